Background: an optimization exercise with open tools, aiming at small area. Do not read the settings as production practice.
At most, simulation tests tie the RTL to the original design; equivalence was not proved.
Runs are listed by start time; runs that overlapped did not see each other's results, and the first one shown may already differ from the original design.
Some runs may be left out. An edit can pass the tests and still lose a function that they never use.
Only the layout flow was run in runs 2 to 6; the RTL was not checked for function there.
Power figures rest on the tool's default switching activity, not on a simulated workload.

File: flow/design.v
module sisops_cpu (
    input  wire         clk,
    input  wire         rst,
    input  wire         start,
    input  wire [31:0]  pc_in,
    input  wire [319:0] regs_in,
    input  wire [63:0]  pt_in,
    input  wire [4:0]   pt_len_in,
    input  wire [7:0]   quantum,
    output wire         busy,
    output reg          done,
    output reg  [2:0]   cause,
    output reg  [47:0]  info,
    output reg  [31:0]  fpc,
    output wire [31:0]  pc_out,
    output wire [319:0] regs_out,
    output reg          mem_req,
    output reg          mem_we,
    output reg  [7:0]   mem_addr,
    output reg  [47:0]  mem_wdata,
    input  wire         mem_ready,
    input  wire         mem_rvalid,
    input  wire [47:0]  mem_rdata
);
    localparam [2:0] C_TIMER   = 3'd0;
    localparam [2:0] C_ADDR    = 3'd1;
    localparam [2:0] C_INVOP   = 3'd2;
    localparam [2:0] C_INVSYS  = 3'd3;
    localparam [2:0] C_STOP    = 3'd4;
    localparam [2:0] C_READ    = 3'd5;
    localparam [2:0] C_WRITE   = 3'd6;
    localparam [7:0] OP_LDI   = 8'd0;
    localparam [7:0] OP_LDD   = 8'd1;
    localparam [7:0] OP_STD   = 8'd2;
    localparam [7:0] OP_ADD   = 8'd3;
    localparam [7:0] OP_SUB   = 8'd4;
    localparam [7:0] OP_MULT  = 8'd5;
    localparam [7:0] OP_JMP   = 8'd6;
    localparam [7:0] OP_JMPIL = 8'd7;
    localparam [7:0] OP_JMPIE = 8'd8;
    localparam [7:0] OP_JMPIG = 8'd9;
    localparam [7:0] OP_SYS   = 8'd10;
    localparam [7:0] OP_STOP  = 8'd11;
    localparam [2:0] S_IDLE  = 3'd0;
    localparam [2:0] S_FETCH = 3'd1;
    localparam [2:0] S_FWAIT = 3'd2;
    localparam [2:0] S_EXEC  = 3'd3;
    localparam [2:0] S_MEM   = 3'd4;
    localparam [2:0] S_MWAIT = 3'd5;
    reg  [2:0]  state;
    reg  [31:0] pc;
    reg  [31:0] x [0:9];
    reg  [3:0]  pt [0:15];
    reg  [4:0]  pt_len;
    reg  [7:0]  qcnt;
    reg  [47:0] ir;
    reg  [7:0]  dpa;         
    integer i;
    assign busy   = (state != S_IDLE);
    assign pc_out = pc;
    genvar g;
    generate
        for (g = 0; g < 10; g = g + 1) begin : g_regs_out
            assign regs_out[32*g +: 32] = x[g];
        end
    endgenerate
    function automatic trans_ok(input [31:0] la, input [4:0] len);
        trans_ok = (la[31:8] == 24'd0) && ({1'b0, la[7:4]} < len);
    endfunction
    wire [7:0] fetch_pa = {pt[pc[7:4]], pc[3:0]};
    wire [7:0]  op   = ir[47:40];
    wire [3:0]  ra   = ir[39:36];
    wire [3:0]  rb   = ir[35:32];
    wire [31:0] imm  = ir[31:0];
    wire uses_a = (op <= OP_MULT) || (op == OP_JMPIL) || (op == OP_JMPIE) || (op == OP_JMPIG);
    wire uses_b = (op == OP_ADD) || (op == OP_SUB) || (op == OP_MULT);
    wire illegal = (op >= 8'd12) || (uses_a && ra > 4'd9) || (uses_b && rb > 4'd9);
    wire [31:0] va = x[ra];
    wire [31:0] vb = x[rb];
    wire [31:0] x8 = x[8];
    wire [31:0] x9 = x[9];
    wire [31:0] sum  = va + vb;
    wire [31:0] diff = va - vb;
    wire [31:0] prod = va * vb;
    wire [31:0] pc_next = pc + 32'd1;
    wire imm_ok = trans_ok(imm, pt_len);
    wire [7:0] imm_pa = {pt[imm[7:4]], imm[3:0]};
    wire x9_ok = trans_ok(x9, pt_len);
    wire [7:0] x9_pa = {pt[x9[7:4]], x9[3:0]};
    always @(*) begin
        mem_req   = 1'b0;
        mem_we    = 1'b0;
        mem_addr  = 8'd0;
        mem_wdata = 48'd0;
        if (state == S_FETCH && trans_ok(pc, pt_len)) begin
            mem_req  = 1'b1;
            mem_addr = fetch_pa;
        end else if (state == S_MEM) begin
            mem_req   = 1'b1;
            mem_addr  = dpa;
            mem_we    = (op == OP_STD);
            mem_wdata = {16'h0CFF, va};
        end
    end
    reg         cmp;         
    reg         fin;         
    reg  [2:0]  fin_cause;
    reg  [47:0] fin_info;
    reg         wr_x;        
    reg  [31:0] wr_val;
    reg         wr_pc;       
    reg  [31:0] pc_val;
    reg         go_mem;      
    reg  [7:0]  go_pa;
    always @(*) begin
        cmp       = 1'b0;
        fin       = 1'b0;
        fin_cause = C_TIMER;
        fin_info  = 48'd0;
        wr_x      = 1'b0;
        wr_val    = 32'd0;
        wr_pc     = 1'b0;
        pc_val    = pc_next;
        go_mem    = 1'b0;
        go_pa     = imm_pa;
        case (state)
            S_FETCH: begin
                if (!trans_ok(pc, pt_len)) begin
                    fin = 1'b1; fin_cause = C_ADDR; fin_info = {16'd0, pc};
                end
            end
            S_EXEC: begin
                if (illegal) begin
                    fin = 1'b1; fin_cause = C_INVOP; fin_info = ir;
                end else begin
                    case (op)
                        OP_LDI: begin
                            wr_x = 1'b1; wr_val = imm; wr_pc = 1'b1; cmp = 1'b1;
                        end
                        OP_LDD, OP_STD: begin
                            if (!imm_ok) begin
                                fin = 1'b1; fin_cause = C_ADDR; fin_info = {16'd0, imm};
                            end else begin
                                go_mem = 1'b1; go_pa = imm_pa;
                            end
                        end
                        OP_ADD: begin
                            wr_x = 1'b1; wr_val = sum; wr_pc = 1'b1; cmp = 1'b1;
                        end
                        OP_SUB: begin
                            wr_x = 1'b1; wr_val = diff; wr_pc = 1'b1; cmp = 1'b1;
                        end
                        OP_MULT: begin
                            wr_x = 1'b1; wr_val = prod; wr_pc = 1'b1; cmp = 1'b1;
                        end
                        OP_JMP: begin
                            wr_pc = 1'b1; pc_val = imm; cmp = 1'b1;
                        end
                        OP_JMPIL: begin
                            wr_pc = 1'b1; pc_val = va[31] ? imm : pc_next; cmp = 1'b1;
                        end
                        OP_JMPIE: begin
                            wr_pc = 1'b1; pc_val = (va == 32'd0) ? imm : pc_next; cmp = 1'b1;
                        end
                        OP_JMPIG: begin
                            wr_pc = 1'b1; pc_val = (!va[31] && va != 32'd0) ? imm : pc_next;
                            cmp = 1'b1;
                        end
                        OP_SYS: begin
                            if (x8 != 32'd1 && x8 != 32'd2) begin
                                fin = 1'b1; fin_cause = C_INVSYS; fin_info = {16'd0, x8};
                            end else if (!x9_ok) begin
                                fin = 1'b1; fin_cause = C_ADDR; fin_info = {16'd0, x9};
                            end else if (x8 == 32'd1) begin
                                wr_pc = 1'b1; fin = 1'b1; fin_cause = C_READ;
                            end else begin
                                go_mem = 1'b1; go_pa = x9_pa;
                            end
                        end
                        default: begin  
                            fin = 1'b1; fin_cause = C_STOP;
                        end
                    endcase
                end
            end
            S_MEM: begin
                if (mem_ready && op == OP_STD) begin
                    wr_pc = 1'b1; cmp = 1'b1;
                end
            end
            S_MWAIT: begin
                if (mem_rvalid) begin
                    wr_pc = 1'b1;
                    if (op == OP_LDD) begin
                        wr_x = 1'b1; wr_val = mem_rdata[31:0]; cmp = 1'b1;
                    end else begin  
                        fin = 1'b1; fin_cause = C_WRITE; fin_info = mem_rdata;
                    end
                end
            end
            default: ;
        endcase
        if (cmp && qcnt == 8'd1) begin
            fin = 1'b1; fin_cause = C_TIMER; fin_info = 48'd0;
        end
    end
    always @(posedge clk) begin
        if (rst) begin
            state <= S_IDLE;
            done  <= 1'b0;
        end else begin
            done <= fin;
            if (state == S_IDLE && start) begin
                pc     <= pc_in;
                for (i = 0; i < 10; i = i + 1)
                    x[i] <= regs_in[32*i +: 32];
                for (i = 0; i < 16; i = i + 1)
                    pt[i] <= pt_in[4*i +: 4];
                pt_len <= pt_len_in;
                qcnt   <= quantum;
            end
            if (wr_x)
                x[ra] <= wr_val;
            if (wr_pc)
                pc <= pc_val;
            if (cmp)
                qcnt <= qcnt - 8'd1;
            if (state == S_FWAIT && mem_rvalid)
                ir <= mem_rdata;
            if (go_mem)
                dpa <= go_pa;
            if (fin) begin
                cause <= fin_cause;
                info  <= fin_info;
                fpc   <= pc;
            end
            if (fin)
                state <= S_IDLE;
            else case (state)
                S_IDLE:  if (start)      state <= S_FETCH;
                S_FETCH: if (mem_ready)  state <= S_FWAIT;
                S_FWAIT: if (mem_rvalid) state <= S_EXEC;
                S_EXEC:  state <= go_mem ? S_MEM : S_FETCH;
                S_MEM:   if (mem_ready)  state <= (op == OP_STD) ? S_FETCH : S_MWAIT;
                S_MWAIT: if (mem_rvalid) state <= S_FETCH;
                default: state <= S_IDLE;
            endcase
        end
    end
endmodule
File: flow/constraint.sdc
create_clock -name core_clock -period 11.0 [get_ports {clk}]
set_input_delay 2.2000 -clock core_clock [delete_from_list [all_inputs] [get_ports {clk}]]
set_output_delay 2.2000 -clock core_clock [all_outputs]
set_load 0.01 [all_outputs]
File: flow/config.mk
export PLATFORM = sky130hd
export DESIGN_NAME = sisops_cpu
export DESIGN_NICKNAME = sisops_cpu
export VERILOG_FILES = /design/flow/design.v
export SDC_FILE = /design/flow/constraint.sdc
export NUM_CORES = 4
export LEC_CHECK = 0
export CAP_MARGIN = 20
export CORE_MARGIN = 2
export CORE_UTILIZATION = 40
export SLEW_MARGIN = 20
File: flow/run.sh
#!/bin/bash
# synth_recipe.tcl (not shown) runs the flow's synth.tcl, then flattens the netlist and writes it again
# the make line also repeats each setting of config.mk as NAME=value (left out here)
make -C /OpenROAD-flow-scripts/flow DESIGN_CONFIG=/design/flow/config.mk WORK_HOME=/design/flow/orfs CLKGATE_MAP_FILE= SYNTH_SCRIPT=/design/flow/synth_recipe.tcl finish
==> metrics.md, run 1 <==
| Metric | Value |
|---|---|
| Outcome | timing/DRC/antenna clean |
| CTS tree | built |
| Hold Vio Cnt, Final | 0 |
| Setup TNS | 0 ns |
| FF+latch count, synth | 772 |
| DIE HEIGHT | 389 um |
| Clock latency (worst-skew pair) | 0.75 ns |
| Post-DP HPWL | 239000 um |
| Syn avg cell area | 11.3 um^2 |
| CTS resizes | 0 |
| Max-cap violations | 0 |
| WS Path Type | reg -> reg |
| Post-synth top flop | edfxtp_1 |
| Grt total ovfl | 0 |
| Clock Tree Buf Depth | 3 |
| Tcrit/Tclk final | 0.929 |
| Total GRT Usage | 0.392 |
| Effective utilization at floorplan | 0.402 |
| Vias in the first global route | 50700 |
| DR vias/cell | 6.30 |
| Nets | 7249 |
| Number of synthesized flops with an enable pin | 760 |
| Largest stage delay, worst path | 0.67 ns |
| Vias | 51800 |
| # Post-CTS Setup Buffers | 0 |
| Crit path arrival time | 10.66 ns |
| Synth Warn # | 2 |
| Seq/Total Area, Yosys | 0.390 |
| Worst Tran Pin Value | 1.26 ns |
| Final setup vio count | 0 |
| Critical Path Fanout Max | 27 |
| Largest net degree at the start of global routing | 64 |
| Mapped cell area | 59200 um^2 |
| First-pass GRT wire length | 411000 um |
| Max Clk Rate | 0.0978 GHz |
| Die Area | 151000 um^2 |
| DRC | 0 |
| Routed Antenna Nets | 0 |
| Cells after synthesis | 5247 |
| Layout cell share with drive strength beyond 1 | 0.144 |
| WL final | 302000 um |
| Drt wl/cell | 36.8 um |
| Die Wd | 389 um |
| Delay-heaviest family, CP | adder cells |
| Hold-fix buffers at CTS | 0 |
| Slew Viols, Final | 0 |
| HP Class | reg -> reg |
| Area growth syn-to-layout | 26.5% |
| Total core area | 147000 um^2 |
| # port buffers | 970 |
| Async SR Flop Fraction | 0 |
| Critical Path Most Common Cell | fa_1 |
| Rel. slew slack | 0.151 |
| Initial antenna violation count | 44 |
| # rows | 141 |
| Worst setup SP type | register |
| CTS root buf | clkbuf_16 |
| Period minus WS final | 10.22 ns |
| Slowest stage cell, crit path | dfxtp_4 |
| Number of library cell types mapped by synthesis | 90 |
| Pre-Repair DR Iteration Count | 8 |
| Crit path capture type | register |
| Gpl congestion | 1.00 |
| CTS HTree Levels | 3 |
| Reg clk slew, reported paths | 0.06 ns |
| I/O pin total | 977 |
| CTS buffer count | 87 |
| Critical Path RT | 11.44 ns |
| Skew final | 0.0578 ns |
| Initial drt markers | 6795 |
| Unrepaired setup endpoints after global routing | false |
| Clk sinks | 772 |
| Buf/Inv on CP | 7 |
## area by class of cell
type / instances / area (um^2)
Clock buffer: 108 / 2300
Sequential cell: 772 / 23100
Multi-Input combinational cell: 3627 / 33000
Timing Repair Buffer: 1191 / 11600
Fill cell: 13300 / 72400
Tap cell: 1930 / 2410
Antenna cell: 21 / 52.6
Inverter: 511 / 1920
Clock inverter: 53 / 553
## cells by family after synthesis
| kind of cell | share of synthesized area |
|---|---|
| compound gates | 0.103 |
| buf+inv | 0.0591 |
| fa+ha+maj | 0.174 |
| mux | 0.140 |
| xor+xnor | 0.0247 |
| other cells | 0.0000633 |
| simple gates | 0.109 |
| flops | 0.390 |
## layout by cell type (no fill, tap or decap), types with 77 or more instances in the layout
cell and n:
xnor2_1 104, edfxtp_1 760, mux2i_1 77, clkbuf_16 87
mux4_2 271, nand2_1 552, a22oi_1 78, buf_4 205
o21ai_0 339, mux2_2 119, fa_1 409, ha_1 168
clkdlybuf4s50_1 970, a21oi_1 171, nor2_1 484, inv_1 505
## worst paths after layout
path,start,slack [ns],end,cells past startpoint
worst max register to register,register,0.78,x[0][31],32
worst min register to register,ir[46],0.57,info[46],1
worst max-delay path,register,0.78,x[0][31],32
worst min-delay path,ir[46],0.57,info[46],1
## synthesized netlist by cell type (31+ instances only)
master | instances | share of area
o21ai_0 | 346 | 0.029
nor4_1 | 39 | 0.0041
clkbuf_1 | 239 | 0.015
or2_2 | 56 | 0.0059
a21oi_1 | 173 | 0.015
a31oi_1 | 36 | 0.0038
nand2_1 | 567 | 0.036
edfxtp_1 | 760 | 0.39
mux2_2 | 119 | 0.023
a21o_1 | 42 | 0.0053
buf_4 | 31 | 0.0039
a22oi_1 | 79 | 0.010
xnor2_1 | 104 | 0.015
o31ai_1 | 40 | 0.0051
inv_1 | 506 | 0.032
nor3_1 | 42 | 0.0036
a22o_1 | 47 | 0.0070
xor2_1 | 49 | 0.0072
ha_1 | 168 | 0.036
nor2_1 | 493 | 0.031
nor2b_1 | 40 | 0.0042
mux2i_1 | 81 | 0.014
fa_1 | 409 | 0.14
nand3_1 | 62 | 0.0052
mux4_2 | 271 | 0.10
## layer usage
layer | up-vias | wire [um] | GRT usage
met3 | 713 | 39300 | 0.120
met4 | 32 | 19400 | 0.217
met1 | 26400 | 112000 | 0.511
met2 | 3978 | 132000 | 0.583
met5 | - | 225 | 0
li1 | 20700 | - | -
## flip-flops by register name, indices dropped and copies added, names as in the netlist, named ones only
register / cells
ir: 48
pc: 32
qcnt: 8
state: 3
pt_len: 5
pt: 64
x: 512
dpa: 8
done: 1
cause: 3
info: 48
fpc: 32
## through the flow
step	setup WS, ns	std cells	util	area (um^2)	hold WS, ns
2_1_floorplan	1.24	5252	-	59200	0.478
3_3_place_gp	0.914	8029	0.488	71900	0.550
4_1_cts	0.820	8191	0.508	74800	0.565
3_5_place_dp	0.857	8030	0.488	72000	0.546
5_1_grt	0.375	8205	0.508	74800	0.591
6_report	0.780	8213	0.508	74900	0.569
Power of run 1 is not shown: the default activity estimate is doubtful for this run.
==> run 2, diff against run 1 <==
==> flow/design.v (replaced) <==
module sisops_cpu (
    input  wire         clk,
    input  wire         rst,
    input  wire         start,
    input  wire [31:0]  pc_in,
    input  wire [319:0] regs_in,
    input  wire [63:0]  pt_in,
    input  wire [4:0]   pt_len_in,
    input  wire [7:0]   quantum,
    output wire         busy,
    output reg          done,
    output reg  [2:0]   cause,
    output wire [47:0]  info,
    output reg  [31:0]  fpc,
    output wire [31:0]  pc_out,
    output wire [319:0] regs_out,
    output wire         mem_req,
    output wire         mem_we,
    output reg  [7:0]   mem_addr,
    output wire [47:0]  mem_wdata,
    input  wire         mem_ready,
    input  wire         mem_rvalid,
    input  wire [47:0]  mem_rdata
);
    localparam [2:0] C_TIMER   = 3'd0;
    localparam [2:0] C_ADDR    = 3'd1;
    localparam [2:0] C_INVOP   = 3'd2;
    localparam [2:0] C_INVSYS  = 3'd3;
    localparam [2:0] C_STOP    = 3'd4;
    localparam [2:0] C_READ    = 3'd5;
    localparam [2:0] C_WRITE   = 3'd6;
    localparam [3:0] S_IDLE = 4'd0;    
    localparam [3:0] S_FT   = 4'd1;    
    localparam [3:0] S_FR   = 4'd2;    
    localparam [3:0] S_FW   = 4'd3;    
    localparam [3:0] S_DEC  = 4'd4;    
    localparam [3:0] S_PASS = 4'd5;    
    localparam [3:0] S_DT   = 4'd6;    
    localparam [3:0] S_MR   = 4'd7;    
    localparam [3:0] S_MW   = 4'd8;    
    localparam [3:0] S_SYS  = 4'd9;    
    localparam [3:0] S_CMP  = 4'd10;   
    localparam [3:0] S_FIN  = 4'd11;   
    localparam [3:0] P_LDI  = 4'd0;    
    localparam [3:0] P_ALU  = 4'd1;    
    localparam [3:0] P_MA   = 4'd2;    
    localparam [3:0] P_MM   = 4'd3;    
    localparam [3:0] P_STD  = 4'd4;    
    localparam [3:0] P_SCAN = 4'd5;    
    localparam [3:0] P_JMP  = 4'd6;    
    localparam [3:0] P_X8   = 4'd7;    
    localparam [3:0] P_X9   = 4'd8;    
    localparam [3:0] P_PCI  = 4'd9;    
    localparam [3:0] P_FPC  = 4'd10;   
    reg  [3:0]  state;
    reg  [3:0]  ptype;
    reg  [4:0]  bc;          
    reg  [31:0] x [0:9];
    reg  [31:0] pc;
    reg  [47:0] ir;
    reg  [63:0] ptr;         
    reg  [3:0]  pcnt;
    reg  [4:0]  pt_len;
    reg  [7:0]  qcnt;
    reg         ac;          
    reg         pcc;         
    reg         nz;          
    reg         fl;          
    reg  [30:0] ms;          
    reg  [30:0] mc;          
    integer i;
    wire idle = (state == S_IDLE);
    wire ld   = idle & start;
    wire pass = (state == S_PASS);
    wire last = (bc == 5'd31);
    wire first = (bc == 5'd0);
    assign busy     = ~idle;
    assign pc_out   = pc;
    assign info     = ir;
    assign mem_req  = (state == S_FR) | (state == S_MR);
    assign mem_wdata = {16'h0CFF, ir[31:0]};
    genvar g;
    generate
        for (g = 0; g < 10; g = g + 1) begin : g_regs_out
            assign regs_out[32*g +: 32] = x[g];
        end
    endgenerate
    wire [7:0] op = ir[47:40];
    wire [3:0] ra = ir[39:36];
    wire [3:0] rb = ir[35:32];
    wire op_hi0  = (op[7:4] == 4'd0);
    wire is_ldi  = op_hi0 & (op[3:0] == 4'd0);
    wire is_ldd  = op_hi0 & (op[3:0] == 4'd1);
    wire is_std  = op_hi0 & (op[3:0] == 4'd2);
    wire is_alu  = op_hi0 & ((op[3:0] == 4'd3) | (op[3:0] == 4'd4));
    wire is_mul  = op_hi0 & (op[3:0] == 4'd5);
    wire is_jmp  = op_hi0 & (op[3:0] == 4'd6);
    wire is_jcc  = op_hi0 & ((op[3:0] == 4'd7) | (op[3:0] == 4'd8) | (op[3:0] == 4'd9));
    wire is_sys  = op_hi0 & (op[3:0] == 4'd10);
    wire is_stop = op_hi0 & (op[3:0] == 4'd11);
    wire uses_a  = op_hi0 & ((op[3:0] <= 4'd5) | is_jcc);
    wire uses_b  = op_hi0 & (op[3:0] >= 4'd3) & (op[3:0] <= 4'd5);
    wire illegal = ~op_hi0 | (op[3:0] >= 4'd12) | (uses_a & (ra > 4'd9)) | (uses_b & (rb > 4'd9));
    wire [3:0] rsa = (ptype == P_X8) ? 4'd8 : (ptype == P_X9) ? 4'd9 : ra;
    reg a_bit, b_bit;
    always @(*) begin
        a_bit = 1'b0;
        b_bit = 1'b0;
        for (i = 0; i < 10; i = i + 1) begin
            if (rsa == i) a_bit = x[i][0];
            if (rb == i)  b_bit = x[i][0];
        end
    end
    wire sub   = op[2];
    wire a_cin = first ? sub : ac;
    wire bx    = b_bit ^ sub;
    wire alu_s = a_bit ^ bx ^ a_cin;
    wire alu_c = (a_bit & bx) | (a_bit & a_cin) | (bx & a_cin);
    wire mb = b_bit & pass & (ptype == P_MM);
    wire [31:0] pp = ir[31:0] & {32{mb}};
    wire [31:0] msum, mcar;
    assign msum[31] = pp[31];
    assign mcar[31] = 1'b0;
    generate
        for (g = 0; g < 31; g = g + 1) begin : g_mul
            assign msum[g] = ms[g] ^ mc[g] ^ pp[g];
            assign mcar[g] = (ms[g] & mc[g]) | (ms[g] & pp[g]) | (mc[g] & pp[g]);
        end
    endgenerate
    wire prod = msum[0];
    wire take = is_jmp
              | (op[3:0] == 4'd7 & fl)
              | (op[3:0] == 4'd8 & ~nz)
              | (op[3:0] == 4'd9 & nz & ~fl);
    wire pc_inc = (ptype == P_LDI) | (ptype == P_ALU) | (ptype == P_MM) | (ptype == P_STD)
                | (ptype == P_JMP) | (ptype == P_PCI);
    wire p_cin = first ? pc_inc : pcc;
    wire pc_bit = (ptype == P_JMP && take) ? ir[0] : (pc[0] ^ p_cin);
    wire x_wr = pass & ((ptype == P_LDI) | (ptype == P_ALU) | (ptype == P_MM));
    wire w_bit = (ptype == P_ALU) ? alu_s : (ptype == P_MM) ? prod : ir[0];
    wire ir_from_a = (ptype == P_MA) | (ptype == P_STD) | (ptype == P_X8) | (ptype == P_X9);
    wire ir_sin = ir_from_a ? a_bit : (ptype == P_FPC) ? pc[0] : ir[0];
    wire ir_sh  = pass & (ptype != P_MM);
    wire fetch_tr = (state == S_FT);
    wire [7:0] la = fetch_tr ? pc[7:0] : ir[7:0];
    wire hi_zero  = fetch_tr ? (pc[31:8] == 24'd0) : (ir[31:8] == 24'd0);
    wire tr_ok    = hi_zero & ({1'b0, la[7:4]} < pt_len);
    wire tr_hit   = (pcnt == la[7:4]);
    wire code_ok  = (ir[31:2] == 30'd0) & (ir[1] ^ ir[0]);
    wire ir_ld_lo = mem_rvalid & ((state == S_FW) | (state == S_MW));
    wire ir_ld_hi = mem_rvalid & ((state == S_FW) | (state == S_MW & ~is_ldd));
    wire fin      = (state == S_FIN);
    wire clr_hi   = fin & (cause != C_INVOP) & (cause != C_WRITE);
    wire clr_lo   = fin & ((cause == C_TIMER) | (cause == C_STOP) | (cause == C_READ));
    always @(posedge clk) begin
        for (i = 0; i < 10; i = i + 1) begin
            if (ld)
                x[i] <= regs_in[32*i +: 32];
            else if (pass)
                x[i] <= {(x_wr && ra == i) ? w_bit : x[i][0], x[i][31:1]};
        end
        if (ld)
            pc <= pc_in;
        else if (pass)
            pc <= {pc_bit, pc[31:1]};
        if (ir_ld_lo | ir_sh | clr_lo)
            ir[31:0] <= ir_ld_lo ? mem_rdata[31:0] : ir_sh ? {ir_sin, ir[31:1]} : 32'd0;
        if (ir_ld_hi | clr_hi)
            ir[47:32] <= ir_ld_hi ? mem_rdata[47:32] : 16'd0;
        if (ld)
            ptr <= pt_in;
        else
            ptr <= {ptr[3:0], ptr[63:4]};
        pcnt <= ld ? 4'd0 : pcnt + 4'd1;
        if (ld) begin
            pt_len <= pt_len_in;
        end
        if (ld)
            qcnt <= quantum;
        else if (state == S_CMP)
            qcnt <= qcnt - 8'd1;
        ac  <= alu_c;
        pcc <= pc[0] & p_cin;
        if (pass && ptype == P_SCAN) begin
            nz <= (nz & ~first) | a_bit;
            fl <= a_bit;
        end
        if (state == S_SYS)
            fl <= ir[1];
        ms <= msum[31:1];
        mc <= mcar[30:0];
        if (state == S_FT)
            fpc <= pc;
        if ((state == S_FT || state == S_DT) && tr_hit)
            mem_addr <= {ptr[3:0], la[3:0]};
        if (rst) begin
            state <= S_IDLE;
            done  <= 1'b0;
            bc    <= 5'd0;
        end else begin
            done <= fin;
            if (pass)
                bc <= bc + 5'd1;
            case (state)
                S_IDLE: if (start) state <= S_FT;
                S_FT: begin
                    if (!tr_ok) begin
                        cause <= C_ADDR; ptype <= P_FPC; state <= S_PASS;
                    end else if (tr_hit)
                        state <= S_FR;
                end
                S_FR: if (mem_ready) state <= S_FW;
                S_FW: if (mem_rvalid) state <= S_DEC;
                S_DEC: begin
                    state <= S_PASS;
                    if (illegal) begin
                        cause <= C_INVOP; state <= S_FIN;
                    end else if (is_stop) begin
                        cause <= C_STOP; state <= S_FIN;
                    end else if (is_ldd | is_std)
                        state <= S_DT;
                    else if (is_ldi) ptype <= P_LDI;
                    else if (is_alu) ptype <= P_ALU;
                    else if (is_mul) ptype <= P_MA;
                    else if (is_jmp) ptype <= P_JMP;
                    else if (is_jcc) ptype <= P_SCAN;
                    else             ptype <= P_X8;
                end
                S_PASS: if (last) begin
                    case (ptype)
                        P_MA:   ptype <= P_MM;
                        P_SCAN: ptype <= P_JMP;
                        P_STD:  state <= S_MR;
                        P_X8:   state <= S_SYS;
                        P_X9:   state <= S_DT;
                        P_PCI, P_FPC: state <= S_FIN;
                        default: state <= S_CMP;
                    endcase
                end
                S_SYS: begin
                    if (!code_ok) begin
                        cause <= C_INVSYS; state <= S_FIN;
                    end else begin
                        ptype <= P_X9; state <= S_PASS;
                    end
                end
                S_DT: begin
                    if (!tr_ok) begin
                        cause <= C_ADDR; state <= S_FIN;
                    end else if (tr_hit) begin
                        if (is_ldd) state <= S_MR;
                        else if (is_std) begin
                            ptype <= P_STD; state <= S_PASS;
                        end else if (fl) state <= S_MR;
                        else begin
                            cause <= C_READ; ptype <= P_PCI; state <= S_PASS;
                        end
                    end
                end
                S_MR: if (mem_ready) state <= is_std ? S_CMP : S_MW;
                S_MW: if (mem_rvalid) begin
                    state <= S_PASS;
                    if (is_ldd) ptype <= P_LDI;
                    else begin
                        cause <= C_WRITE; ptype <= P_PCI;
                    end
                end
                S_CMP: begin
                    if (qcnt == 8'd1) begin
                        cause <= C_TIMER; state <= S_FIN;
                    end else
                        state <= S_FT;
                end
                S_FIN: state <= S_IDLE;
                default: state <= S_IDLE;
            endcase
        end
    end
    assign mem_we = (state == S_MR) & is_std;
endmodule
==> run 2 against run 1 <==
  * The run now fails in I/O pin placement (3_2_place_iop)
  * Synthesized cell count decreased by 49%
  * Synthesized area decreased by 55%
==> metrics.md, run 2 <==
| Metric | Value |
|---|---|
| Outcome | did not finish |
| Last stage reached | I/O pin placement (3_2_place_iop) |
| Error | [ERROR PPL-0024] Number of IO pins (977) exceeds maximum number of available positions (938). Increase the die perimeter from 1042.62um to 1328.72um. |
| DIE HEIGHT | 261 um (-33%) |
| Syn avg cell area | 9.86 um^2 (-13%) |
| Synth top area share | 0.527 (+0.141) |
| Synth Warn # | 2 (unchanged) |
| Number of library cell types mapped by synthesis | 70 (-22%) |
| Synth area leaders | edfxtp_1 (53%), nand2_1 (19%), dfxtp_1 (11%), fa_1 (2.4%), inv_1 (2.1%) |
| Post-synth top flop | edfxtp_1 |
| Seq/Total Area, Yosys | 0.634 (+0.245) |
| Cell with the most instances after synthesis | nand2_1 |
| Number of synthesized flops with an enable pin | 462 (-39%) |
| Mapped cell area | 26300 um^2 (-55%) |
| # rows | 94 (-33%) |
| Effective utilization at floorplan | 0.402 (about the same) |
| Async SR Flop Fraction | 0 (unchanged) |
| FF+latch count, synth | 604 (-22%) |
| Cell taking the most area after synthesis | edfxtp_1 |
| Cells after synthesis | 2671 (-49%) |
| Commonest cells post-synth | nand2_1 (1313), edfxtp_1 (462), inv_1 (145) |
| Die Wd | 261 um (-33%) |
## run 2: cells by family after synthesis
| family | after synthesis | share of synthesized area |
|---|---|---|
| DFF | 604 | 0.634 |
| xor gates and xnor gates | 20 | 0.00665 |
| AOI/OAI and AO/OA | 147 | 0.0376 |
| buffers and inverters | 324 | 0.0533 |
| muxes | 23 | 0.00988 |
| and+or+nand+nor | 1509 | 0.229 |
| adders and majority gates | 42 | 0.0291 |
| other | 2 | 0.000285 |
==> run 3, diff against run 2 <==
--- a/flow/design.v
+++ b/flow/design.v
@@ -154,23 +154,17 @@
     wire clr_lo   = fin & ((cause == C_TIMER) | (cause == C_STOP) | (cause == C_READ));
     always @(posedge clk) begin
         for (i = 0; i < 10; i = i + 1) begin
-            if (ld)
-                x[i] <= regs_in[32*i +: 32];
-            else if (pass)
-                x[i] <= {(x_wr && ra == i) ? w_bit : x[i][0], x[i][31:1]};
-        end
-        if (ld)
-            pc <= pc_in;
-        else if (pass)
-            pc <= {pc_bit, pc[31:1]};
+            if (ld | pass)
+                x[i] <= ({32{ld}} & regs_in[32*i +: 32])
+                      | ({32{pass}} & {(x_wr && ra == i) ? w_bit : x[i][0], x[i][31:1]});
+        end
+        if (ld | pass)
+            pc <= ({32{ld}} & pc_in) | ({32{pass}} & {pc_bit, pc[31:1]});
         if (ir_ld_lo | ir_sh | clr_lo)
-            ir[31:0] <= ir_ld_lo ? mem_rdata[31:0] : ir_sh ? {ir_sin, ir[31:1]} : 32'd0;
+            ir[31:0] <= ({32{ir_ld_lo}} & mem_rdata[31:0]) | ({32{ir_sh}} & {ir_sin, ir[31:1]});
         if (ir_ld_hi | clr_hi)
-            ir[47:32] <= ir_ld_hi ? mem_rdata[47:32] : 16'd0;
-        if (ld)
-            ptr <= pt_in;
-        else
-            ptr <= {ptr[3:0], ptr[63:4]};
+            ir[47:32] <= {16{ir_ld_hi}} & mem_rdata[47:32];
+        ptr <= ({64{ld}} & pt_in) | ({64{busy}} & {ptr[3:0], ptr[63:4]});
         pcnt <= ld ? 4'd0 : pcnt + 4'd1;
         if (ld) begin
             pt_len <= pt_len_in;
==> flow/flow/run.sh (new file) <==
#!/bin/bash
# The standard layout (standard.sh: ORFS synthesis through finish),
# with the ports buffered by the smallest buffer cell instead of the one
# buffer_ports picks by default.
set -euo pipefail
bash standard.sh "BUFFER_PORTS_ARGS=-buffer_cell sky130_fd_sc_hd__buf_1" finish > standard_make.log 2>&1
==> flow/standard.sh (new file) <==
#!/bin/bash
# synth_recipe.tcl (not shown) runs the flow's synth.tcl, then flattens the netlist and writes it again
# the make line also repeats each setting of config.mk as NAME=value (left out here)
make -C /OpenROAD-flow-scripts/flow DESIGN_CONFIG=/design/flow/config.mk WORK_HOME=/design/flow/orfs CLKGATE_MAP_FILE= SYNTH_SCRIPT=/design/flow/synth_recipe.tcl "${@:-finish}"
--- a/flow/config.mk
+++ b/flow/config.mk
@@ -6,6 +6,6 @@
 export NUM_CORES = 4
 export LEC_CHECK = 0
 export CAP_MARGIN = 20
-export CORE_MARGIN = 2
-export CORE_UTILIZATION = 40
+export CORE_AREA = 10 10 350 350
+export DIE_AREA = 0 0 360 360
 export SLEW_MARGIN = 20
removed: flow/run.sh
==> run 3 against run 2 <==
  * Now clean on timing, DRC and antenna
  * Synthesized cell count fell by 25%
  * Synthesized area is 2.4% lower
==> metrics.md, run 3 <==
| Metric | Value |
|---|---|
| Tcrit/Tclk final | 0.486 |
| Die Wd | 360 um (+38%) |
| # port buffers | 960 |
| Largest register FFs | 320 |
| Clock Tree Buf Depth | 3 |
| Clk sinks | 604 |
| Outcome | timing/DRC/antenna clean |
| Vias | 20800 |
| CTS tree | built |
| HP Class | reg -> reg |
| Critical Path Fanout Max | 10 |
| Most frequent cells in the layout | buf_1 (959), edfxtp_1 (462), a22o_1 (370), nand2_1 (226), inv_1 (146) |
| Cells after synthesis | 1998 (-25%) |
| Maximum VDD drop | 0.000264 V |
| Worst Tran Pin Value | 1.07 ns |
| Setup crit start | ir[43] |
| Post-DP HPWL | 93000 um |
| Gpl congestion | 0.896 |
| Crit path arrival time | 3.15 ns |
| Largest net degree at the start of global routing | 182 |
| WL final | 118000 um |
| Effective utilization at floorplan | 0.225 (-0.178) |
| Reg2reg setup slack | 6.51 ns |
| Syn avg cell area | 12.9 um^2 (+30%) |
| DIE HEIGHT | 360 um (+38%) |
| Routed Antenna Nets | 0 |
| Post-synth top flop | edfxtp_1 |
| Cell with the most instances after synthesis | edfxtp_1 |
| Hold_sp | ptr[55] |
| Initial drt markers | 2045 |
| DRC | 0 |
| Drt wl/cell | 26.5 um |
| Skew final | 0.0371 ns |
| WS Path Type | reg -> out |
| Grt total ovfl | 0 |
| Slew Viols, Final | 0 |
| # Post-CTS Setup Buffers | 0 |
| Hold-fix buffers at CTS | 0 |
| Max Clk Rate | 0.187 GHz |
| Mapped cell area | 25700 um^2 (-2.4%) |
| Fin util | 0.289 |
| Period minus WS final | 5.35 ns |
| Leakage Power | 11.5 nW |
| Initial antenna violation count | 36 |
| Worst r2r src | state[0] |
| Crit path capture type | primary output |
| First-pass GRT wire length | 161000 um |
| Worst setup SP type | register |
| Async SR Flop Fraction | 0 (unchanged) |
| Nets | 3408 |
| Commonest cells post-synth | edfxtp_1 (462), a22o_1 (370), nand2_1 (228) |
| CTS HTree Levels | 3 |
| Reg clk slew, reported paths | 0.06 ns |
| Die Area | 130000 um^2 |
| Unrepaired setup endpoints after global routing | false |
| I/O pin total | 977 |
| Commonest non-fill, non-tap cell in the layout | buf_1 |
| Largest register by flop count | x |
| Synth Warn # | 2 (unchanged) |
| Hold Vio Cnt, Final | 0 |
| DR vias/cell | 4.66 |
| Final setup vio count | 0 |
| Setup TNS | 0 ns |
| Critical Path RT | 8.80 ns |
| Fill cells | 12000 |
| # rows | 124 (+32%) |
| Rel. slew slack | 0.279 |
| Total core area | 115000 um^2 |
| Vias in the first global route | 20700 |
| Pwr Density | 325 nW/um^2 |
| Layout cell share with drive strength beyond 1 | 0.0557 |
| Area growth syn-to-layout | 28.8% |
| FF+latch count, synth | 604 (unchanged) |
| Number of synthesized flops with an enable pin | 462 (unchanged) |
| Seq/Total Area, Yosys | 0.650 (+0.0157) |
| Pre-Repair DR Iteration Count | 5 |
| Clock latency (worst-skew pair) | 0.64 ns |
| CTS resizes | 0 |
| Cell taking the most area after synthesis | edfxtp_1 |
| Max-cap violations | 0 |
| Number of library cell types mapped by synthesis | 76 (+8.6%) |
| CTS buffer count | 72 |
| Synth area leaders | edfxtp_1 (54%), a22o_1 (13%), dfxtp_1 (11%), nand2_1 (3.3%), fa_1 (2.5%) |
| Total GRT Usage | 0.173 |
| Synth top area share | 0.540 (+0.0130) |
| Top flop regs | x x320, ptr x64, ir x48 |
| CTS root buf | clkbuf_16 |
==> run 3: cell types whose count changed after synthesis, sizes merged, moves of 7 or more <==
| cell | previous run | this run |
|---|---|---|
| nand2 | 1314 | 228 |
| o21ai | 45 | 96 |
| buf | 51 | 63 |
| nor2 | 62 | 55 |
| a22o | 36 | 370 |
==> run 3: layer usage <==
layer  vias up  GRT usage  wire (um)
met3       171     0.0643      11200
li1       9149          -          -
met2       960      0.285      56500
met4        50     0.0475       2670
met1     10400      0.210      47500
met5         -          0        331
==> run 3: layout make-up <==
| cell class | count | area [um^2] | area share |
|---|---|---|---|
| Antenna cell | 4 | 10.0 | 0.000302 |
| Clock buffer | 95 | 1980 | 0.0599 |
| Clock inverter | 39 | 474 | 0.0143 |
| Inverter | 148 | 576 | 0.0174 |
| Multi-Input combinational cell | 1073 | 7630 | 0.230 |
| Sequential cell | 604 | 16700 | 0.505 |
| Tap cell | 1512 | 1890 | 0.0571 |
| Timing Repair Buffer | 985 | 3830 | 0.116 |
==> run 3: kinds of logic after synthesis <==
group | count (synthesis) | share of synthesized area
mux | 24 | 0.00993
simple gates | 417 | 0.0750
flops | 604 | 0.650
buf+inv | 335 | 0.0573
xor+xnor | 19 | 0.00647
fa+ha+maj | 42 | 0.0298
compound gates | 555 | 0.171
other cells | 2 | 0.000292
==> run 3: per-stage QoR <==
step           power [mW]  hold slack (ns)  worst slack (ns)  area, um^2  std cells
2_1_floorplan        6.57            0.401              3.54       25800       2012
3_3_place_gp         8.29            0.405              4.69       30600       4322
3_5_place_dp         8.33            0.412              4.68       30600       4322
4_1_cts              10.9            0.423              5.38       33100       4456
5_1_grt              11.3            0.441              5.53       33100       4459
6_report             10.7            0.417              5.65       33100       4460
==> run 3: path summary, 6_finish.rpt <==
kind	end	cells past startpoint
hold reg to reg	ptr[51]	2
setup / recovery	mem_we	4
hold / removal	ptr[51]	2
setup reg to reg	ptype[3]	11
==> run 3: power by group <==
group	switching [mW]	total, mW	internal (mW)	leakage [nW]
Sequential	0.872	4.73	3.86	5.63
Clock	1.03	2.49	1.46	1.20
Combinational	2.49	3.52	1.03	4.67
==> run 3: critical path, stage by stage, from the launching register on <==
cell	delay, ns
edfxtp_1	0.64
nor2_1	0.63
nand4b_1	0.72
nor2_1	0.28
buf_1	0.23
==> run 4, diff against run 3 <==
--- a/flow/design.v
+++ b/flow/design.v
@@ -67,11 +67,11 @@
     reg         nz;          
     reg         fl;          
     reg  [30:0] ms;          
-    reg  [30:0] mc;          
     integer i;
     wire idle = (state == S_IDLE);
     wire ld   = idle & start;
     wire pass = (state == S_PASS);
+    wire hold = ~ld & ~pass;
     wire last = (bc == 5'd31);
     wire first = (bc == 5'd0);
     assign busy     = ~idle;
@@ -118,15 +118,17 @@
     wire alu_c = (a_bit & bx) | (a_bit & a_cin) | (bx & a_cin);
     wire mb = b_bit & pass & (ptype == P_MM);
     wire [31:0] pp = ir[31:0] & {32{mb}};
-    wire [31:0] msum, mcar;
-    assign msum[31] = pp[31];
-    assign mcar[31] = 1'b0;
+    wire [31:0] msum;
+    wire [31:0] mcar;
     generate
         for (g = 0; g < 31; g = g + 1) begin : g_mul
-            assign msum[g] = ms[g] ^ mc[g] ^ pp[g];
-            assign mcar[g] = (ms[g] & mc[g]) | (ms[g] & pp[g]) | (mc[g] & pp[g]);
+            wire cin = (g == 0) ? 1'b0 : mcar[g-1];
+            assign msum[g] = ms[g] ^ pp[g] ^ cin;
+            assign mcar[g] = (ms[g] & pp[g]) | (ms[g] & cin) | (pp[g] & cin);
         end
     endgenerate
+    assign msum[31] = pp[31] ^ mcar[30];
+    assign mcar[31] = 1'b0;
     wire prod = msum[0];
     wire take = is_jmp
               | (op[3:0] == 4'd7 & fl)
@@ -153,13 +155,11 @@
     wire clr_hi   = fin & (cause != C_INVOP) & (cause != C_WRITE);
     wire clr_lo   = fin & ((cause == C_TIMER) | (cause == C_STOP) | (cause == C_READ));
     always @(posedge clk) begin
-        for (i = 0; i < 10; i = i + 1) begin
-            if (ld | pass)
-                x[i] <= ({32{ld}} & regs_in[32*i +: 32])
-                      | ({32{pass}} & {(x_wr && ra == i) ? w_bit : x[i][0], x[i][31:1]});
-        end
-        if (ld | pass)
-            pc <= ({32{ld}} & pc_in) | ({32{pass}} & {pc_bit, pc[31:1]});
+        for (i = 0; i < 10; i = i + 1)
+            x[i] <= ({32{ld}} & regs_in[32*i +: 32])
+                  | ({32{pass}} & {(x_wr && ra == i) ? w_bit : x[i][0], x[i][31:1]})
+                  | ({32{hold}} & x[i]);
+        pc <= ({32{ld}} & pc_in) | ({32{pass}} & {pc_bit, pc[31:1]}) | ({32{hold}} & pc);
         if (ir_ld_lo | ir_sh | clr_lo)
             ir[31:0] <= ({32{ir_ld_lo}} & mem_rdata[31:0]) | ({32{ir_sh}} & {ir_sin, ir[31:1]});
         if (ir_ld_hi | clr_hi)
@@ -182,7 +182,6 @@
         if (state == S_SYS)
             fl <= ir[1];
         ms <= msum[31:1];
-        mc <= mcar[30:0];
         if (state == S_FT)
             fpc <= pc;
         if ((state == S_FT || state == S_DT) && tr_hit)
==> flow/flow/run.sh (replaced) <==
#!/bin/bash
# The standard layout (standard.sh: ORFS synthesis through finish),
# with two changes that only affect which cells are used:
#  - the ports are buffered by the smallest buffer cell;
#  - clock tree synthesis inserts no dummy loads.
set -euo pipefail
bash standard.sh \
  "BUFFER_PORTS_ARGS=-buffer_cell sky130_fd_sc_hd__buf_1" \
  "CTS_ARGS=-sink_clustering_enable -repair_clock_nets -dont_use_dummy_load -buf_list sky130_fd_sc_hd__clkbuf_4" \
  finish > standard_make.log 2>&1
--- a/flow/config.mk
+++ b/flow/config.mk
@@ -7,5 +7,6 @@
 export LEC_CHECK = 0
 export CAP_MARGIN = 20
 export CORE_AREA = 10 10 350 350
+export CTS_BUF_LIST = sky130_fd_sc_hd__clkbuf_4
 export DIE_AREA = 0 0 360 360
 export SLEW_MARGIN = 20
==> run 4 against run 3 <==
  * The layout now fails its checks (setup timing)
  * Synthesized cell count grew 29%
  * Combinational power is 3% higher
  * Non-clock buffer count grew 42
  * Via count grew 14%
  * Clock power decreased by about 40%
  * Final cell count increased by 14%
  * Hold slack got worse by 0.11 ns
  * Die area unchanged
  * Sequential share of layout area fell by 8.5 points
  * Largest cell class unchanged
  * Highest routed layer unchanged
==> metrics.md, run 4 <==
| Metric | Value |
|---|---|
| Switching share of power | 0.460 (+0.0503) |
| HP Class | reg -> reg |
| Outcome | finished with violations |
| Number of synthesized flops with an enable pin | 110 (-76%) |
| Tcrit/Tclk final | 1.13 (+0.641) |
| Initial drt markers | 2235 (+9.3%) |
| Clock latency (worst-skew pair) | 1.08 ns (+0.44 ns) |
| Critical Path Most Common Cell | fa_2 |
| Critical Path RT | 11.95 ns (+3.15 ns) |
| Critical path depth in cells | 40 (+36) |
| DRC | 0 (unchanged) |
| Worst R2R End | ms[29] |
| Clk sinks | 573 (-5.1%) |
| Nets | 4085 (+20%) |
| Clock Tree Buf Depth | 3 (unchanged) |
| Number of library cell types mapped by synthesis | 63 (-17%) |
| Sequential cell area | 12600 um^2 (-25%) |
| Maximum VDD drop | 0.000154 V (-41%) |
| Setup crit start | ir[32] |
| Synth area leaders | dfxtp_1 (40%), edfxtp_1 (14%), nand2_1 (14%), a22oi_1 (11%), fa_1 (2.6%) |
| Effective utilization at floorplan | 0.205 (-0.0197) |
| Skew final | 0.122 ns (+0.0849 ns) |
| WS Path Type | reg -> reg |
| Fill cells | 12600 (+4.7%) |
| Register share of total power | 0.437 (-0.003) |
| Blocking Checks | setup timing |
| Rel. slew slack | 0.290 (+0.0115) |
| Cell with the most instances after synthesis | nand2_1 |
| Crit path capture type | register |
| Clock Power Share | 0.164 (-0.068) |
| Largest register FFs | 320 (unchanged) |
| Final setup vio count | 6 (+6) |
| R2r worst-path depth | 40 (+29) |
| Reg2reg setup slack | -1.40 ns (-7.91 ns) |
| Async SR Flop Fraction | 0 (unchanged) |
| Cell taking the most area after synthesis | dfxtp_1 |
| # rows | 124 (unchanged) |
| WL final | 118000 um (about the same) |
| Top flop regs | x x320, ptr x64, ir x48 |
| Largest stage delay, worst path | 0.54 ns (-0.18 ns) |
| Area of the multi-input gates | 9950 um^2 (+30%) |
| CTS root buf | clkbuf_4 |
| Post-DP HPWL | 93500 um (+0.59%) |
| Gpl congestion | 0.923 (+3.0%) |
| End of the critical path | ms[29] |
| Unrepaired setup endpoints after global routing | true |
| Placed Area | 28600 um^2 (-6.6%) |
| Hold Vio Cnt, Final | 0 (unchanged) |
| Fin Hold WS | 0.307 ns (-0.110 ns) |
| Initial antenna violation count | 28 (-22%) |
| Worst setup SP type | register |
| CTS buffer count | 160 (+120%) |
| Buf/Inv on CP | 3 (+2) |
| Total GRT Usage | 0.173 (about the same) |
| Routed Antenna Nets | 0 (unchanged) |
| Synth top area share | 0.395 (-0.144) |
| Leakage Power | 12.1 nW (+5.1%) |
| # port buffers | 960 (unchanged) |
| Critical Path Fanout Max | 6 (-4) |
| Comb power frac | 0.399 (+0.071) |
| Layout cell share with drive strength beyond 1 | 0.0806 (+0.0249) |
| CTS tree | built |
| Commonest non-fill, non-tap cell in the layout | buf_1 |
| Max Clk Rate | 0.0806 GHz (-57%) |
| FF+latch count, synth | 573 (-5.1%) |
| CTS HTree Levels | 4 (+1) |
| Most frequent cells in the layout | buf_1 (959), nand2_1 (874), dfxtp_1 (463), a22oi_1 (353), clkbuf_4 (160) |
| Largest register by flop count | x |
| Cells after synthesis | 2579 (+29%) |
| Grt total ovfl | 0 (unchanged) |
| Slowest stage cell, crit path | mux4_2 |
| Post-route cell area | 29900 um^2 (-9.7%) |
| Area growth syn-to-layout | 27.5% |
| Total core area | 115000 um^2 (unchanged) |
| Setup TNS | -4.98 ns (-4.98 ns) |
| Vias in the first global route | 22900 (+11%) |
| Final worst setup slack | -1.40 ns (-7.05 ns) |
| Pwr Density | 304 nW/um^2 (-6.4%) |
| Net Switching | 4.17 mW (-5.1%) |
| Seq/Total Area, Yosys | 0.536 (-0.114) |
| Worst r2r src | ir[32] |
| Delay-heaviest family, CP | adder cells |
| Syn avg cell area | 9.10 um^2 (-29%) |
| Pre-Repair DR Iteration Count | 6 (+1) |
| Mapped cell area | 23500 um^2 (-8.8%) |
| Crit path arrival time | 13.35 ns (+10.20 ns) |
| First-pass GRT wire length | 166000 um (+2.7%) |
| Die Wd | 360 um (unchanged) |
| Largest net degree at the start of global routing | 171 (-6.0%) |
| Die Area | 130000 um^2 (unchanged) |
| Dpl ws | -1.49 ns (-6.16 ns) |
| Pint | 4.91 mW (-23%) |
| Worst Tran Pin Value | 1.06 ns (-0.00741 ns) |
| Commonest cells post-synth | nand2_1 (875), dfxtp_1 (463), a22oi_1 (353) |
| Vias | 23700 (+14%) |
| Period minus WS final | 12.40 ns (+7.05 ns) |
| DR vias/cell | 4.66 (+0.15%) |
| Synth Warn # | 2 (unchanged) |
| DIE HEIGHT | 360 um (unchanged) |
| Post-synth top flop | dfxtp_1 |
| Slew Viols, Final | 0 (unchanged) |
| Reg clk slew, reported paths | 0.07 ns (about the same) |
| Drt wl/cell | 23.3 um (-12%) |
| Hold-fix buffers at CTS | 0 (unchanged) |
| I/O pin total | 977 (unchanged) |
| Max-cap violations | 0 (unchanged) |
[run 4: cell types whose count changed after synthesis, sizes merged, moves of 30 or more]
cell / before / now
a22o: 370 / 34
a22oi: 3 / 353
and2: 21 / 51
dfxtp: 142 / 463
edfxtp: 462 / 110
inv: 146 / 34
nand2: 228 / 876
nand3: 13 / 77
o21ai: 96 / 44
[run 4: cell families after synthesis]
group | synth area share
AOI/OAI and AO/OA | 0.158
muxes | 0.00965
other | 0.000320
buffers and inverters | 0.0492
and+or+nand+nor | 0.207
DFF | 0.536
adders and majority gates | 0.0323
xor gates and xnor gates | 0.00747
[run 4: cell type report]
type | count | share of cell area
Sequential cell | 573 | 0.420
Inverter | 34 | 0.00452
Multi-Input combinational cell | 1765 | 0.333
Tap cell | 1512 | 0.0633
Antenna cell | 11 | 0.000920
Timing Repair Buffer | 1027 | 0.138
Clock buffer | 160 | 0.0402
[run 4: routing by layer]
| layer | share of wire | global-route usage |
|---|---|---|
| met5 | 0.0019 | 0 |
| met4 | 0.019 | 0.0471 |
| met3 | 0.11 | 0.0730 |
| met2 | 0.45 | 0.269 |
| met1 | 0.42 | 0.218 |
[run 4: timing repair]
item,in CTS,in global routing
gates resized for setup,2,7
endpoints found under the setup margin,6,7
setup buffers,5,1
pin swaps,1,0
[run 4: worst min-delay path by stage]
stage | from | cells after the start | end
CTS | ptr[53] | 2 | ptr[49]
global placement | ptr[19] | 2 | ptr[15]
finish | ptr[58] | 2 | ptr[54]
detailed placement | ptr[59] | 2 | ptr[55]
global route | ptr[53] | 2 | ptr[49]
floorplan | ptr[4] | 2 | ptr[0]
[run 4: per-stage QoR]
step | instances | total power [mW] | util
6_report | 5082 | 9.08 | 0.261
5_1_grt | 5078 | 9.75 | 0.261
4_1_cts | 5070 | 9.19 | 0.261
3_5_place_dp | 4905 | 7.65 | 0.250
3_3_place_gp | 4905 | 7.59 | 0.250
2_1_floorplan | 2593 | 5.79 | -
[run 4: worst min-delay path: stages (launching register included)]
cell and delay [ns]:
dfxtp_1 0.30, nand2_1 0.04, nand2_1 0.05
[run 4: power groups by stage]
| stage | combinational (mW) | sequential (mW) | clock (mW) |
|---|---|---|---|
| 2_1_floorplan | 1.72 | 4.07 | 0 |
| 3_3_place_gp | 3.65 | 3.95 | 0 |
| 3_5_place_dp | 3.67 | 3.98 | 0 |
| 4_1_cts | 3.68 | 3.95 | 1.55 |
| 5_1_grt | 4.03 | 4.07 | 1.65 |
| 6_report | 3.62 | 3.97 | 1.49 |
==> run 5, diff against run 4 <==
--- a/flow/design.v
+++ b/flow/design.v
@@ -11,7 +11,7 @@
     output reg          done,
     output reg  [2:0]   cause,
     output wire [47:0]  info,
-    output reg  [31:0]  fpc,
+    output wire [31:0]  fpc,
     output wire [31:0]  pc_out,
     output wire [319:0] regs_out,
     output wire         mem_req,
@@ -41,17 +41,19 @@
     localparam [3:0] S_SYS  = 4'd9;    
     localparam [3:0] S_CMP  = 4'd10;   
     localparam [3:0] S_FIN  = 4'd11;   
+    localparam [3:0] S_CPY  = 4'd12;   
     localparam [3:0] P_LDI  = 4'd0;    
     localparam [3:0] P_ALU  = 4'd1;    
-    localparam [3:0] P_MA   = 4'd2;    
     localparam [3:0] P_MM   = 4'd3;    
-    localparam [3:0] P_STD  = 4'd4;    
-    localparam [3:0] P_SCAN = 4'd5;    
-    localparam [3:0] P_JMP  = 4'd6;    
-    localparam [3:0] P_X8   = 4'd7;    
-    localparam [3:0] P_X9   = 4'd8;    
-    localparam [3:0] P_PCI  = 4'd9;    
-    localparam [3:0] P_FPC  = 4'd10;   
+    localparam [3:0] P_MA   = 4'd4;    
+    localparam [3:0] P_STD  = 4'd5;    
+    localparam [3:0] P_X8   = 4'd6;    
+    localparam [3:0] P_X9   = 4'd7;    
+    localparam [3:0] P_SCAN = 4'd8;    
+    localparam [3:0] P_JMP  = 4'd9;    
+    localparam [3:0] P_PCI  = 4'd10;   
+    localparam [3:0] P_FPC  = 4'd11;   
+    localparam [3:0] P_FIN  = 4'd12;   
     reg  [3:0]  state;
     reg  [3:0]  ptype;
     reg  [4:0]  bc;          
@@ -59,6 +61,7 @@
     reg  [31:0] pc;
     reg  [47:0] ir;
     reg  [63:0] ptr;         
+    reg         frz;         
     reg  [3:0]  pcnt;
     reg  [4:0]  pt_len;
     reg  [7:0]  qcnt;
@@ -77,6 +80,7 @@
     assign busy     = ~idle;
     assign pc_out   = pc;
     assign info     = ir;
+    assign fpc      = ptr[31:0];
     assign mem_req  = (state == S_FR) | (state == S_MR);
     assign mem_wdata = {16'h0CFF, ir[31:0]};
     genvar g;
@@ -101,7 +105,7 @@
     wire uses_a  = op_hi0 & ((op[3:0] <= 4'd5) | is_jcc);
     wire uses_b  = op_hi0 & (op[3:0] >= 4'd3) & (op[3:0] <= 4'd5);
     wire illegal = ~op_hi0 | (op[3:0] >= 4'd12) | (uses_a & (ra > 4'd9)) | (uses_b & (rb > 4'd9));
-    wire [3:0] rsa = (ptype == P_X8) ? 4'd8 : (ptype == P_X9) ? 4'd9 : ra;
+    wire [3:0] rsa = (ptype[3:1] == 3'b011) ? {3'b100, ptype[0]} : ra;
     reg a_bit, b_bit;
     always @(*) begin
         a_bit = 1'b0;
@@ -116,19 +120,29 @@
     wire bx    = b_bit ^ sub;
     wire alu_s = a_bit ^ bx ^ a_cin;
     wire alu_c = (a_bit & bx) | (a_bit & a_cin) | (bx & a_cin);
+    localparam integer ML = 19;
     wire mb = b_bit & pass & (ptype == P_MM);
     wire [31:0] pp = ir[31:0] & {32{mb}};
     wire [31:0] msum;
     wire [31:0] mcar;
+    wire [31:0] msum0, msum1, mcar0, mcar1;
     generate
-        for (g = 0; g < 31; g = g + 1) begin : g_mul
+        for (g = 0; g < ML; g = g + 1) begin : g_mul_lo
             wire cin = (g == 0) ? 1'b0 : mcar[g-1];
             assign msum[g] = ms[g] ^ pp[g] ^ cin;
             assign mcar[g] = (ms[g] & pp[g]) | (ms[g] & cin) | (pp[g] & cin);
         end
+        for (g = ML; g < 31; g = g + 1) begin : g_mul_hi
+            wire cin0 = (g == ML) ? 1'b0 : mcar0[g-1];
+            wire cin1 = (g == ML) ? 1'b1 : mcar1[g-1];
+            assign msum0[g] = ms[g] ^ pp[g] ^ cin0;
+            assign mcar0[g] = (ms[g] & pp[g]) | (ms[g] & cin0) | (pp[g] & cin0);
+            assign msum1[g] = ms[g] ^ pp[g] ^ cin1;
+            assign mcar1[g] = (ms[g] & pp[g]) | (ms[g] & cin1) | (pp[g] & cin1);
+            assign msum[g] = mcar[ML-1] ? msum1[g] : msum0[g];
+        end
     endgenerate
-    assign msum[31] = pp[31] ^ mcar[30];
-    assign mcar[31] = 1'b0;
+    assign msum[31] = pp[31] ^ (mcar[ML-1] ? mcar1[30] : mcar0[30]);
     wire prod = msum[0];
     wire take = is_jmp
               | (op[3:0] == 4'd7 & fl)
@@ -138,9 +152,9 @@
                 | (ptype == P_JMP) | (ptype == P_PCI);
     wire p_cin = first ? pc_inc : pcc;
     wire pc_bit = (ptype == P_JMP && take) ? ir[0] : (pc[0] ^ p_cin);
-    wire x_wr = pass & ((ptype == P_LDI) | (ptype == P_ALU) | (ptype == P_MM));
+    wire x_wr = pass & (ptype[3:2] == 2'b00);
     wire w_bit = (ptype == P_ALU) ? alu_s : (ptype == P_MM) ? prod : ir[0];
-    wire ir_from_a = (ptype == P_MA) | (ptype == P_STD) | (ptype == P_X8) | (ptype == P_X9);
+    wire ir_from_a = (ptype[3:2] == 2'b01);
     wire ir_sin = ir_from_a ? a_bit : (ptype == P_FPC) ? pc[0] : ir[0];
     wire ir_sh  = pass & (ptype != P_MM);
     wire fetch_tr = (state == S_FT);
@@ -154,22 +168,32 @@
     wire fin      = (state == S_FIN);
     wire clr_hi   = fin & (cause != C_INVOP) & (cause != C_WRITE);
     wire clr_lo   = fin & ((cause == C_TIMER) | (cause == C_STOP) | (cause == C_READ));
+    wire ir_hold_lo = ~ir_ld_lo & ~ir_sh & ~clr_lo;
+    wire ir_hold_hi = ~ir_ld_hi & ~clr_hi;
+    wire q_last = (qcnt == 8'd1);
+    wire cp     = (state == S_CPY);
+    wire rot    = ~frz & ~cp & ~ld;
+    wire r_hold = frz & ~ld;
     always @(posedge clk) begin
         for (i = 0; i < 10; i = i + 1)
             x[i] <= ({32{ld}} & regs_in[32*i +: 32])
                   | ({32{pass}} & {(x_wr && ra == i) ? w_bit : x[i][0], x[i][31:1]})
                   | ({32{hold}} & x[i]);
         pc <= ({32{ld}} & pc_in) | ({32{pass}} & {pc_bit, pc[31:1]}) | ({32{hold}} & pc);
-        if (ir_ld_lo | ir_sh | clr_lo)
-            ir[31:0] <= ({32{ir_ld_lo}} & mem_rdata[31:0]) | ({32{ir_sh}} & {ir_sin, ir[31:1]});
-        if (ir_ld_hi | clr_hi)
-            ir[47:32] <= {16{ir_ld_hi}} & mem_rdata[47:32];
-        ptr <= ({64{ld}} & pt_in) | ({64{busy}} & {ptr[3:0], ptr[63:4]});
-        pcnt <= ld ? 4'd0 : pcnt + 4'd1;
-        if (ld) begin
+        ir[31:0] <= ({32{ir_ld_lo}} & mem_rdata[31:0]) | ({32{ir_sh}} & {ir_sin, ir[31:1]})
+                  | ({32{ir_hold_lo}} & ir[31:0]);
+        ir[47:32] <= ({16{ir_ld_hi}} & mem_rdata[47:32]) | ({16{ir_hold_hi}} & ir[47:32]);
+        ptr[63:32] <= ({32{idle}} & pt_in[63:32]) | ({32{busy}} & {ptr[3:0], ptr[63:36]});
+        ptr[31:0]  <= ({32{ld}} & pt_in[31:0]) | ({32{rot}} & ptr[35:4])
+                    | ({32{cp}} & pc) | ({32{r_hold}} & ptr[31:0]);
+        if (ld)
+            frz <= 1'b0;
+        else if (cp)
+            frz <= 1'b1;
+        pcnt <= idle ? 4'd0 : pcnt + 4'd1;
+        if (idle)
             pt_len <= pt_len_in;
-        end
-        if (ld)
+        if (idle)
             qcnt <= quantum;
         else if (state == S_CMP)
             qcnt <= qcnt - 8'd1;
@@ -182,8 +206,6 @@
         if (state == S_SYS)
             fl <= ir[1];
         ms <= msum[31:1];
-        if (state == S_FT)
-            fpc <= pc;
         if ((state == S_FT || state == S_DT) && tr_hit)
             mem_addr <= {ptr[3:0], la[3:0]};
         if (rst) begin
@@ -198,26 +220,28 @@
                 S_IDLE: if (start) state <= S_FT;
                 S_FT: begin
                     if (!tr_ok) begin
-                        cause <= C_ADDR; ptype <= P_FPC; state <= S_PASS;
+                        cause <= C_ADDR; ptype <= P_FPC; state <= S_CPY;
                     end else if (tr_hit)
                         state <= S_FR;
                 end
                 S_FR: if (mem_ready) state <= S_FW;
                 S_FW: if (mem_rvalid) state <= S_DEC;
                 S_DEC: begin
-                    state <= S_PASS;
+                    state <= q_last ? S_CPY : S_PASS;
                     if (illegal) begin
-                        cause <= C_INVOP; state <= S_FIN;
+                        cause <= C_INVOP; ptype <= P_FIN; state <= S_CPY;
                     end else if (is_stop) begin
-                        cause <= C_STOP; state <= S_FIN;
+                        cause <= C_STOP; ptype <= P_FIN; state <= S_CPY;
                     end else if (is_ldd | is_std)
                         state <= S_DT;
+                    else if (is_sys) begin
+                        ptype <= P_X8; state <= S_PASS;
+                    end
                     else if (is_ldi) ptype <= P_LDI;
                     else if (is_alu) ptype <= P_ALU;
                     else if (is_mul) ptype <= P_MA;
                     else if (is_jmp) ptype <= P_JMP;
-                    else if (is_jcc) ptype <= P_SCAN;
-                    else             ptype <= P_X8;
+                    else             ptype <= P_SCAN;
                 end
                 S_PASS: if (last) begin
                     case (ptype)
@@ -232,38 +256,39 @@
                 end
                 S_SYS: begin
                     if (!code_ok) begin
-                        cause <= C_INVSYS; state <= S_FIN;
+                        cause <= C_INVSYS; ptype <= P_FIN; state <= S_CPY;
                     end else begin
                         ptype <= P_X9; state <= S_PASS;
                     end
                 end
                 S_DT: begin
                     if (!tr_ok) begin
-                        cause <= C_ADDR; state <= S_FIN;
+                        cause <= C_ADDR; ptype <= P_FIN; state <= S_CPY;
                     end else if (tr_hit) begin
                         if (is_ldd) state <= S_MR;
                         else if (is_std) begin
-                            ptype <= P_STD; state <= S_PASS;
+                            ptype <= P_STD; state <= q_last ? S_CPY : S_PASS;
                         end else if (fl) state <= S_MR;
                         else begin
-                            cause <= C_READ; ptype <= P_PCI; state <= S_PASS;
+                            cause <= C_READ; ptype <= P_PCI; state <= S_CPY;
                         end
                     end
                 end
                 S_MR: if (mem_ready) state <= is_std ? S_CMP : S_MW;
                 S_MW: if (mem_rvalid) begin
-                    state <= S_PASS;
-                    if (is_ldd) ptype <= P_LDI;
-                    else begin
-                        cause <= C_WRITE; ptype <= P_PCI;
+                    if (is_ldd) begin
+                        ptype <= P_LDI; state <= q_last ? S_CPY : S_PASS;
+                    end else begin
+                        cause <= C_WRITE; ptype <= P_PCI; state <= S_CPY;
                     end
                 end
                 S_CMP: begin
-                    if (qcnt == 8'd1) begin
+                    if (q_last) begin
                         cause <= C_TIMER; state <= S_FIN;
                     end else
                         state <= S_FT;
                 end
+                S_CPY: state <= (ptype == P_FIN) ? S_FIN : S_PASS;
                 S_FIN: state <= S_IDLE;
                 default: state <= S_IDLE;
             endcase
==> flow/flow/run.sh (replaced) <==
#!/bin/bash
# The standard layout (standard.sh: ORFS synthesis through finish),
# with changes that only affect which cells are used:
#  - the ports are buffered by the smallest buffer cell;
#  - clock tree synthesis uses clkbuf_4 and clkbuf_8 on sink clusters of up to 12 and
#    inserts no dummy loads.
set -euo pipefail
bash standard.sh \
  "BUFFER_PORTS_ARGS=-buffer_cell sky130_fd_sc_hd__buf_1" \
  "CTS_ARGS=-sink_clustering_enable -sink_clustering_size 12 -sink_clustering_max_diameter 60 -repair_clock_nets -dont_use_dummy_load -buf_list {sky130_fd_sc_hd__clkbuf_4 sky130_fd_sc_hd__clkbuf_8}" \
  finish > standard_make.log 2>&1
==> run 5 against run 4 <==
  * The run now finishes clean
  * Routed wire length grew 5.1%
  * Worst setup slack better by 1.9 ns
  * Via count grew 0.46%
==> metrics.md, run 5 <==
| Metric | Value |
|---|---|
| Outcome | timing/DRC/antenna clean |
| Pre-Repair DR Iteration Count | 9 (+3) |
| Max Clk Rate | 0.0949 GHz (+18%) |
| Nets | 4073 (-0.29%) |
| Worst Tran Pin Value | 1.16 ns (+0.0991 ns) |
| Number of library cell types mapped by synthesis | 83 (+32%) |
| Crit path capture type | register |
| Number of synthesized flops with an enable pin | 30 (-73%) |
| DR vias/cell | 4.70 (+0.89%) |
| Placed instance count | 4988 (+1.7%) |
| Hold Vio Cnt, Final | 0 (unchanged) |
| WL final | 124000 um (+5.1%) |
| Top flop regs | x x320, ptr x64, ir x48 |
| XOR/XNOR Fraction of Synth Area | 0.0113 (+0.00386) |
| Post-synthesis simple-gate area fraction | 0.195 (-0.0116) |
| Total core area | 115000 um^2 (unchanged) |
| Fill cells | 12700 (+1.1%) |
| Drt wl/cell | 24.6 um (+5.5%) |
| Max-cap violations | 0 (unchanged) |
| Largest stage delay, worst path | 0.44 ns (-0.10 ns) |
| Skew final | 0.106 ns (-0.0164 ns) |
| Compound-Gate Fraction of Synth Area | 0.199 (+0.0408) |
| FF+latch count, synth | 542 (-5.4%) |
| Dpl ws | 0.0803 ns (+1.57 ns) |
| Hold Path Depth | 2 (unchanged) |
| Final setup vio count | 0 (-6) |
| Initial antenna violation count | 26 (-7.1%) |
| CTS tree | built |
| Commonest non-fill, non-tap cell in the layout | buf_1 |
| Mapped cell area | 23200 um^2 (-1.1%) |
| Worst setup SP type | register |
| HP Class | reg -> reg |
| Setup TNS | 0 ns (+4.98 ns) |
| Synth area leaders | dfxtp_1 (44%), nand2_1 (14%), a22oi_1 (11%), edfxtp_1 (3.9%), buf_4 (2.6%) |
| Synth Warn # | 2 (unchanged) |
| CTS HTree Levels | 3 (-1) |
| Syn avg cell area | 8.58 um^2 (-5.7%) |
| Synth top area share | 0.442 (+0.0468) |
| Reg clk slew, reported paths | 0.08 ns (about the same) |
| R2r worst-path depth | 32 (-20%) |
| Reg2reg setup slack | 0.46 ns (+1.86 ns) |
| Total GRT Usage | 0.180 (+0.00713) |
| DIE HEIGHT | 360 um (unchanged) |
| Grt total ovfl | 0 (unchanged) |
| Async SR Flop Fraction | 0 (unchanged) |
| First-pass GRT wire length | 173000 um (+4.4%) |
| PnR Total Power | 9.79 mW (+7.8%) |
| Post-synth top flop | dfxtp_1 |
| Clk sinks | 542 (-5.4%) |
| # port buffers | 960 (unchanged) |
| Cells after synthesis | 2704 (+4.8%) |
| Commonest cells post-synth | nand2_1 (885), dfxtp_1 (512), a22oi_1 (355) |
| Initial drt markers | 2232 (-0.13%) |
| Worst r2r src | ir[34] |
| Setup crit start | ir[34] |
| Unrepaired setup endpoints after global routing | false |
| Tcrit/Tclk final | 0.958 (-0.169) |
| CTS buffer count | 67 (-58%) |
| Vias | 23800 (+0.46%) |
| WS Path Type | reg -> reg |
| DRC | 0 (unchanged) |
| I/O pin total | 977 (unchanged) |
| Die Area | 130000 um^2 (unchanged) |
| Hold_sp | ptr[36] |
| Worst R2R End | ms[30] |
| Routed Antenna Nets | 0 (unchanged) |
| Gpl congestion | 0.950 (+2.9%) |
| Final worst setup slack | 0.464 ns (+1.86 ns) |
| Clock Tree Buf Depth | 3 (unchanged) |
| Critical Path Most Common Cell | fa_1 |
| # rows | 124 (unchanged) |
| Critical Path RT | 11.54 ns (-0.41 ns) |
| Most frequent cells in the layout | buf_1 (960), nand2_1 (885), dfxtp_1 (511), a22oi_1 (355), o21ai_0 (78) |
| Period minus WS final | 10.54 ns (-1.86 ns) |
| Area growth syn-to-layout | 24.8% |
| Pwr Density | 338 nW/um^2 (+11%) |
| Largest register by flop count | x |
| Layout cell share with drive strength beyond 1 | 0.0519 (-0.0288) |
| Seq/Total Area, Yosys | 0.481 (-0.0552) |
| Cell taking the most area after synthesis | dfxtp_1 |
| Vias in the first global route | 23000 (+0.36%) |
| Critical Path Fanout Max | 4 (-2) |
| Crit path arrival time | 11.07 ns (-2.28 ns) |
| Die Wd | 360 um (unchanged) |
| Rel. slew slack | 0.224 (-0.0661) |
| Cell Count, Final, Fillers Out | 5060 (-0.43%) |
| Cell with the most instances after synthesis | nand2_1 |
| Adder-Cell Fraction of Synth Area | 0.0298 (-0.00255) |
| Largest family of logic cells by synthesized area | compound AO/OA/AOI/OAI gates |
| Clock latency (worst-skew pair) | 0.70 ns (-0.38 ns) |
| Mux share of post-synthesis cell area | 0.0137 (+0.00405) |
| Post-DP HPWL | 99500 um (+6.5%) |
| Worst hold endpoint | ptr[32] |
| Largest register FFs | 320 (unchanged) |
| Leakage Power | 12.0 nW (-0.76%) |
| Slowest stage cell, crit path | fa_1 |
| CTS root buf | clkbuf_8 |
| Largest net degree at the start of global routing | 193 (+13%) |
| Maximum VDD drop | 0.000197 V (+27%) |
| Slew Viols, Final | 0 (unchanged) |
| Effective utilization at floorplan | 0.203 (-0.00229) |
==> run 5: cell types whose count changed after synthesis, moves of 13 or more <==
cell	change
dfxtp_1	+49
nor2_1	+21
ha_1	+13
a222oi_1	+31
a221o_1	+31
and2_1	-26
o21ai_0	+35
a22o_1	-18
nand3_1	-61
buf_4	+31
edfxtp_1	-80
buf_2	+33
inv_1	+37
==> run 5: critical path, delay by kind of cell, from the launching register on <==
kind / cells / cell delay, ns
adder cells (fa/ha/maj): 19 / 7.18
AND/OR/NAND/NOR: 3 / 0.46
flip-flops: 1 / 0.37
multiplexers: 2 / 0.53
buffers and inverters: 2 / 0.13
AO/OA/AOI/OAI: 6 / 1.69
==> run 5: per-stage QoR <==
stage	utilization	hold WS, ns	cell area (um^2)
after floorplan	-	0.399	23300
after global placement	0.244	0.403	28000
after detailed placement	0.244	0.414	28000
after CTS	0.252	0.385	28900
after global routing	0.253	0.401	28900
final	0.253	0.378	29000
==> run 5: power breakdown <==
part | switching (mW) | internal (mW) | leakage, nW
Sequential | 1.02 | 2.96 | 4.57
Clock | 0.733 | 0.540 | 0.482
Combinational | 3.11 | 1.43 | 6.95
==> run 5: worst max path at each step <==
stage / endpoint / slack, ns
floorplan: ms[30] / 0.004
global placement: ms[30] / 0.16
detailed placement: ms[30] / 0.08
CTS: ms[30] / 0.01
global route: ms[30] / 0.006
finish: ms[30] / 0.46
==> run 5: layer usage <==
metal | track usage | part of all wire
met1 | 0.219 | 0.41
met2 | 0.307 | 0.48
met3 | 0.0513 | 0.083
met4 | 0.0522 | 0.028
met5 | 0 | 0.0021
==> run 5: cells by family after synthesis <==
kind of cell,count (synthesis)
simple gates,1103
flops,542
buf+inv,337
mux,30
fa+ha+maj,44
other cells,2
compound gates,616
xor+xnor,30
==> run 5: area by class of cell <==
class	count	area, um^2	share of cell area
multi-input combinational	1839	10600	0.365
sequential	542	11200	0.385
antenna	2	5.00	0.000173
clock buffer	67	922	0.0318
tap	1512	1890	0.0653
inverter	71	267	0.00920
timing repair buffer	1027	4140	0.143
==> run 5: repair_timing <==
action,4_1_cts,5_1_grt
setup buffers,0,3
setup endpoints to repair,0,3
resized for setup,0,7
hold buffers,0,0
hold endpoints to repair,0,0
==> run 6, diff against run 5 <==
==> flow/flow/run.sh (replaced) <==
#!/bin/bash
# The standard layout (standard.sh: ORFS synthesis through finish),
# with changes that only affect which cells are used:
#  - the ports are buffered by the smallest buffer cell;
#  - clock tree synthesis uses clkbuf_4 on sink clusters of up to 8 and
#    inserts no dummy loads.
set -euo pipefail
bash standard.sh \
  "BUFFER_PORTS_ARGS=-buffer_cell sky130_fd_sc_hd__buf_1" \
  "CTS_ARGS=-sink_clustering_enable -sink_clustering_size 8 -sink_clustering_max_diameter 60 -repair_clock_nets -dont_use_dummy_load -buf_list sky130_fd_sc_hd__clkbuf_4" \
  finish > standard_make.log 2>&1
==> run 6 against run 5 <==
  * Still clean on timing, DRC and antenna
  * Combinational power barely moved
  * Routed wire length rose by 0.22%
  * Sequential power barely moved
  * Global-route usage barely moved
  * Non-clock buffer count fell by 1
  * Sequential cell count did not move
  * Synthesized cell count did not move
  * Design area fell by 0.98%
  * Critical endpoint unchanged
  * Largest power group unchanged
==> metrics.md, run 6 <==
| Metric | Value |
|---|---|
| Max Clk Rate | 0.0948 GHz (about the same) |
| Fin Hold WS | 0.376 ns (-0.00219 ns) |
| Reg clk slew, reported paths | 0.09 ns (about the same) |
| Slowest stage cell, crit path | fa_1 |
| Cell with the most instances after synthesis | nand2_1 |
| Crit path capture type | register |
| Worst hold endpoint | ptr[32] |
| Initial antenna violation count | 21 (-19%) |
| Top flop regs | x x320, ptr x64, ir x48 |
| DIE HEIGHT | 360 um (unchanged) |
| # rows | 124 (unchanged) |
| Skew final | 0.168 ns (+0.0622 ns) |
| Drt wl/cell | 24.5 um (-0.22%) |
| Synth Warn # | 2 (unchanged) |
| First-pass GRT wire length | 174000 um (+0.28%) |
| Buf/Inv on CP | 2 (unchanged) |
| Post-synth top flop | dfxtp_1 |
| Slew Viols, Final | 0 (unchanged) |
| Gpl congestion | 0.950 (unchanged) |
| WS Path Type | reg -> reg |
| Period minus WS final | 10.54 ns (+0.00855 ns) |
| Largest register by flop count | x |
| DR vias/cell | 4.70 (about the same) |
| Clock Power Share | 0.112 (-0.018) |
| Synth top area share | 0.442 (unchanged) |
| Fin util | 0.250 (-0.00248) |
| Crit path arrival time | 11.34 ns (+0.27 ns) |
| Commonest non-fill, non-tap cell in the layout | buf_1 |
| Effective utilization at floorplan | 0.203 (unchanged) |
| # port buffers | 960 (unchanged) |
| Critical Path RT | 11.80 ns (+0.26 ns) |
| Unrepaired setup endpoints after global routing | false |
| Worst Tran Pin Value | 1.13 ns (-0.0314 ns) |
| CTS tree | built |
| Worst r2r src | ir[34] |
| DRC | 0 (unchanged) |
| Max-cap violations | 0 (unchanged) |
| Total core area | 115000 um^2 (unchanged) |
| Cells after synthesis | 2704 (unchanged) |
| Dpl ws | 0.0803 ns (unchanged) |
| Final worst setup slack | 0.455 ns (-0.00855 ns) |
| Most frequent cells in the layout | buf_1 (960), nand2_1 (885), dfxtp_1 (511), a22oi_1 (355), clkbuf_4 (84) |
| Leakage Power | 11.9 nW (-0.81%) |
| Pint | 4.74 mW (-3.9%) |
| R2r worst-path depth | 32 (unchanged) |
| Vias in the first global route | 23000 (+0.43%) |
| Post-DP HPWL | 99500 um (unchanged) |
| Switching share of power | 0.506 (+0.00974) |
| Hold Path Depth | 2 (unchanged) |
| CTS buffer count | 84 (+25%) |
| Routed Antenna Nets | 0 (unchanged) |
| Comb power frac | 0.473 (+0.009) |
| Clk sinks | 542 (unchanged) |
| Net Switching | 4.85 mW (-0.11%) |
| Worst R2R End | ms[30] |
| Syn avg cell area | 8.58 um^2 (unchanged) |
| Area growth syn-to-layout | 23.6% |
| Async SR Flop Fraction | 0 (unchanged) |
| Die Area | 130000 um^2 (unchanged) |
| PnR Total Power | 9.59 mW (-2.0%) |
| Largest stage delay, worst path | 0.44 ns (about the same) |
| Grt total ovfl | 0 (unchanged) |
| Pwr Density | 335 nW/um^2 (-1.1%) |
| I/O pin total | 977 (unchanged) |
| Initial drt markers | 2273 (+1.8%) |
| Worst setup SP type | register |
| Total GRT Usage | 0.181 (+0.000462) |
| Mapped cell area | 23200 um^2 (unchanged) |
| Rel. slew slack | 0.241 (+0.0168) |
| CTS HTree Levels | 3 (unchanged) |
| Vias | 23900 (+0.34%) |
| Register share of total power | 0.415 (+0.009) |
| Final setup vio count | 0 (unchanged) |
| Hold_sp | ptr[36] |
| Critical Path Most Common Cell | fa_1 |
| Commonest cells post-synth | nand2_1 (885), dfxtp_1 (512), a22oi_1 (355) |
| Pre-Repair DR Iteration Count | 10 (+1) |
| Clock latency (worst-skew pair) | 0.99 ns (+0.29 ns) |
| WL final | 125000 um (+0.22%) |
| Layout cell share with drive strength beyond 1 | 0.0559 (+0.00398) |
| Outcome | timing/DRC/antenna clean |
| Seq/Total Area, Yosys | 0.481 (unchanged) |
| FF+latch count, synth | 542 (unchanged) |
| Maximum VDD drop | 0.000197 V (+0.33%) |
| Setup TNS | 0 ns (unchanged) |
| Hold Vio Cnt, Final | 0 (unchanged) |
| Tcrit/Tclk final | 0.959 (about the same) |
| HP Class | reg -> reg |
| Clock Tree Buf Depth | 3 (unchanged) |
| Reg2reg setup slack | 0.46 ns (about the same) |
| Nets | 4089 (+0.39%) |
| Synth area leaders | dfxtp_1 (44%), nand2_1 (14%), a22oi_1 (11%), edfxtp_1 (3.9%), buf_4 (2.6%) |
| Number of synthesized flops with an enable pin | 30 (unchanged) |
| Die Wd | 360 um (unchanged) |
| Largest register FFs | 320 (unchanged) |
| CTS root buf | clkbuf_4 |
| Number of library cell types mapped by synthesis | 83 (unchanged) |
| Delay-heaviest family, CP | adder cells |
| Cell taking the most area after synthesis | dfxtp_1 |
| Critical Path Fanout Max | 4 (unchanged) |
| Largest net degree at the start of global routing | 193 (unchanged) |
[run 6: cell counts after synthesis]
Identical to the previous run, type by type.
[run 6: stage by stage]
stage,cell area [um^2],std cells
CTS,28600,5072
global placement,28000,4987
finish,28700,5082
floorplan,23300,2718
global route,28700,5078
detailed placement,28000,4988
[run 6: worst max-delay path by stage]
| stage | endpoint | from | cells past startpoint | slack (ns) |
|---|---|---|---|---|
| 2_1_floorplan | ms[30] | ir[34] | 35 | 0.004 |
| 3_3_place_gp | ms[30] | ir[34] | 32 | 0.16 |
| 3_5_place_dp | ms[30] | ir[34] | 32 | 0.08 |
| 4_1_cts | ms[30] | ir[34] | 34 | 0.09 |
| 5_1_grt | ms[30] | ir[34] | 34 | 0.002 |
| 6_report | ms[30] | ir[34] | 32 | 0.46 |
[run 6: final cells by class]
cell class / count / area, um^2
diodes: 8 / 20.0
clock buffers: 84 / 631
fillers: 12800 / 85800
inverters: 71 / 267
multi-input cells: 1839 / 10600
flip-flops and latches: 542 / 11200
well taps: 1512 / 1890
repair buffers: 1026 / 4130
[run 6: logic make-up (layout without fill, tap and decap cells)]
group           after synthesis  count (layout)  synth area share
buf+inv                     337            1181            0.0698
other cells                   2              24          0.000324
xor+xnor                     30              30            0.0113
simple gates               1103            1103             0.195
compound gates              616             616             0.199
flops                       542             542             0.481
mux                          30              30            0.0137
fa+ha+maj                    44              44            0.0298
[run 6: power by group through the flow]
stage          clock (mW)  combinational [mW]  sequential, mW
2_1_floorplan           0                2.42            3.93
3_3_place_gp            0                4.53            3.98
3_5_place_dp            0                4.58            4.00
4_1_cts              1.13                4.59            3.97
5_1_grt              1.20                4.98            4.08
6_report             1.08                4.53            3.98
[run 6: worst min-delay path, cell delays in order, from the launching register on]
cell,delay (ns)
dfxtp_1,0.29
nand2_1,0.04
nand2_1,0.08
[run 6: metal layers]
metal	wire, um	track usage
met5	203	0
met4	3520	0.0463
met3	10400	0.0551
met2	59600	0.306
met1	50900	0.220
[run 6: what timing repair did]
item,CTS,global route
setup endpoints to repair,0,3
setup buffers,0,2
hold buffers,0,0
gates resized for setup,0,7
==> run 7, diff against run 6 <==
--- a/flow/design.v
+++ b/flow/design.v
@@ -120,7 +120,7 @@
     wire bx    = b_bit ^ sub;
     wire alu_s = a_bit ^ bx ^ a_cin;
     wire alu_c = (a_bit & bx) | (a_bit & a_cin) | (bx & a_cin);
-    localparam integer ML = 19;
+    localparam integer ML = 15;
     wire mb = b_bit & pass & (ptype == P_MM);
     wire [31:0] pp = ir[31:0] & {32{mb}};
     wire [31:0] msum;
==> flow/flow/run.sh (replaced) <==
#!/bin/bash
# The standard layout (standard.sh: ORFS synthesis through finish), with
# changes to how cells are chosen only:
#  - synthesis maps the logic with ABC's area-oriented mapper (amap) instead
#    of the delay-oriented script; flip-flops are mapped before ABC, so the
#    registers are the standard synthesis's;
#  - the buffers ABC leaves are removed at floorplan instead of upsizing
#    cells against the unplaced netlist's timing;
#  - the ports are buffered by the smallest buffer cell;
#  - clock tree synthesis uses clkbuf_4 on small sink clusters and inserts
#    no dummy loads.
set -euo pipefail
cp -r "$FLOW_HOME/scripts" scripts_local
printf '%s\n' strash dch amap topo 'stime -c' > scripts_local/abc_speed.script
bash standard.sh \
  "SCRIPTS_DIR=$PWD/scripts_local" \
  "REMOVE_ABC_BUFFERS=1" \
  "BUFFER_PORTS_ARGS=-buffer_cell sky130_fd_sc_hd__buf_1" \
  "CTS_ARGS=-sink_clustering_enable -sink_clustering_size 8 -sink_clustering_max_diameter 60 -repair_clock_nets -dont_use_dummy_load -buf_list sky130_fd_sc_hd__clkbuf_4" \
  finish > standard_make.log 2>&1
==> run 7 against run 6 <==
  * Still clean
  * Combinational power grew 4.9%
  * Critical path depth grew 5
  * Clock-buffer cell count up 3
  * Via count fell by 3.4%
  * Power rose by 2.0%
  * Fmax increased by 11%
  * Register-to-register slack better by 1.0 ns
  * Design area down 3.9%
  * Synthesized area decreased by 6.7%
  * Routed wire length grew 2.6%
  * Sequential share of layout area grew 1.6 points
==> metrics.md, run 7 <==
| Metric | Value |
|---|---|
| Cell taking the most area after synthesis | dfxtp_1 |
| Period minus WS final | 9.54 ns (-1.00 ns) |
| Hold_sp | ptr[48] |
| Fin Hold WS | 0.431 ns (+0.0553 ns) |
| Buf/Inv on CP | 4 (+2) |
| Critical Path Most Common Cell | fa_1 |
| Clk sinks | 542 (unchanged) |
| Clock Tree Buf Depth | 3 (unchanged) |
| Maximum VDD drop | 0.000144 V (-27%) |
| Post-DP HPWL | 104000 um (+4.9%) |
| Final worst setup slack | 1.46 ns (+1.00 ns) |
| I/O pin total | 977 (unchanged) |
| Mapped cell area | 21600 um^2 (-6.7%) |
| Skew final | 0.122 ns (-0.0455 ns) |
| Delay-heaviest family, CP | adder cells |
| CTS resizes | 0 (unchanged) |
| CTS tree | built |
| First-pass GRT wire length | 173000 um (-0.31%) |
| Commonest cells post-synth | dfxtp_1 (512), clkinv_1 (501), a222oi_1 (332) |
| Leakage Power | 9.41 nW (-21%) |
| Largest register FFs | 320 (unchanged) |
| CTS root buf | clkbuf_4 |
| Grt total ovfl | 0 (unchanged) |
| Die Wd | 360 um (unchanged) |
| Worst r2r src | ir[34] |
| Setup crit start | ir[34] |
| Worst Tran Pin Value | 1.16 ns (+0.0246 ns) |
| Initial antenna violation count | 41 (+95%) |
| Initial drt markers | 3405 (+50%) |
| Setup TNS | 0 ns (unchanged) |
| Clock latency (worst-skew pair) | 0.98 ns (about the same) |
| Unrepaired setup endpoints after global routing | false |
| Synth top area share | 0.474 (+0.0319) |
| Number of synthesized flops with an enable pin | 30 (unchanged) |
| CTS buffer count | 87 (+3.6%) |
| Hold Vio Cnt, Final | 0 (unchanged) |
| Crit path arrival time | 10.39 ns (-0.95 ns) |
| Outcome | timing/DRC/antenna clean |
| Synth area leaders | dfxtp_1 (47%), a222oi_1 (15%), clkinv_1 (8.7%), edfxtp_1 (4.2%), nor2_1 (3.6%) |
| Area growth syn-to-layout | 27.3% |
| Seq/Total Area, Yosys | 0.515 (+0.0347) |
| Pre-Repair DR Iteration Count | 10 (unchanged) |
| Max-cap violations | 0 (unchanged) |
| Layout cell share with drive strength beyond 1 | 0.0389 (-0.0170) |
| DR vias/cell | 4.84 (+3.1%) |
| Reg2reg setup slack | 1.46 ns (+1.00 ns) |
| Number of library cell types mapped by synthesis | 44 (-47%) |
| PnR Total Power | 9.78 mW (+2.0%) |
| Syn avg cell area | 9.71 um^2 (+13%) |
| WL final | 128000 um (+2.6%) |
| Area of the multi-input gates | 8090 um^2 (-23%) |
| Pwr Density | 355 nW/um^2 (+6.1%) |
| Vias in the first global route | 21900 (-5.1%) |
| Top flop regs | x x320, ptr x64, ir x48 |
| Final setup vio count | 0 (unchanged) |
| Sequential cell area | 11200 um^2 (about the same) |
| Commonest non-fill, non-tap cell in the layout | buf_1 |
| Rel. slew slack | 0.229 (-0.0123) |
| Synth Warn # | 2 (unchanged) |
| Total core area | 115000 um^2 (unchanged) |
| DRC | 0 (unchanged) |
| # port buffers | 960 (unchanged) |
| Cell with the most instances after synthesis | dfxtp_1 |
| Vias | 23100 (-3.4%) |
| Effective utilization at floorplan | 0.189 (-0.0136) |
| Slew Viols, Final | 0 (unchanged) |
| Drt wl/cell | 26.8 um (+9.5%) |
| DIE HEIGHT | 360 um (unchanged) |
| Cells after synthesis | 2229 (-18%) |
| Tcrit/Tclk final | 0.867 (-0.0913) |
| Hold-fix buffers at CTS | 0 (unchanged) |
| Async SR Flop Fraction | 0 (unchanged) |
| HP Class | reg -> reg |
| Post-synth top flop | dfxtp_1 |
| Critical Path RT | 11.85 ns (+0.05 ns) |
| Gpl congestion | 0.913 (-3.9%) |
| Dpl ws | 1.35 ns (+1.27 ns) |
| # Post-CTS Setup Buffers | 0 (unchanged) |
| Crit path capture type | register |
| Largest stage delay, worst path | 0.63 ns (+0.19 ns) |
| Nets | 3766 (-7.9%) |
| Reg clk slew, reported paths | 0.10 ns (about the same) |
| Slowest stage cell, crit path | fa_1 |
| CTS HTree Levels | 3 (unchanged) |
| Most frequent cells in the layout | buf_1 (960), dfxtp_1 (512), clkinv_1 (499), a222oi_1 (332), nor2_1 (207) |
| Total GRT Usage | 0.184 (+0.00392) |
| Worst setup SP type | register |
| Max Clk Rate | 0.105 GHz (+11%) |
| Largest register by flop count | x |
| WS Path Type | reg -> reg |
| Fill cells | 12700 (-0.52%) |
| Largest net degree at the start of global routing | 146 (-24%) |
| Routed Antenna Nets | 0 (unchanged) |
| FF+latch count, synth | 542 (unchanged) |
| Critical Path Fanout Max | 14 (+10) |
| Die Area | 130000 um^2 (unchanged) |
| # rows | 124 (unchanged) |
## run 7: worst paths after layout
kind	end	cells past startpoint
hold reg to reg	ptr[44]	1
setup / recovery	ms[30]	37
setup reg to reg	ms[30]	37
hold / removal	ptr[44]	1
## run 7: layout make-up
cell class              count  share of cell area
clock buffers              87              0.0237
flip-flops and latches    542               0.405
diodes                     10            0.000909
well taps                1512              0.0687
multi-input cells        1119               0.294
inverters                 501              0.0686
repair buffers            990               0.139
## run 7: metrics by stage
step                 util  std cells  instance area (um^2)
floorplan               -       2162                 21100
global placement    0.235       4664                 26900
detailed placement  0.235       4664                 26900
CTS                 0.240       4751                 27500
global route        0.240       4756                 27500
finish              0.241       4761                 27500
## run 7: power breakdown
group          leakage, nW  switching, mW  total (mW)  internal (mW)
sequential            4.57          0.946        3.93           2.99
clock                0.400          0.737        1.10          0.360
combinational         4.44           3.13        4.75           1.61
## run 7: worst register-to-register path: cells and delay by family, from the launching register on
family | cells | cell delay, ns
AND/OR/NAND/NOR | 13 | 1.32
AO/OA/AOI/OAI | 4 | 0.98
flip-flops | 1 | 0.48
buffers and inverters | 4 | 0.52
XOR/XNOR | 1 | 0.12
adder cells (fa/ha/maj) | 15 | 6.11
## run 7: logic make-up after synthesis
kind of cell	count (synthesis)	share of synthesized area
compound gates	670	0.264
buf+inv	582	0.115
flops	542	0.515
simple gates	389	0.0747
fa+ha+maj	43	0.0301
other cells	2	0.000347
xor+xnor	1	0.000405
## run 7: routing by layer
| layer | vias up | wire length [um] | track usage |
|---|---|---|---|
| met1 | 11300 | 50700 | 0.218 |
| met4 | 32 | 3010 | 0.0454 |
| li1 | 10400 | - | - |
| met3 | 185 | 11700 | 0.0609 |
| met2 | 1168 | 62100 | 0.319 |
| met5 | - | 207 | 0 |
==> run 8, diff against run 7 <==
--- a/flow/flow/run.sh
+++ b/flow/flow/run.sh
@@ -6,6 +6,8 @@
 #    registers are the standard synthesis's;
 #  - the buffers ABC leaves are removed at floorplan instead of upsizing
 #    cells against the unplaced netlist's timing;
+#  - after global routing, gates with slack to spare are downsized
+#    (ORFS power recovery);
 #  - the ports are buffered by the smallest buffer cell;
 #  - clock tree synthesis uses clkbuf_4 on small sink clusters and inserts
 #    no dummy loads.
@@ -15,6 +17,7 @@
 bash standard.sh \
   "SCRIPTS_DIR=$PWD/scripts_local" \
   "REMOVE_ABC_BUFFERS=1" \
+  "RECOVER_POWER=100" \
   "BUFFER_PORTS_ARGS=-buffer_cell sky130_fd_sc_hd__buf_1" \
   "CTS_ARGS=-sink_clustering_enable -sink_clustering_size 8 -sink_clustering_max_diameter 60 -repair_clock_nets -dont_use_dummy_load -buf_list sky130_fd_sc_hd__clkbuf_4" \
   finish > standard_make.log 2>&1
==> run 8 against run 7 <==
  * Register-to-register slack got worse by 0.09 ns
  * Hold slack got worse by 0.0036 ns
  * Global-route usage did not move
  * Routed wire length barely moved
  * Critical path depth did not move
  * Now fails the layout checks on capacitance limit, slew limit
  * Power rose by 0.10%
  * Via count rose by 0.27%
  * Sequential share of layout area rose by 0.090 points
  * Critical endpoint unchanged
  * Fmax fell by 0.98%
==> metrics.md, run 8 <==
| Metric | Value |
|---|---|
| Syn avg cell area | 9.71 um^2 (unchanged) |
| Post-DP HPWL | 104000 um (unchanged) |
| Largest register by flop count | x |
| Clock latency (worst-skew pair) | 0.98 ns (about the same) |
| Cells after synthesis | 2229 (unchanged) |
| FF+latch count, synth | 542 (unchanged) |
| Grt total ovfl | 0 (unchanged) |
| Largest register FFs | 320 (unchanged) |
| DR vias/cell | 4.86 (+0.23%) |
| Cell taking the most area after synthesis | dfxtp_1 |
| Commonest cells post-synth | dfxtp_1 (512), clkinv_1 (501), a222oi_1 (332) |
| DRC | 0 (unchanged) |
| Rel. slew slack | -1.16 (-1.39) |
| Setup crit start | ir[34] |
| Crit path arrival time | 10.48 ns (+0.09 ns) |
| Clk sinks | 542 (unchanged) |
| Drt wl/cell | 26.8 um (about the same) |
| Area growth syn-to-layout | 27.0% |
| Worst R2R End | ms[30] |
| Worst r2r src | ir[34] |
| Post-route cell area | 27500 um^2 (-0.22%) |
| Skew final | 0.119 ns (-0.00336 ns) |
| Fin Hold WS | 0.428 ns (-0.00363 ns) |
| Worst Tran Pin Value | 3.25 ns (+2.09 ns) |
| Number of library cell types mapped by synthesis | 44 (unchanged) |
| Critical Path RT | 11.85 ns (about the same) |
| Top flop regs | x x320, ptr x64, ir x48 |
| Reg clk slew, reported paths | 0.10 ns (about the same) |
| CTS root buf | clkbuf_4 |
| Setup TNS | 0 ns (unchanged) |
| Outcome | finished with violations |
| CTS tree | built |
| Total GRT Usage | 0.184 (unchanged) |
| Met3 Track Usage GR | 0.0609 (unchanged) |
| Die Wd | 360 um (unchanged) |
| End of the critical path | ms[30] |
| Cell with the most instances after synthesis | dfxtp_1 |
| Async SR Flop Fraction | 0 (unchanged) |
| Commonest non-fill, non-tap cell in the layout | buf_1 |
| Fin util | 0.240 (-0.000536) |
| Top Usage Layer GRT | met2 |
| Synth Warn # | 2 (unchanged) |
| Tcrit/Tclk final | 0.876 (+0.00862) |
| Nets | 3766 (unchanged) |
| Initial antenna violation count | 41 (unchanged) |
| Pwr Density | 356 nW/um^2 (+0.33%) |
| R2r worst-path depth | 37 (unchanged) |
| Period minus WS final | 9.63 ns (+0.0948 ns) |
| CTS buffer count | 87 (unchanged) |
| Hold-fix buffers at CTS | 0 (unchanged) |
| First-pass GRT wire length | 173000 um (unchanged) |
| Die Area | 130000 um^2 (unchanged) |
| Vias in the first global route | 21900 (unchanged) |
| Synth area leaders | dfxtp_1 (47%), a222oi_1 (15%), clkinv_1 (8.7%), edfxtp_1 (4.2%), nor2_1 (3.6%) |
| Hold Path Depth | 1 (unchanged) |
| Final setup vio count | 0 (unchanged) |
| WS Path Type | reg -> reg |
| Post-synth top flop | dfxtp_1 |
| Routing usage on met1 | 0.218 (unchanged) |
| HP Class | reg -> reg |
| Number of synthesized flops with an enable pin | 30 (unchanged) |
| # Post-CTS Setup Buffers | 0 (unchanged) |
| # port buffers | 960 (unchanged) |
| Mapped cell area | 21600 um^2 (unchanged) |
| Gpl congestion | 0.913 (unchanged) |
| Area of the multi-input gates | 8080 um^2 (-0.20%) |
| Critical Path Fanout Max | 14 (unchanged) |
| Clock Tree Buf Depth | 3 (unchanged) |
| Routed Antenna Nets | 0 (unchanged) |
| Vias | 23100 (+0.27%) |
| I/O pin total | 977 (unchanged) |
| Max Clk Rate | 0.104 GHz (-0.98%) |
| Leakage Power | 9.36 nW (-0.55%) |
| Fill cells | 12700 (+0.11%) |
| Largest stage delay, worst path | 0.64 ns (about the same) |
| Sequential cell area | 11200 um^2 (unchanged) |
| Slew Viols, Final | 415 (+415) |
| Layout cell share with drive strength beyond 1 | 0.0346 (-0.00432) |
| Blocking Checks | capacitance limit, slew limit |
| Slowest stage cell, crit path | fa_1 |
| Effective utilization at floorplan | 0.189 (unchanged) |
| Max-cap violations | 9 (+9) |
| Hold Vio Cnt, Final | 0 (unchanged) |
| Seq/Total Area, Yosys | 0.515 (unchanged) |
| CTS resizes | 0 (unchanged) |
| Unrepaired setup endpoints after global routing | false |
| WL final | 128000 um (about the same) |
| # rows | 124 (unchanged) |
| GRT met2 Usage | 0.319 (unchanged) |
| Initial drt markers | 3425 (+0.59%) |
| Maximum VDD drop | 0.000144 V (about the same) |
| Crit path capture type | register |
| Pre-Repair DR Iteration Count | 9 (-1) |
| DIE HEIGHT | 360 um (unchanged) |
| CTS HTree Levels | 3 (unchanged) |
| Placed Area | 26900 um^2 (unchanged) |
| Critical Path Most Common Cell | fa_1 |
| Reg2reg setup slack | 1.37 ns (-0.09 ns) |
| Total core area | 115000 um^2 (unchanged) |
| Largest net degree at the start of global routing | 146 (unchanged) |
| Synth top area share | 0.474 (unchanged) |
| Worst setup SP type | register |
| Most frequent cells in the layout | buf_1 (860), dfxtp_1 (512), clkinv_1 (500), a222oi_1 (332), nor2_1 (209) |
[run 8: cells by family after synthesis]
group,after synthesis,share of synthesized area
compound gates,670,0.264
other cells,2,0.000347
simple gates,389,0.0747
fa+ha+maj,43,0.0301
xor+xnor,1,0.000405
flops,542,0.515
buf+inv,582,0.115
[run 8: power by group]
part	switching, mW	internal (mW)
Clock	0.739	0.360
Combinational	3.14	1.62
Sequential	0.944	2.99
Total	4.82	4.97
[run 8: how the worst min path moves through the flow]
stage	end	startpoint
after detailed placement	ptr[35]	ptr[39]
after global placement	ptr[43]	ptr[47]
after CTS	x[0][19]	x[0][20]
after global routing	ptr[44]	ptr[48]
final	ptr[44]	ptr[48]
after floorplan	ptr[32]	ptr[36]
[run 8: metrics by stage]
| step | power, mW | instances | worst slack [ns] |
|---|---|---|---|
| floorplan | 6.62 | 2162 | -31.09 |
| global placement | 8.72 | 4664 | 1.44 |
| detailed placement | 8.79 | 4664 | 1.35 |
| CTS | 9.92 | 4751 | 1.35 |
| global route | 10.5 | 4756 | 0.529 |
| finish | 9.79 | 4763 | 1.37 |
[run 8: metal layers]
metal,part of all wire,routed length (um)
met2,0.48,61200
met4,0.032,4030
met1,0.40,50700
met3,0.091,11600
met5,0.0017,218
[run 8: area by class of cell]
type | instances | area share
inverter | 501 | 0.0685
tap | 1512 | 0.0688
clock buffer | 87 | 0.0238
sequential | 542 | 0.406
antenna | 12 | 0.00109
multi-input combinational | 1119 | 0.294
timing repair buffer | 990 | 0.138
[run 8: critical path: cells and delay by family (launching register included)]
family | cells | cell delay [ns]
AOI/OAI and AO/OA | 4 | 0.96
xor gates and xnor gates | 1 | 0.12
adders and majority gates | 15 | 6.12
buffers and inverters | 4 | 0.55
DFF | 1 | 0.48
and+or+nand+nor | 13 | 1.38
==> run 9, diff against run 8 <==
--- a/flow/flow/run.sh
+++ b/flow/flow/run.sh
@@ -6,8 +6,6 @@
 #    registers are the standard synthesis's;
 #  - the buffers ABC leaves are removed at floorplan instead of upsizing
 #    cells against the unplaced netlist's timing;
-#  - after global routing, gates with slack to spare are downsized
-#    (ORFS power recovery);
 #  - the ports are buffered by the smallest buffer cell;
 #  - clock tree synthesis uses clkbuf_4 on small sink clusters and inserts
 #    no dummy loads.
@@ -17,7 +15,6 @@
 bash standard.sh \
   "SCRIPTS_DIR=$PWD/scripts_local" \
   "REMOVE_ABC_BUFFERS=1" \
-  "RECOVER_POWER=100" \
   "BUFFER_PORTS_ARGS=-buffer_cell sky130_fd_sc_hd__buf_1" \
   "CTS_ARGS=-sink_clustering_enable -sink_clustering_size 8 -sink_clustering_max_diameter 60 -repair_clock_nets -dont_use_dummy_load -buf_list sky130_fd_sc_hd__clkbuf_4" \
   finish > standard_make.log 2>&1
--- a/flow/config.mk
+++ b/flow/config.mk
@@ -6,7 +6,8 @@
 export NUM_CORES = 4
 export LEC_CHECK = 0
 export CAP_MARGIN = 20
-export CORE_AREA = 10 10 350 350
+export CORE_AREA = 6 6 334 334
 export CTS_BUF_LIST = sky130_fd_sc_hd__clkbuf_4
-export DIE_AREA = 0 0 360 360
+export DIE_AREA = 0 0 340 340
+export PLACE_DENSITY = 0.7
 export SLEW_MARGIN = 20
==> run 9 against run 8 <==
  * Now clean on timing, DRC and antenna
  * Clock power about the same
  * Critical path depth unchanged
  * Design area down 0.17%
  * First-iteration DRC count rose by 6.2%
  * Critical endpoint unchanged
  * Largest cell class unchanged
  * Largest power group unchanged
  * Highest routed layer unchanged
==> metrics.md, run 9 <==
| Metric | Value |
|---|---|
| WS Path Type | reg -> reg |
| Tcrit/Tclk final | 0.877 (+0.00114) |
| Commonest non-fill, non-tap cell in the layout | buf_1 |
| # Post-CTS Setup Buffers | 0 (unchanged) |
| Cells after synthesis | 2229 (unchanged) |
| Clk sinks | 542 (unchanged) |
| Clock Tree Buf Depth | 3 (unchanged) |
| Vias in the first global route | 21800 (-0.43%) |
| Number of synthesized flops with an enable pin | 30 (unchanged) |
| Post-DP HPWL | 101000 um (-3.5%) |
| PnR Total Power | 9.81 mW (+0.23%) |
| Worst Tran Pin Value | 1.07 ns (-2.18 ns) |
| Drt wl/cell | 26.6 um (-0.76%) |
| Gpl congestion | 0.967 (+6.0%) |
| I/O pin total | 977 (unchanged) |
| Synth top area share | 0.474 (unchanged) |
| Worst r2r src | ir[34] |
| Crit path arrival time | 10.42 ns (-0.06 ns) |
| HP Class | reg -> reg |
| Unrepaired setup endpoints after global routing | false |
| # port buffers | 960 (unchanged) |
| Cell with the most instances after synthesis | dfxtp_1 |
| DRC | 0 (unchanged) |
| Critical Path Fanout Max | 14 (unchanged) |
| Vias | 23400 (+1.3%) |
| WL final | 124000 um (-3.0%) |
| Layout cell share with drive strength beyond 1 | 0.0389 (+0.00432) |
| Largest stage delay, worst path | 0.64 ns (about the same) |
| Grt total ovfl | 0 (unchanged) |
| Leakage Power | 9.41 nW (+0.52%) |
| Final setup vio count | 0 (unchanged) |
| Initial drt markers | 3639 (+6.2%) |
| Worst R2R End | ms[30] |
| CTS root buf | clkbuf_4 |
| Total core area | 106000 um^2 (-7.4%) |
| FF+latch count, synth | 542 (unchanged) |
| Placed instance count | 4544 (-2.6%) |
| Die Wd | 340 um (-5.6%) |
| Largest register FFs | 320 (unchanged) |
| Setup TNS | 0 ns (unchanged) |
| Routed Antenna Nets | 0 (unchanged) |
| Most frequent cells in the layout | buf_1 (960), dfxtp_1 (512), clkinv_1 (499), a222oi_1 (332), nor2_1 (207) |
| Final worst setup slack | 1.35 ns (-0.0125 ns) |
| R2r worst-path depth | 37 (unchanged) |
| Crit path capture type | register |
| Cell Count, Final, Fillers Out | 4656 (-2.2%) |
| Area growth syn-to-layout | 26.8% |
| Slowest stage cell, crit path | fa_1 |
| Reg clk slew, reported paths | 0.10 ns (about the same) |
| Slew Viols, Final | 0 (-100%) |
| Seq/Total Area, Yosys | 0.515 (unchanged) |
| Async SR Flop Fraction | 0 (unchanged) |
| Rel. slew slack | 0.287 (+1.45) |
| Pre-Repair DR Iteration Count | 13 (+4) |
| Period minus WS final | 9.65 ns (+0.0125 ns) |
| Cell taking the most area after synthesis | dfxtp_1 |
| Critical Path RT | 11.77 ns (-0.08 ns) |
| Fin Hold WS | 0.385 ns (-0.0430 ns) |
| Skew final | 0.148 ns (+0.0291 ns) |
| Initial antenna violation count | 35 (-15%) |
| Pwr Density | 358 nW/um^2 (+0.40%) |
| Effective utilization at floorplan | 0.204 (+0.0151) |
| Synth Warn # | 2 (unchanged) |
| Dpl ws | 1.34 ns (-0.00772 ns) |
| Fin util | 0.259 (+0.0188) |
| DR vias/cell | 5.03 (+3.6%) |
| Commonest cells post-synth | dfxtp_1 (512), clkinv_1 (501), a222oi_1 (332) |
| # rows | 119 (-4.0%) |
| Largest register by flop count | x |
| Clock latency (worst-skew pair) | 0.92 ns (-0.06 ns) |
| CTS HTree Levels | 3 (unchanged) |
| Die Area | 116000 um^2 (-11%) |
| First-pass GRT wire length | 167000 um (-3.4%) |
| Top flop regs | x x320, ptr x64, ir x48 |
| Worst hold endpoint | ptr[36] |
| Synth area leaders | dfxtp_1 (47%), a222oi_1 (15%), clkinv_1 (8.7%), edfxtp_1 (4.2%), nor2_1 (3.6%) |
| Mapped cell area | 21600 um^2 (unchanged) |
| Max Clk Rate | 0.104 GHz (-0.13%) |
| Syn avg cell area | 9.71 um^2 (unchanged) |
| Critical Path Most Common Cell | fa_1 |
| Total GRT Usage | 0.198 (+0.0137) |
| CTS buffer count | 86 (-1.1%) |
| Hold Vio Cnt, Final | 0 (unchanged) |
| Largest net degree at the start of global routing | 157 (+7.5%) |
| Hold-fix buffers at CTS | 0 (unchanged) |
| CTS tree | built |
| Outcome | timing/DRC/antenna clean |
| Placed Area | 26700 um^2 (-0.52%) |
| Maximum VDD drop | 0.000165 V (+15%) |
| Number of library cell types mapped by synthesis | 44 (unchanged) |
| CTS resizes | 0 (unchanged) |
| Post-route cell area | 27400 um^2 (-0.17%) |
| Fill cells | 11600 (-9.0%) |
| DIE HEIGHT | 340 um (-5.6%) |
| Hold_sp | ptr[40] |
| Post-synth top flop | dfxtp_1 |
| Worst setup SP type | register |
| Nets | 3766 (unchanged) |
| Max-cap violations | 0 (-9) |
| Reg2reg setup slack | 1.35 ns (about the same) |
| Hold Path Depth | 1 (unchanged) |
[run 9: cell counts after synthesis]
No cell type changed its count.
[run 9: worst max-delay path, delay by kind of cell (launching register included)]
| family | cells | cell delay, ns |
|---|---|---|
| adder cells (fa/ha/maj) | 15 | 6.15 |
| AND/OR/NAND/NOR | 13 | 1.31 |
| AO/OA/AOI/OAI | 4 | 0.96 |
| buffers and inverters | 4 | 0.52 |
| flip-flops | 1 | 0.48 |
| XOR/XNOR | 1 | 0.13 |
[run 9: worst max-delay path by stage]
stage	startpoint	to	slack [ns]	depth (start not counted)
2_1_floorplan	state[3]	pc[0]	-31.09	6
5_1_grt	ir[34]	ms[30]	0.56	37
6_report	ir[34]	ms[30]	1.35	37
3_5_place_dp	ir[34]	ms[30]	1.34	37
4_1_cts	ir[34]	ms[30]	1.29	37
3_3_place_gp	ir[34]	ms[30]	1.52	37
[run 9: per-layer routing]
layer,routed length (um),track usage
met1,46400,0.233
met5,80,0
met2,58300,0.327
met4,5550,0.0790
met3,13500,0.0742
[run 9: power breakdown]
part	leakage, nW	switching, mW	internal (mW)
logic	4.44	3.18	1.61
clock network	0.396	0.715	0.356
registers	4.57	0.957	2.99
total	9.41	4.85	4.96
[run 9: cell families (layout without fill, tap and decap cells)]
group	Yosys count	after routing	synth area share
adders and majority gates	43	43	0.0301
and+or+nand+nor	389	389	0.0747
DFF	542	542	0.515
other	2	42	0.000347
buffers and inverters	582	1578	0.115
xor gates and xnor gates	1	1	0.000405
AOI/OAI and AO/OA	670	670	0.264
[run 9: cell type report]
| class | count | area [um^2] | share of cell area |
|---|---|---|---|
| well taps | 1391 | 1740 | 0.0634 |
| diodes | 26 | 65.1 | 0.00237 |
| clock buffers | 86 | 646 | 0.0235 |
| inverters | 501 | 1890 | 0.0688 |
| repair buffers | 991 | 3850 | 0.140 |
| flip-flops and latches | 542 | 11200 | 0.406 |
| multi-input cells | 1119 | 8090 | 0.295 |
==> run 10, diff against run 9 <==
--- a/flow/flow/run.sh
+++ b/flow/flow/run.sh
@@ -16,5 +16,5 @@
   "SCRIPTS_DIR=$PWD/scripts_local" \
   "REMOVE_ABC_BUFFERS=1" \
   "BUFFER_PORTS_ARGS=-buffer_cell sky130_fd_sc_hd__buf_1" \
-  "CTS_ARGS=-sink_clustering_enable -sink_clustering_size 8 -sink_clustering_max_diameter 60 -repair_clock_nets -dont_use_dummy_load -buf_list sky130_fd_sc_hd__clkbuf_4" \
+  "CTS_ARGS=-sink_clustering_enable -sink_clustering_size 10 -sink_clustering_max_diameter 50 -repair_clock_nets -dont_use_dummy_load -buf_list sky130_fd_sc_hd__clkbuf_4" \
   finish > standard_make.log 2>&1
--- a/flow/config.mk
+++ b/flow/config.mk
@@ -6,8 +6,7 @@
 export NUM_CORES = 4
 export LEC_CHECK = 0
 export CAP_MARGIN = 20
-export CORE_AREA = 6 6 334 334
+export CORE_AREA = 10 10 350 350
 export CTS_BUF_LIST = sky130_fd_sc_hd__clkbuf_4
-export DIE_AREA = 0 0 340 340
-export PLACE_DENSITY = 0.7
+export DIE_AREA = 0 0 360 360
 export SLEW_MARGIN = 20
==> run 10 against run 9 <==
  * First-iteration DRC count decreased by 7.2%
  * Clock skew shrank 0.035 ns
  * Sequential cell count did not move
  * Final cell count rose by 2.3%
  * Via count is 1.4% lower
  * Register-to-register slack improved by 0.10 ns
  * Fmax grew 1.1%
  * Hold slack better by 0.058 ns
  * Global-route usage fell by 1.4 points
  * Critical endpoint unchanged
==> metrics.md, run 10 <==
| Metric | Value |
|---|---|
| Seq/Total Area, Yosys | 0.515 (unchanged) |
| Number of synthesized flops with an enable pin | 30 (unchanged) |
| Top flop regs | x x320, ptr x64, ir x48 |
| Cell taking the most area after synthesis | dfxtp_1 |
| Clock Tree Buf Depth | 3 (unchanged) |
| Drt wl/cell | 26.8 um (+0.83%) |
| Adder-Cell Fraction of Synth Area | 0.0301 (unchanged) |
| Outcome | timing/DRC/antenna clean |
| Critical Path Most Common Cell | fa_1 |
| WS Path Type | reg -> reg |
| Slowest stage cell, crit path | fa_1 |
| Vias | 23100 (-1.4%) |
| Post-synthesis simple-gate area fraction | 0.0747 (unchanged) |
| Routed Antenna Nets | 0 (unchanged) |
| Vias in the first global route | 21900 (+0.37%) |
| Setup TNS | 0 ns (unchanged) |
| Worst Tran Pin Value | 1.25 ns (+0.184 ns) |
| Post-synth top flop | dfxtp_1 |
| Rel. slew slack | 0.165 (-0.123) |
| Synth area leaders | dfxtp_1 (47%), a222oi_1 (15%), clkinv_1 (8.7%), edfxtp_1 (4.2%), nor2_1 (3.6%) |
| Critical Path Fanout Max | 14 (unchanged) |
| Worst R2R End | ms[30] |
| Reg2reg setup slack | 1.45 ns (+0.10 ns) |
| Fin Hold WS | 0.442 ns (+0.0577 ns) |
| Slew Viols, Final | 0 (unchanged) |
| Hold Vio Cnt, Final | 0 (unchanged) |
| Mux share of post-synthesis cell area | 0 (unchanged) |
| First-pass GRT wire length | 173000 um (+3.6%) |
| I/O pin total | 977 (unchanged) |
| XOR/XNOR Fraction of Synth Area | 0.000405 (unchanged) |
| Initial antenna violation count | 40 (+14%) |
| Final setup vio count | 0 (unchanged) |
| CTS root buf | clkbuf_4 |
| Crit path capture type | register |
| Effective utilization at floorplan | 0.189 (-0.0151) |
| PnR Total Power | 9.78 mW (-0.37%) |
| Synth top area share | 0.474 (unchanged) |
| WL final | 128000 um (+3.1%) |
| Largest stage delay, worst path | 0.64 ns (about the same) |
| Unrepaired setup endpoints after global routing | false |
| Clk sinks | 542 (unchanged) |
| Most frequent cells in the layout | buf_1 (960), dfxtp_1 (512), clkinv_1 (499), a222oi_1 (332), nor2_1 (207) |
| DIE HEIGHT | 360 um (+5.9%) |
| Async SR Flop Fraction | 0 (unchanged) |
| Clock latency (worst-skew pair) | 0.95 ns (+0.03 ns) |
| HP Class | reg -> reg |
| End of the critical path | ms[30] |
| Largest net degree at the start of global routing | 146 (-7.0%) |
| Initial drt markers | 3378 (-7.2%) |
| Critical Path RT | 11.86 ns (+0.09 ns) |
| DR vias/cell | 4.85 (-3.6%) |
| Grt total ovfl | 0 (unchanged) |
| Skew final | 0.114 ns (-0.0345 ns) |
| Tcrit/Tclk final | 0.868 (-0.00918) |
| # rows | 124 (+4.2%) |
| DRC | 0 (unchanged) |
| Mapped cell area | 21600 um^2 (unchanged) |
| Hold-fix buffers at CTS | 0 (unchanged) |
| Area growth syn-to-layout | 27.3% |
| Die Wd | 360 um (+5.9%) |
| R2r worst-path depth | 37 (unchanged) |
| Total core area | 115000 um^2 (+8.0%) |
| CTS resizes | 0 (unchanged) |
| Syn avg cell area | 9.71 um^2 (unchanged) |
| Largest family of logic cells by synthesized area | compound AO/OA/AOI/OAI gates |
| Gpl congestion | 0.913 (-5.7%) |
| Layout cell share with drive strength beyond 1 | 0.0383 (-0.000594) |
| CTS HTree Levels | 3 (unchanged) |
| Synth Warn # | 2 (unchanged) |
| # port buffers | 960 (unchanged) |
| Commonest non-fill, non-tap cell in the layout | buf_1 |
| Largest register by flop count | x |
| Die Area | 130000 um^2 (+12%) |
| Pwr Density | 355 nW/um^2 (-0.72%) |
| Maximum VDD drop | 0.000157 V (-5.1%) |
| Commonest cells post-synth | dfxtp_1 (512), clkinv_1 (501), a222oi_1 (332) |
| Pre-Repair DR Iteration Count | 13 (unchanged) |
| Max-cap violations | 0 (unchanged) |
| Leakage Power | 9.40 nW (about the same) |
| Cell with the most instances after synthesis | dfxtp_1 |
| Max Clk Rate | 0.105 GHz (+1.1%) |
| Cells after synthesis | 2229 (unchanged) |
| Crit path arrival time | 10.41 ns (about the same) |
| Compound-Gate Fraction of Synth Area | 0.264 (unchanged) |
| Reg clk slew, reported paths | 0.11 ns (about the same) |
| Nets | 3764 (-0.053%) |
| Period minus WS final | 9.55 ns (-0.101 ns) |
| Setup crit start | ir[34] |
| Post-DP HPWL | 104000 um (+3.6%) |
| Worst r2r src | ir[34] |
| Total GRT Usage | 0.185 (-0.0136) |
| CTS tree | built |
| FF+latch count, synth | 542 (unchanged) |
| Worst setup SP type | register |
| CTS buffer count | 85 (-1.2%) |
| # Post-CTS Setup Buffers | 0 (unchanged) |
| Largest register FFs | 320 (unchanged) |
| Number of library cell types mapped by synthesis | 44 (unchanged) |
run 10: cell counts after synthesis:
No cell type changed its count.
run 10: per-stage QoR:
stage / setup WS, ns / std cells / instance area [um^2] / util
2_1_floorplan: -31.09 / 2162 / 21100 / -
3_3_place_gp: 1.44 / 4664 / 26900 / 0.235
3_5_place_dp: 1.35 / 4664 / 26900 / 0.235
4_1_cts: 1.36 / 4749 / 27500 / 0.240
5_1_grt: 0.734 / 4754 / 27500 / 0.240
6_report: 1.45 / 4761 / 27500 / 0.240
run 10: final cells by class:
cell class	count	area (um^2)
diodes	12	30.0
clock buffers	85	638
fillers	12700	87000
inverters	501	1890
multi-input cells	1119	8090
flip-flops and latches	542	11200
well taps	1512	1890
repair buffers	990	3840
run 10: where the power goes:
part           internal (mW)  switching, mW
logic                   1.62           3.14
registers               2.99          0.951
clock network          0.351          0.729
total                   4.95           4.82
run 10: worst min path at each step:
stage,to,start,depth (start not counted),slack [ns]
2_1_floorplan,ptr[32],ptr[36],1,0.42
3_3_place_gp,ptr[43],ptr[47],1,0.42
3_5_place_dp,ptr[35],ptr[39],1,0.42
4_1_cts,ptr[38],ptr[42],1,0.44
5_1_grt,ptr[41],ptr[45],1,0.46
6_report,ptr[41],ptr[45],1,0.44
run 10: critical path, delay by kind of cell, from the launching register on:
family | cells | cell delay, ns
adder cells (fa/ha/maj) | 15 | 6.12
AND/OR/NAND/NOR | 13 | 1.32
AO/OA/AOI/OAI | 4 | 0.93
buffers and inverters | 4 | 0.53
flip-flops | 1 | 0.48
XOR/XNOR | 1 | 0.12
run 10: cells by family after synthesis:
group                    Yosys count
adder cells (fa/ha/maj)           43
buffers and inverters            582
AO/OA/AOI/OAI                    670
other                              2
flip-flops                       542
AND/OR/NAND/NOR                  389
XOR/XNOR                           1
run 10: per-layer routing:
layer	share of wire	up-vias	global-route usage
li1	-	10400	-
met1	0.40	11300	0.219
met2	0.49	1192	0.318
met3	0.092	166	0.0615
met4	0.022	28	0.0455
met5	0.0014	-	0
==> run 11, diff against run 10 <==
--- a/flow/design.v
+++ b/flow/design.v
@@ -16,7 +16,7 @@
     output wire [319:0] regs_out,
     output wire         mem_req,
     output wire         mem_we,
-    output reg  [7:0]   mem_addr,
+    output wire [7:0]   mem_addr,
     output wire [47:0]  mem_wdata,
     input  wire         mem_ready,
     input  wire         mem_rvalid,
@@ -62,6 +62,7 @@
     reg  [47:0] ir;
     reg  [63:0] ptr;         
     reg         frz;         
+    reg  [3:0]  frame;       
     reg  [3:0]  pcnt;
     reg  [4:0]  pt_len;
     reg  [7:0]  qcnt;
@@ -169,7 +170,8 @@
     wire clr_hi   = fin & (cause != C_INVOP) & (cause != C_WRITE);
     wire clr_lo   = fin & ((cause == C_TIMER) | (cause == C_STOP) | (cause == C_READ));
     wire ir_hold_lo = ~ir_ld_lo & ~ir_sh & ~clr_lo;
-    wire ir_hold_hi = ~ir_ld_hi & ~clr_hi;
+    wire st_save    = (state == S_DT) & is_std & tr_hit;
+    wire ir_hold_hi = ~ir_ld_hi & ~clr_hi & ~st_save;
     wire q_last = (qcnt == 8'd1);
     wire cp     = (state == S_CPY);
     wire rot    = ~frz & ~cp & ~ld;
@@ -182,7 +184,9 @@
         pc <= ({32{ld}} & pc_in) | ({32{pass}} & {pc_bit, pc[31:1]}) | ({32{hold}} & pc);
         ir[31:0] <= ({32{ir_ld_lo}} & mem_rdata[31:0]) | ({32{ir_sh}} & {ir_sin, ir[31:1]})
                   | ({32{ir_hold_lo}} & ir[31:0]);
-        ir[47:32] <= ({16{ir_ld_hi}} & mem_rdata[47:32]) | ({16{ir_hold_hi}} & ir[47:32]);
+        ir[47:36] <= ({12{ir_ld_hi}} & mem_rdata[47:36]) | ({12{ir_hold_hi | st_save}} & ir[47:36]);
+        ir[35:32] <= ({4{ir_ld_hi}} & mem_rdata[35:32]) | ({4{ir_hold_hi}} & ir[35:32])
+                   | ({4{st_save}} & ir[3:0]);
         ptr[63:32] <= ({32{idle}} & pt_in[63:32]) | ({32{busy}} & {ptr[3:0], ptr[63:36]});
         ptr[31:0]  <= ({32{ld}} & pt_in[31:0]) | ({32{rot}} & ptr[35:4])
                     | ({32{cp}} & pc) | ({32{r_hold}} & ptr[31:0]);
@@ -207,7 +211,7 @@
             fl <= ir[1];
         ms <= msum[31:1];
         if ((state == S_FT || state == S_DT) && tr_hit)
-            mem_addr <= {ptr[3:0], la[3:0]};
+            frame <= ptr[3:0];
         if (rst) begin
             state <= S_IDLE;
             done  <= 1'b0;
@@ -295,4 +299,5 @@
         end
     end
     assign mem_we = (state == S_MR) & is_std;
+    assign mem_addr = {frame, (state == S_FR) ? pc[3:0] : is_std ? ir[35:32] : ir[3:0]};
 endmodule
--- a/flow/flow/run.sh
+++ b/flow/flow/run.sh
@@ -11,10 +11,10 @@
 #    no dummy loads.
 set -euo pipefail
 cp -r "$FLOW_HOME/scripts" scripts_local
-printf '%s\n' strash dch amap topo 'stime -c' > scripts_local/abc_speed.script
+printf '%s\n' strash dch 'amap -F 4 -A 8' topo 'stime -c' > scripts_local/abc_speed.script
 bash standard.sh \
   "SCRIPTS_DIR=$PWD/scripts_local" \
   "REMOVE_ABC_BUFFERS=1" \
   "BUFFER_PORTS_ARGS=-buffer_cell sky130_fd_sc_hd__buf_1" \
-  "CTS_ARGS=-sink_clustering_enable -sink_clustering_size 10 -sink_clustering_max_diameter 50 -repair_clock_nets -dont_use_dummy_load -buf_list sky130_fd_sc_hd__clkbuf_4" \
+  "CTS_ARGS=-sink_clustering_enable -sink_clustering_size 8 -sink_clustering_max_diameter 60 -repair_clock_nets -dont_use_dummy_load -buf_list sky130_fd_sc_hd__clkbuf_4" \
   finish > standard_make.log 2>&1
==> run 11 against run 10 <==
  * Still clean on timing, DRC and antenna
  * Power fell by 6.4%
  * Clock power barely moved
  * Clock skew is 0.021 ns lower
  * Worst setup slack worse by 0.30 ns
  * Synthesized area decreased by 0.69%
  * Combinational power decreased by 13%
  * First-iteration DRC count increased by 17%
  * Critical path depth did not move
  * Clock-buffer cell count did not move
  * Global-route usage is 0.38 points higher
  * Critical path type unchanged
  * Largest power group unchanged
==> metrics.md, run 11 <==
| Metric | Value |
|---|---|
| # rows | 124 (unchanged) |
| Cells after synthesis | 2196 (-1.5%) |
| Mapped cell area | 21500 um^2 (-0.69%) |
| Slew Viols, Final | 0 (unchanged) |
| Vias in the first global route | 21700 (-0.64%) |
| DR vias/cell | 4.95 (+2.1%) |
| Hold-fix buffers at CTS | 0 (unchanged) |
| Setup TNS | 0 ns (unchanged) |
| Worst Tran Pin Value | 1.07 ns (-0.180 ns) |
| Post-synth top flop | dfxtp_1 |
| Clock Tree Buf Depth | 3 (unchanged) |
| Delay-heaviest family, CP | adder cells |
| Grt total ovfl | 0 (unchanged) |
| Largest stage delay, worst path | 0.65 ns (about the same) |
| Slowest stage cell, crit path | fa_1 |
| Nets | 3729 (-0.93%) |
| Crit path capture type | register |
| Final worst setup slack | 1.15 ns (-0.303 ns) |
| Final setup vio count | 0 (unchanged) |
| Crit path arrival time | 10.64 ns (+0.23 ns) |
| Area growth syn-to-layout | 27.6% |
| CTS resizes | 0 (unchanged) |
| Async SR Flop Fraction | 0 (unchanged) |
| Synth Warn # | 2 (unchanged) |
| Worst setup SP type | register |
| Post-DP HPWL | 106000 um (+1.8%) |
| Buf/Inv on CP | 4 (unchanged) |
| Synth top area share | 0.477 (+0.00328) |
| Initial antenna violation count | 49 (+23%) |
| FF+latch count, synth | 538 (-0.74%) |
| Commonest cells post-synth | dfxtp_1 (512), clkinv_1 (487), a222oi_1 (396) |
| Layout cell share with drive strength beyond 1 | 0.0384 (+0.000106) |
| DRC | 0 (unchanged) |
| Max-cap violations | 0 (unchanged) |
| Seq/Total Area, Yosys | 0.513 (-0.00202) |
| CTS tree | built |
| Skew final | 0.0930 ns (-0.0205 ns) |
| HP Class | reg -> reg |
| DIE HEIGHT | 360 um (unchanged) |
| Die Area | 130000 um^2 (unchanged) |
| Dpl ws | 1.13 ns (-0.216 ns) |
| CTS HTree Levels | 3 (unchanged) |
| Placed Area | 26700 um^2 (-0.51%) |
| Leakage Power | 9.41 nW (about the same) |
| Synth area leaders | dfxtp_1 (48%), a222oi_1 (18%), clkinv_1 (8.5%), edfxtp_1 (3.6%), nor2_1 (3.4%) |
| Drt wl/cell | 27.7 um (+3.1%) |
| Syn avg cell area | 9.78 um^2 (+0.80%) |
| Gpl congestion | 0.922 (+0.98%) |
| Outcome | timing/DRC/antenna clean |
| Initial drt markers | 3948 (+17%) |
| Die Wd | 360 um (unchanged) |
| Commonest non-fill, non-tap cell in the layout | buf_1 |
| Total core area | 115000 um^2 (unchanged) |
| Maximum VDD drop | 0.000147 V (-6.3%) |
| Critical Path RT | 11.79 ns (-0.07 ns) |
| Clk sinks | 538 (-0.74%) |
| Fin util | 0.239 (-0.000972) |
| Rel. slew slack | 0.285 (+0.120) |
| Most frequent cells in the layout | buf_1 (960), dfxtp_1 (512), clkinv_1 (486), a222oi_1 (396), nor2_1 (193) |
| Vias | 23400 (+1.5%) |
| First-pass GRT wire length | 176000 um (+1.5%) |
| Max Clk Rate | 0.102 GHz (-3.1%) |
| Cell taking the most area after synthesis | dfxtp_1 |
| Unrepaired setup endpoints after global routing | false |
| Number of library cell types mapped by synthesis | 47 (+6.8%) |
| CTS root buf | clkbuf_4 |
| Critical Path Most Common Cell | fa_1 |
| Largest register by flop count | x |
| Top flop regs | x x320, ptr x64, ir x48 |
| Total GRT Usage | 0.188 (+0.00382) |
| # port buffers | 960 (unchanged) |
| Routed Antenna Nets | 0 (unchanged) |
| WL final | 131000 um (+2.6%) |
| Number of synthesized flops with an enable pin | 26 (-13%) |
| Effective utilization at floorplan | 0.188 (-0.00130) |
| Post-route cell area | 27400 um^2 (-0.40%) |
| I/O pin total | 977 (unchanged) |
| Critical Path Fanout Max | 32 (+18) |
| # Post-CTS Setup Buffers | 0 (unchanged) |
| Largest net degree at the start of global routing | 188 (+29%) |
| Largest register FFs | 320 (unchanged) |
| Reg clk slew, reported paths | 0.10 ns (about the same) |
| CTS buffer count | 85 (unchanged) |
| Period minus WS final | 9.85 ns (+0.303 ns) |
| WS Path Type | reg -> reg |
| Fin Hold WS | 0.430 ns (-0.0123 ns) |
| Clock latency (worst-skew pair) | 0.94 ns (about the same) |
| Hold Vio Cnt, Final | 0 (unchanged) |
| Pwr Density | 334 nW/um^2 (-6.0%) |
| Pre-Repair DR Iteration Count | 10 (-3) |
| Cell with the most instances after synthesis | dfxtp_1 |
| Tcrit/Tclk final | 0.895 (+0.0275) |
-- run 11: cell types whose count changed after synthesis, moves of 7 or more --
cell,previous run,this run
o22ai_1,39,17
a211oi_1,20,5
a222oi_1,332,396
a221o_1,10,3
a22o_1,28,35
o221ai_1,69,10
nor2_1,210,196
clkinv_1,501,487
-- run 11: routing by layer --
layer / wire, um / global-route usage / up-vias / share of wire
li1: - / - / 10400 / -
met4: 4120 / 0.0560 / 14 / 0.031
met3: 13500 / 0.0659 / 189 / 0.10
met1: 50200 / 0.222 / 11400 / 0.38
met5: 95 / 0 / - / 0.00072
met2: 63100 / 0.320 / 1504 / 0.48
-- run 11: path summary, 6_finish.rpt --
check,from,end,slack [ns],cells after the start
worst max register to register,ir[34],ms[30],1.15,37
worst min-delay path,ptr[52],ptr[48],0.43,1
worst min register to register,ptr[52],ptr[48],0.43,1
worst max-delay path,ir[34],ms[30],1.15,37
-- run 11: where the power goes --
part	internal (mW)	switching, mW
clock	0.352	0.732
combinational	1.41	2.71
sequential	2.92	1.03
total	4.69	4.47
-- run 11: final cells by class --
| cell class | instances | area (um^2) |
|---|---|---|
| inverter | 487 | 1840 |
| sequential | 538 | 11000 |
| tap | 1512 | 1890 |
| timing repair buffer | 988 | 3850 |
| fill | 12700 | 87100 |
| multi-input combinational | 1104 | 8120 |
| clock buffer | 85 | 638 |
| antenna | 22 | 55.1 |
-- run 11: cell families (layout without fill, tap and decap cells) --
group / Yosys count / count (layout) / share of synthesized area
fa+ha+maj: 43 / 43 / 0.0303
other cells: 2 / 38 / 0.000350
compound gates: 652 / 652 / 0.265
flops: 538 / 538 / 0.513
simple gates: 393 / 393 / 0.0776
buf+inv: 568 / 1560 / 0.113
-- run 11: per-stage QoR --
step | total power, mW | instances
4_1_cts | 9.26 | 4714
3_3_place_gp | 8.08 | 4629
3_5_place_dp | 8.14 | 4629
6_report | 9.15 | 4736
2_1_floorplan | 6.14 | 2129
5_1_grt | 9.73 | 4726

## re-timing with driven ports
How much do the figures lean on ideal ports? The routed layouts below were timed once more, with nothing changed but the port constraints. Step 1, drivers: a clkbuf_16 drives clk and a buf_2 each remaining input, both assumed. Step 2, shift: input delay + t, output delay - t, t = (earliest + latest rising clock arrival at the registers) / 2. This alone moves slack from input paths to output paths. Slacks: no drivers / after step 1 / after step 2; pairs: no drivers / after step 1.
run | shift t [ns] | setup slack, ns | worst register clock-pin slew, ns | cell pins on the clock port's net
run 1 | 0.815 | 0.780 / 0.780 / 0.780 | 0.07 / 0.07 | 1
run 3 | 0.704 | 5.651 / 5.576 / 5.191 | 0.07 / 0.07 | 1
run 4 | 1.087 | -1.400 / -1.400 / -1.400 | 0.07 / 0.07 | 1
run 5 | 0.708 | 0.464 / 0.464 / 0.464 | 0.09 / 0.09 | 1
run 6 | 0.960 | 0.455 / 0.455 / 0.455 | 0.11 / 0.11 | 1
run 7 | 0.971 | 1.460 / 1.460 / 1.460 | 0.11 / 0.11 | 1
run 8 | 0.972 | 1.365 / 1.365 / 1.231 | 0.11 / 0.11 | 1
run 9 | 0.907 | 1.353 / 1.353 / 1.353 | 0.10 / 0.10 | 1
run 10 | 0.942 | 1.453 / 1.453 / 1.453 | 0.11 / 0.11 | 1
run 11 | 0.951 | 1.151 / 1.151 / 1.151 | 0.11 / 0.11 | 1
The setup slack of run 3, which loses most, moves by -0.075 ns with the drivers and by -0.460 ns with both steps.
